From an optimization exercise on the open Yosys and OpenROAD flow, aimed at small area; shortcuts taken in it are not production practice. Where RTL was checked, it was by simulation tests only, not by an equivalence proof against the original. The runs stand in the order in which they began. Some may have run side by side, so a run need not build on the results above it, and the first need not be the original design. Some runs may be left out. An edit can pass the tests and still lose a function that they never use. Only the layout flow was run in run 1; the RTL was not checked for function there. Power and IR drop assume default switching activity. No driver is modelled on the clock port, so clocking that relies on it looks cheaper here than on a real chip.

### config.mk
export PLATFORM = sky130hd
export DESIGN_NAME = rclc_link
export DESIGN_NICKNAME = rclc_link
export VERILOG_FILES = /design/flow/design.v
export SDC_FILE = /design/flow/constraint.sdc
export NUM_CORES = 4
export LEC_CHECK = 0
export CAP_MARGIN = 20
export CORE_MARGIN = 2
export CORE_UTILIZATION = 40
export SLEW_MARGIN = 20
### constraint.sdc
create_clock -name core_clock -period 10.0 [get_ports {clk}]
set_input_delay 2.0000 -clock core_clock [delete_from_list [all_inputs] [get_ports {clk}]]
set_output_delay 2.0000 -clock core_clock [all_outputs]
set_load 0.01 [all_outputs]
### design.v
module rclc_crc8_step #(
    parameter [7:0] POLY = 8'hD5
) (
    input  wire [7:0] crc_in,
    input  wire [7:0] data_in,
    output wire [7:0] crc_out
);
    wire [7:0] r0 = crc_in ^ data_in;
    wire [7:0] r1 = r0[7] ? ({r0[6:0], 1'b0} ^ POLY) : {r0[6:0], 1'b0};
    wire [7:0] r2 = r1[7] ? ({r1[6:0], 1'b0} ^ POLY) : {r1[6:0], 1'b0};
    wire [7:0] r3 = r2[7] ? ({r2[6:0], 1'b0} ^ POLY) : {r2[6:0], 1'b0};
    wire [7:0] r4 = r3[7] ? ({r3[6:0], 1'b0} ^ POLY) : {r3[6:0], 1'b0};
    wire [7:0] r5 = r4[7] ? ({r4[6:0], 1'b0} ^ POLY) : {r4[6:0], 1'b0};
    wire [7:0] r6 = r5[7] ? ({r5[6:0], 1'b0} ^ POLY) : {r5[6:0], 1'b0};
    wire [7:0] r7 = r6[7] ? ({r6[6:0], 1'b0} ^ POLY) : {r6[6:0], 1'b0};
    wire [7:0] r8 = r7[7] ? ({r7[6:0], 1'b0} ^ POLY) : {r7[6:0], 1'b0};
    assign crc_out = r8;
endmodule
module rclc_link (
    input  wire       clk,
    input  wire       rst,           
    input  wire       ms_tick,       
    input  wire       pay_we,
    input  wire [5:0] pay_addr,
    input  wire [7:0] pay_wdata,
    input  wire       send_valid,
    input  wire [7:0] send_cmd,
    input  wire [7:0] send_budget,
    input  wire [7:0] send_len,
    output reg  [3:0] op_err,        
    output wire       tx_valid,
    output wire [7:0] tx_data,
    input  wire       tx_ready,
    input  wire       rx_valid,
    input  wire [7:0] rx_data,
    output wire       rx_ready,
    output reg  [2:0] txn_state,
    output reg  [1:0] txn_err,
    output reg  [7:0] txn_attempt,
    output reg  [7:0] txn_budget,
    output reg  [2:0] rx_state,
    output reg  [1:0] dec_event,
    output reg        frame_valid,
    output reg  [7:0] frame_dc,
    output reg  [7:0] frame_len,
    input  wire [5:0] rd_addr,
    output wire [7:0] rd_data
);
    localparam [7:0] V2_POLY   = 8'hD5;
    localparam [3:0] DEVICE_ID = 4'h0;
    localparam [7:0] HDR_V2    = 8'hCC;
    localparam [7:0] MAX_PAY   = 8'd62;
    localparam [9:0] T_ATTEMPT = 10'd1000;
    localparam [2:0] T_IDLE    = 3'd0,
                     T_SENDING = 3'd1,
                     T_AWAIT_H = 3'd2,
                     T_AWAIT_B = 3'd3,
                     T_SUCCESS = 3'd4,
                     T_FAILED  = 3'd5;
    localparam [2:0] S_HEADER = 3'd0,
                     S_DC     = 3'd1,
                     S_LEN    = 3'd2,
                     S_PAY    = 3'd3,
                     S_CRC    = 3'd4;
    localparam [1:0] EV_NONE     = 2'd0,
                     EV_FRAME    = 2'd1,
                     EV_FRAMING  = 2'd2,
                     EV_CHECKSUM = 2'd3;
    localparam [1:0] ERR_NONE    = 2'd0,
                     ERR_TIMEOUT = 2'd1,
                     ERR_INVALID = 2'd2;
    localparam [3:0] OP_OK        = 4'd0,
                     OP_IN_FLIGHT = 4'd1,
                     OP_ENCODING  = 4'd2,
                     OP_ILLEGAL   = 4'd4;
    reg  [495:0] req_pay;      
    reg  [3:0]   txn_cmd;
    reg  [7:0]   txn_len;
    reg  [6:0]   tx_idx;       
    reg  [7:0]   tx_crc;       
    reg  [9:0]   elapsed;      
    reg  [7:0]   rx_dc;
    reg  [7:0]   rx_len;
    reg  [7:0]   rx_cnt;
    reg  [7:0]   rx_crc;
    reg  [495:0] rx_pay;
    reg  [495:0] frame_pay;
    wire busy      = (txn_state == T_SENDING) || (txn_state == T_AWAIT_H) ||
                     (txn_state == T_AWAIT_B);
    wire in_flight = (txn_state == T_AWAIT_H) || (txn_state == T_AWAIT_B);
    wire timed_out = in_flight && (elapsed >= T_ATTEMPT);
    reg [7:0] tx_byte;
    always @(*) begin
        if (tx_idx == 7'd0)
            tx_byte = HDR_V2;
        else if (tx_idx == 7'd1)
            tx_byte = {DEVICE_ID, txn_cmd};
        else if (tx_idx == 7'd2)
            tx_byte = txn_len;
        else if ({1'b0, tx_idx} == txn_len + 8'd3)
            tx_byte = tx_crc;
        else
            tx_byte = req_pay[8*(tx_idx - 7'd3) +: 8];
    end
    assign tx_valid = (txn_state == T_SENDING);
    assign tx_data  = tx_byte;
    wire [7:0] tx_crc_next;
    rclc_crc8_step #(.POLY(V2_POLY)) u_tx_crc (
        .crc_in (tx_crc),
        .data_in(tx_byte),
        .crc_out(tx_crc_next)
    );
    assign rx_ready = in_flight && !timed_out;
    wire [7:0] rx_crc_in = (rx_state == S_HEADER) ? 8'h00 : rx_crc;
    wire [7:0] rx_crc_next;
    rclc_crc8_step #(.POLY(V2_POLY)) u_rx_crc (
        .crc_in (rx_crc_in),
        .data_in(rx_data),
        .crc_out(rx_crc_next)
    );
    integer i;
    task start_attempt;
        begin
            txn_state <= T_SENDING;
            tx_idx    <= 7'd0;
            tx_crc    <= 8'h00;
            elapsed   <= 10'd0;
            rx_state  <= S_HEADER;
            rx_dc     <= 8'h00;
            rx_len    <= 8'd0;
            rx_cnt    <= 8'd0;
            rx_crc    <= 8'h00;
        end
    endtask
    task attempt_failed(input [1:0] kind);
        begin
            txn_err <= kind;
            if (txn_attempt < txn_budget) begin
                txn_attempt <= txn_attempt + 8'd1;
                start_attempt;
            end else begin
                txn_state <= T_FAILED;
            end
        end
    endtask
    task deframer_clear;
        begin
            rx_state <= S_HEADER;
            rx_dc    <= 8'h00;
            rx_len   <= 8'd0;
            rx_cnt   <= 8'd0;
            rx_crc   <= 8'h00;
        end
    endtask
    always @(posedge clk) begin
        if (rst) begin
            op_err      <= OP_OK;
            txn_state   <= T_IDLE;
            txn_err     <= ERR_NONE;
            txn_attempt <= 8'd0;
            txn_budget  <= 8'd0;
            txn_cmd     <= 4'd0;
            txn_len     <= 8'd0;
            tx_idx      <= 7'd0;
            tx_crc      <= 8'h00;
            elapsed     <= 10'd0;
            req_pay     <= 496'd0;
            rx_state    <= S_HEADER;
            dec_event   <= EV_NONE;
            rx_dc       <= 8'h00;
            rx_len      <= 8'd0;
            rx_cnt      <= 8'd0;
            rx_crc      <= 8'h00;
            rx_pay      <= 496'd0;
            frame_valid <= 1'b0;
            frame_dc    <= 8'h00;
            frame_len   <= 8'd0;
            frame_pay   <= 496'd0;
        end else begin
            if (pay_we && !busy && !send_valid)
                req_pay[8*pay_addr +: 8] <= pay_wdata;
            if (send_valid) begin
                if (busy)
                    op_err <= OP_IN_FLIGHT;
                else if (send_budget == 8'd0)
                    op_err <= OP_ILLEGAL;
                else if (send_cmd > 8'h0F || send_len > MAX_PAY)
                    op_err <= OP_ENCODING;
                else begin
                    op_err      <= OP_OK;
                    txn_cmd     <= send_cmd[3:0];
                    txn_len     <= send_len;
                    txn_budget  <= send_budget;
                    txn_attempt <= 8'd1;
                    txn_err     <= ERR_NONE;
                    frame_valid <= 1'b0;
                    start_attempt;
                end
            end
            if (txn_state == T_SENDING) begin
                if (ms_tick && elapsed < T_ATTEMPT)
                    elapsed <= elapsed + 10'd1;
                if (tx_ready) begin
                    tx_crc <= tx_crc_next;
                    if ({1'b0, tx_idx} == txn_len + 8'd3)
                        txn_state <= T_AWAIT_H;
                    else
                        tx_idx <= tx_idx + 7'd1;
                end
            end else if (in_flight) begin
                if (timed_out) begin
                    attempt_failed(ERR_TIMEOUT);
                end else begin
                    if (ms_tick)
                        elapsed <= elapsed + 10'd1;
                    if (rx_valid) begin
                        case (rx_state)
                            S_HEADER: begin
                                if (rx_data == HDR_V2) begin
                                    rx_crc    <= rx_crc_next;
                                    rx_state  <= S_DC;
                                    txn_state <= T_AWAIT_B;
                                    dec_event <= EV_NONE;
                                end else begin
                                    dec_event <= EV_FRAMING;
                                end
                            end
                            S_DC: begin
                                if (rx_data[7:4] != DEVICE_ID) begin
                                    deframer_clear;
                                    txn_state <= T_AWAIT_H;
                                    dec_event <= EV_FRAMING;
                                end else begin
                                    rx_dc     <= rx_data;
                                    rx_crc    <= rx_crc_next;
                                    rx_state  <= S_LEN;
                                    dec_event <= EV_NONE;
                                end
                            end
                            S_LEN: begin
                                if (rx_data > MAX_PAY) begin
                                    deframer_clear;
                                    txn_state <= T_AWAIT_H;
                                    dec_event <= EV_FRAMING;
                                end else begin
                                    rx_len    <= rx_data;
                                    rx_cnt    <= 8'd0;
                                    rx_crc    <= rx_crc_next;
                                    rx_state  <= (rx_data == 8'd0) ? S_CRC : S_PAY;
                                    dec_event <= EV_NONE;
                                end
                            end
                            S_PAY: begin
                                for (i = 0; i < 62; i = i + 1)
                                    if (rx_cnt == i)
                                        rx_pay[8*i +: 8] <= rx_data;
                                rx_cnt    <= rx_cnt + 8'd1;
                                rx_crc    <= rx_crc_next;
                                if (rx_cnt + 8'd1 == rx_len)
                                    rx_state <= S_CRC;
                                dec_event <= EV_NONE;
                            end
                            default: begin    
                                deframer_clear;
                                txn_state <= T_AWAIT_H;
                                if (rx_data == rx_crc) begin
                                    frame_valid <= 1'b1;
                                    frame_dc    <= rx_dc;
                                    frame_len   <= rx_len;
                                    for (i = 0; i < 62; i = i + 1)
                                        if (i < rx_len)
                                            frame_pay[8*i +: 8] <= rx_pay[8*i +: 8];
                                    dec_event   <= EV_FRAME;
                                    if (rx_dc[3:0] == txn_cmd) begin
                                        txn_state <= T_SUCCESS;
                                        txn_err   <= ERR_NONE;
                                    end else begin
                                        attempt_failed(ERR_INVALID);
                                    end
                                end else begin
                                    dec_event <= EV_CHECKSUM;
                                    attempt_failed(ERR_INVALID);
                                end
                            end
                        endcase
                    end
                end
            end
        end
    end
    assign rd_data = (rd_addr < 6'd62) ? frame_pay[8*rd_addr +: 8] : 8'h00;
endmodule
### run.sh
#!/bin/bash
# synth_recipe.tcl (not shown) runs the flow's synth.tcl, then flattens the netlist and writes it again
# the make line also repeats each setting of config.mk as NAME=value (left out here)
make -C /OpenROAD-flow-scripts/flow DESIGN_CONFIG=/design/flow/config.mk WORK_HOME=/design/flow/orfs CLKGATE_MAP_FILE= SYNTH_SCRIPT=/design/flow/synth_recipe.tcl finish
==> impl_results.md, run 1 <==
* Syn-to-layout area delta at 12.1%
* Final setup violation count at 0
* Core footprint at 170000 µm²
* CTS buffer count at roughly 160
* First-pass GRT wire length at around 340 mm
* Register area share after synthesis at a little under half
* Peak Freq at between 100 and 150 MHz
* Critical-path top delay cell: ha_4
* Die width at roughly 420 µm
* Total gr overflow at 0
* Max_slew headroom at about a fifth
* Max Cap Viol at 0
* Least-Margin Pin Slew at 1220 ps
* H-Tree Depth at 4
* Ranking of synthesized cells by area: dfxtp_1, nand2_1, a21oi_1
* Fin Hold WS at 438 ps
* Final net count at ~8000
* Power Total at roughly 13 mW
* Initial Util at between 40 and 50%
* Num rows at roughly 150
* Required @ worst endpoint at approximately 8000 ps
* DRT iter0 DRCs at 6429
* Antenna violations before repair at 5
* Buf+Inv Stages, Crit Path at 4
* Crit path cell chain: inv_1 > ha_4 > buf_4 > buf_4 > mux4_2 > nand2_1 > and3_1 > a311oi_1 > o21ai_0 > a21boi_1 > o21ba_2 > clkdlybuf4s50_1
* Number of I/O pins at 124
* Biggest cell delay along the critical path at ~830 ps
* Post-synthesis cell area at 68400 µm²
* Largest area contributor in the netlist: dfxtp_1
* Via density at 5.66
* R2R depth at 16
* GR Util All Layers at 25.1%
* Via count at ~58000
* Most common cell after layout, fill and taps aside: nand2_1
* Die area at roughly 170000 µm²
* Root buffer cell: clkbuf_16
* Setup TNS at 0 ps
* Pre-Repair DR Iteration Count at 6
* Hold Path Class: flip-flop to flip-flop
* Share of the synthesized area in the top cell type at 46.9%
* Outcome: timing/DRC/antenna clean
* Die H at between 400 and 500 µm
* Hold Buf Count CTS at 0
* Reg clk slew, reported paths at roughly 60 ps
* RSZ-0062 raised after global routing: false
* Largest net degree at the start of global routing at ~240
* Number of synthesized flops with an enable pin at 0
* HPWL after DPL at about 150 mm
* Share of post-route cells with drive strength above 1 at roughly 8.4%
* Internal reg-to-reg setup slack at 4110 ps
* Filler Cells Inserted at ~16000
* Period utilisation layout at 77.7%
* Critical path's top delay family: buffers and inverters
* Residual DRC at 0
* CP max FO at 37
* CP startpoint kind: flip-flop
* Critical path type: flip-flop to primary output
* Min cycle time layout at 7770 ps
* Post-synth top flop: dfxtp_1
* Arr. time, crit path at 5770 ps
* Static leakage power at ~25 nW
* Worst hold path cell count at 2
* Cells after Synth at about 8000
* VDD IR max at between 0.00015 and 0.0002 V
* Crit end category: primary output
* Async set or reset register ratio after synthesis at 0%
* Post-CTS Setup Bufs at 0
* PD cells at 173 nW/µm²
* Clk sinks at 1603
* Mean routed wirelength per cell at 22.1 µm
* CTS tree: done
* Most used cell, CP: buf_4
* Worst-case clock buffer depth at 3
* Cell variety after synth at 93
* Routed wire length at between 200 and 250 mm
* GP Congestion at 0.925
* Number of synthesized register bits at approximately 1600
* Hold Fails Final Rpt at 0
* Layout Skew at about 33 ps
* Buffers added on ports at 122
* Vias in the first global route at between 50000 and 60000
* Critical path depth in cells at 12
* Synthesized area per cell at approximately 8.5 µm²
* Post-route ant nets at 0
* Max-slew violation count at 0
* Clk Latency, worst-skew pair at 820 ps
* Post-cts sizing count at 0
* Highest-count cells in the layout ignoring fill and taps: nand2_1, dfxtp_1, a21oi_1, nor2_1, mux2i_1
* Yosys warnings at 1
cell usage after synthesis, types with 10 or more instances:
cell,n
mux2_2,17
xor2_1,34
nor2_1,726
nand3_1,95
nor3b_1,11
a2111oi_0,13
a21o_1,15
o211ai_1,12
nand2_1,2307
and3_1,34
buf_4,13
nand2b_1,17
nor2b_1,18
inv_1,31
buf_2,23
mux4_2,215
xnor2_1,57
buf_1,30
o21ai_0,182
a31oi_1,12
a21oi_1,1198
and2_1,19
o21ai_1,10
nor3_1,34
mux2i_1,554
nand4_1,21
nor4_1,10
dfxtp_1,1603
ha_1,21
buf_6,17
a22oi_1,30
clkbuf_1,438
a221oi_1,10
nand3b_1,15
a211oi_1,15
worst register-to-register path: stages, from the launching register on:
cell and delay (ps):
dfxtp_1 520, inv_1 150, ha_4 830, buf_4 590
buf_4 380, mux4_2 550, nand2_1 80, and3_1 160
a311oi_1 50, o21ai_0 700, a21boi_1 230, mux2_2 370
xnor2_1 260, xor3_2 360, xnor3_1 350, o21a_1 170
nor2_1 70
power breakdown:
part           leakage, nW  switching [mW]  internal [mW]  total (mW)
clock network         2.66            2.63           3.63        6.26
registers             12.9         0.00804           6.39        6.40
logic                 9.89           0.411          0.170       0.581
flip-flops by register name (all words and copies together), names as in the netlist, 10 cells and up:
signal / count
frame_pay: 496
req_pay: 496
rx_pay: 496
elapsed: 10
final cells by class:
| class | instances | area, µm² | share of cell area, % |
|---|---|---|---|
| inverters | 33 | 124 | 0.162 |
| flip-flops and latches | 1603 | 32100 | 41.9 |
| repair buffers | 227 | 2070 | 2.71 |
| diodes | 2 | 5.00 | 0.00653 |
| well taps | 2218 | 2780 | 3.62 |
| multi-input cells | 5849 | 34200 | 44.6 |
| clock inverters | 49 | 659 | 0.860 |
| clock buffers | 237 | 4750 | 6.20 |
logic make-up (layout without fill, tap and decap cells):
logic type	count (synthesis)	after routing	synth area share (%)
xor+xnor	95	95	1.30
buf+inv	556	546	3.38
compound gates	1588	1588	12.6
fa+ha+maj	21	21	0.384
other cells	1	3	0.00548
simple gates	3343	3343	19.4
flops	1603	1603	46.9
mux	801	801	16.0
worst paths after layout:
path	end	start
worst max-delay path	tx_data[4]	tx_idx[1]
worst min-delay path	frame_pay[181]	rx_pay[181]
worst max register to register	tx_crc[0]	tx_idx[1]
worst min register to register	frame_pay[181]	rx_pay[181]
per-stage QoR:
stage | utilization (%) | setup slack (ps) | instances | area [µm²]
finish | 45.2 | 2230 | 10200 | 76700
global route | 45.2 | 1930 | 10200 | 76600
CTS | 45.2 | 2150 | 10200 | 76600
detailed placement | 42.0 | 2450 | 9927 | 71200
global placement | 41.9 | 2350 | 9925 | 71100
floorplan | - | 2940 | 8008 | 68400
per-layer routing:
layer  up-vias  track usage [%]  wire (µm)
met2      2272             38.9     101000
met5         -                0          0
met4         0             8.88       8050
met3       419             3.90      17700
li1      27000                -          -
met1     28100             35.4      99500
==> run 2: changes to the inputs <==
==> design.v (replaced) <==
module rclc_crc8_step #(
    parameter [7:0] POLY = 8'hD5
) (
    input  wire [7:0] crc_in,
    input  wire [7:0] data_in,
    output wire [7:0] crc_out
);
    wire [7:0] r0 = crc_in ^ data_in;
    wire [7:0] r1 = r0[7] ? ({r0[6:0], 1'b0} ^ POLY) : {r0[6:0], 1'b0};
    wire [7:0] r2 = r1[7] ? ({r1[6:0], 1'b0} ^ POLY) : {r1[6:0], 1'b0};
    wire [7:0] r3 = r2[7] ? ({r2[6:0], 1'b0} ^ POLY) : {r2[6:0], 1'b0};
    wire [7:0] r4 = r3[7] ? ({r3[6:0], 1'b0} ^ POLY) : {r3[6:0], 1'b0};
    wire [7:0] r5 = r4[7] ? ({r4[6:0], 1'b0} ^ POLY) : {r4[6:0], 1'b0};
    wire [7:0] r6 = r5[7] ? ({r5[6:0], 1'b0} ^ POLY) : {r5[6:0], 1'b0};
    wire [7:0] r7 = r6[7] ? ({r6[6:0], 1'b0} ^ POLY) : {r6[6:0], 1'b0};
    wire [7:0] r8 = r7[7] ? ({r7[6:0], 1'b0} ^ POLY) : {r7[6:0], 1'b0};
    assign crc_out = r8;
endmodule
module rclc_link (
    input  wire       clk,
    input  wire       rst,           
    input  wire       ms_tick,       
    input  wire       pay_we,
    input  wire [5:0] pay_addr,
    input  wire [7:0] pay_wdata,
    input  wire       send_valid,
    input  wire [7:0] send_cmd,
    input  wire [7:0] send_budget,
    input  wire [7:0] send_len,
    output reg  [3:0] op_err,        
    output wire       tx_valid,
    output wire [7:0] tx_data,
    input  wire       tx_ready,
    input  wire       rx_valid,
    input  wire [7:0] rx_data,
    output wire       rx_ready,
    output reg  [2:0] txn_state,
    output reg  [1:0] txn_err,
    output reg  [7:0] txn_attempt,
    output reg  [7:0] txn_budget,
    output reg  [2:0] rx_state,
    output reg  [1:0] dec_event,
    output reg        frame_valid,
    output wire [7:0] frame_dc,
    output wire [7:0] frame_len,
    input  wire [5:0] rd_addr,
    output wire [7:0] rd_data
);
    localparam [7:0] V2_POLY   = 8'hD5;
    localparam [7:0] HDR_V2    = 8'hCC;
    localparam [7:0] MAX_PAY   = 8'd62;
    localparam [9:0] T_ATTEMPT = 10'd1000;
    localparam [2:0] T_IDLE    = 3'd0,
                     T_SENDING = 3'd1,
                     T_AWAIT_H = 3'd2,
                     T_AWAIT_B = 3'd3,
                     T_SUCCESS = 3'd4,
                     T_FAILED  = 3'd5;
    localparam [2:0] S_HEADER = 3'd0,
                     S_DC     = 3'd1,
                     S_LEN    = 3'd2,
                     S_PAY    = 3'd3,
                     S_CRC    = 3'd4;
    localparam [1:0] EV_NONE     = 2'd0,
                     EV_FRAME    = 2'd1,
                     EV_FRAMING  = 2'd2,
                     EV_CHECKSUM = 2'd3;
    localparam [1:0] ERR_NONE    = 2'd0,
                     ERR_TIMEOUT = 2'd1,
                     ERR_INVALID = 2'd2;
    localparam [3:0] OP_OK        = 4'd0,
                     OP_IN_FLIGHT = 4'd1,
                     OP_ENCODING  = 4'd2,
                     OP_ILLEGAL   = 4'd4;
    localparam [1:0] X_HDR = 2'd0,
                     X_CMD = 2'd1,
                     X_LEN = 2'd2,
                     X_PAY = 2'd3;    
    function [7:0] crc_step(input [7:0] c, input [7:0] b);
        reg [7:0] r;
        integer k;
        begin
            r = c ^ b;
            for (k = 0; k < 8; k = k + 1)
                r = r[7] ? ({r[6:0], 1'b0} ^ V2_POLY) : {r[6:0], 1'b0};
            crc_step = r;
        end
    endfunction
    function [7:0] sel62(input [495:0] v, input [5:0] a);
        integer j;
        begin
            sel62 = 8'h00;
            for (j = 0; j < 62; j = j + 1)
                sel62 = sel62 | (v[8*j +: 8] & {8{a == j}});
        end
    endfunction
    reg  [495:0] req_pay;      
    reg  [3:0]   txn_cmd;
    reg  [5:0]   txn_len;
    reg  [1:0]   tx_ph;
    reg  [9:0]   elapsed;      
    reg  [5:0]   cnt;          
    reg  [7:0]   crc;
    reg  [3:0]   rx_cmd;
    reg  [5:0]   rx_len;
    reg  [495:0] rx_pay;       
    reg  [495:0] frame_pay;    
    reg  [3:0]   f_dc;
    reg  [5:0]   f_len;
    assign frame_dc  = {4'h0, f_dc};
    assign frame_len = {2'b00, f_len};
    wire sending   = (txn_state == T_SENDING);
    wire in_flight = (txn_state == T_AWAIT_H) || (txn_state == T_AWAIT_B);
    wire busy      = sending || in_flight;
    wire tick_full = (elapsed == T_ATTEMPT);
    wire timed_out = in_flight && tick_full;
    wire [7:0] pay_byte = sel62(req_pay, cnt);
    wire       cnt_eq   = (cnt == (sending ? txn_len : rx_len));
    reg  [7:0] tx_byte;
    always @(*) begin
        case (tx_ph)
            X_HDR:   tx_byte = HDR_V2;
            X_CMD:   tx_byte = {4'h0, txn_cmd};
            X_LEN:   tx_byte = {2'b00, txn_len};
            default: tx_byte = cnt_eq ? crc : pay_byte;
        endcase
    end
    assign tx_valid = sending;
    assign tx_data  = tx_byte;
    assign rx_ready = in_flight && !tick_full;
    wire [7:0] crc_next;
    rclc_crc8_step #(.POLY(V2_POLY)) u_crc (
        .crc_in (crc),
        .data_in(sending ? tx_byte : rx_data),
        .crc_out(crc_next)
    );
    wire [7:0] crc_hdr = crc_step(8'h00, HDR_V2);
    task start_attempt;
        begin
            txn_state <= T_SENDING;
            tx_ph     <= X_HDR;
            elapsed   <= 10'd0;
            rx_state  <= S_HEADER;
        end
    endtask
    task attempt_failed(input [1:0] kind);
        begin
            txn_err <= kind;
            if (txn_attempt < txn_budget) begin
                txn_attempt <= txn_attempt + 8'd1;
                start_attempt;
            end else begin
                txn_state <= T_FAILED;
            end
        end
    endtask
    always @(posedge clk) begin
        if (pay_we && !busy && !send_valid)
            req_pay[8*pay_addr +: 8] <= pay_wdata;
        if (in_flight && !tick_full && rx_valid && rx_state == S_PAY)
            rx_pay <= {rx_pay[487:0], rx_data};
        if (in_flight && !tick_full && rx_valid && rx_state == S_CRC &&
            rx_data == crc) begin
            frame_pay <= rx_pay;
            f_dc      <= rx_cmd;
            f_len     <= rx_len;
        end
    end
    always @(posedge clk) begin
        if (rst) begin
            op_err      <= OP_OK;
            txn_state   <= T_IDLE;
            txn_err     <= ERR_NONE;
            txn_attempt <= 8'd0;
            txn_budget  <= 8'd0;
            rx_state    <= S_HEADER;
            dec_event   <= EV_NONE;
            frame_valid <= 1'b0;
        end else begin
            if (send_valid) begin
                if (busy)
                    op_err <= OP_IN_FLIGHT;
                else if (send_budget == 8'd0)
                    op_err <= OP_ILLEGAL;
                else if (send_cmd > 8'h0F || send_len > MAX_PAY)
                    op_err <= OP_ENCODING;
                else begin
                    op_err      <= OP_OK;
                    txn_cmd     <= send_cmd[3:0];
                    txn_len     <= send_len[5:0];
                    txn_budget  <= send_budget;
                    txn_attempt <= 8'd1;
                    txn_err     <= ERR_NONE;
                    frame_valid <= 1'b0;
                    start_attempt;
                end
            end
            if (busy && ms_tick && !tick_full)
                elapsed <= elapsed + 10'd1;
            if (sending) begin
                if (tx_ready) begin
                    crc <= crc_next;
                    case (tx_ph)
                        X_HDR: begin crc <= crc_hdr; tx_ph <= X_CMD; end
                        X_CMD: tx_ph <= X_LEN;
                        X_LEN: begin tx_ph <= X_PAY; cnt <= 6'd0; end
                        default: begin
                            if (cnt_eq)
                                txn_state <= T_AWAIT_H;
                            else
                                cnt <= cnt + 6'd1;
                        end
                    endcase
                end
            end else if (in_flight) begin
                if (tick_full) begin
                    attempt_failed(ERR_TIMEOUT);
                end else if (rx_valid) begin
                    case (rx_state)
                        S_HEADER: begin
                            if (rx_data == HDR_V2) begin
                                crc       <= crc_hdr;
                                rx_state  <= S_DC;
                                txn_state <= T_AWAIT_B;
                                dec_event <= EV_NONE;
                            end else begin
                                dec_event <= EV_FRAMING;
                            end
                        end
                        S_DC: begin
                            if (rx_data[7:4] != 4'h0) begin
                                rx_state  <= S_HEADER;
                                txn_state <= T_AWAIT_H;
                                dec_event <= EV_FRAMING;
                            end else begin
                                rx_cmd    <= rx_data[3:0];
                                crc       <= crc_next;
                                rx_state  <= S_LEN;
                                dec_event <= EV_NONE;
                            end
                        end
                        S_LEN: begin
                            if (rx_data > MAX_PAY) begin
                                rx_state  <= S_HEADER;
                                txn_state <= T_AWAIT_H;
                                dec_event <= EV_FRAMING;
                            end else begin
                                rx_len    <= rx_data[5:0];
                                cnt       <= 6'd1;
                                crc       <= crc_next;
                                rx_state  <= (rx_data == 8'd0) ? S_CRC : S_PAY;
                                dec_event <= EV_NONE;
                            end
                        end
                        S_PAY: begin
                            cnt       <= cnt + 6'd1;
                            crc       <= crc_next;
                            if (cnt_eq)
                                rx_state <= S_CRC;
                            dec_event <= EV_NONE;
                        end
                        default: begin    
                            rx_state  <= S_HEADER;
                            txn_state <= T_AWAIT_H;
                            if (rx_data == crc) begin
                                frame_valid <= 1'b1;
                                dec_event   <= EV_FRAME;
                                if (rx_cmd == txn_cmd) begin
                                    txn_state <= T_SUCCESS;
                                    txn_err   <= ERR_NONE;
                                end else begin
                                    attempt_failed(ERR_INVALID);
                                end
                            end else begin
                                dec_event <= EV_CHECKSUM;
                                attempt_failed(ERR_INVALID);
                            end
                        end
                    endcase
                end
            end
        end
    end
    wire [5:0] rd_pos = f_len + ~rd_addr;
    assign rd_data = sel62(frame_pay, rd_pos);
endmodule
==> impl_results.md, run 2 <==
* Switch share at 21.7% (was 23.0%)
* Arr. time, crit path at 7440 ps (was 5770 ps)
* Max Cap Viol at 0 (unchanged)
* VDD IR max at 0.000193 V (was 0.000151 V)
* Via density at 6.24 (was 5.66)
* Setup TNS at 0 ps (unchanged)
* Initial Util at 40.4% (was 40.3%)
* CP startpoint kind: input pin (was flip-flop)
* Critical path type: input pin to primary output (was flip-flop to primary output)
* P_sw at 3.06 mW (was 3.05 mW)
* Post-CTS Setup Bufs at 0 (unchanged)
* Number of synthesized flops with an enable pin at 1544 (was 0)
* Most common cell after layout, fill and taps aside: edfxtp_1 (was nand2_1)
* Top-count cell post-synth: edfxtp_1 (was nand2_1)
* Die width at 404 µm (was 418 µm)
* Peak Freq at 106 MHz (was 129 MHz)
* Hold Fails Final Rpt at 0 (unchanged)
* Share of the synthesized area in the top cell type at 72.3% (was 46.9%)
* Num rows at 146 (was 151)
* Largest net degree at the start of global routing at 163 (was 236)
* Ranking of synthesized cells by area: edfxtp_1, mux2_2, nand3_1 (was dfxtp_1, nand2_1, a21oi_1)
* Share of post-route cells with drive strength above 1 at 23.1% (was 8.43%)
* H-Tree Depth at 4 (unchanged)
* Required @ worst endpoint at 8000 ps (about the same)
* Mean routed wirelength per cell at 34.1 µm (was 22.1 µm)
* Hold Path Class: flip-flop to flip-flop (unchanged)
* Sequential power share at 51.8% (was 48.4%)
* Core footprint at 159000 µm² (was 170000 µm²)
* CTS buffer count at 164 (unchanged)
* Final setup violation count at 0 (unchanged)
* Gate power share at 4.0% (was 4.4%)
* PD cells at 190 nW/µm² (was 173 nW/µm²)
* Static leakage power at 23.2 nW (was 25.5 nW)
* Total gr overflow at 0 (unchanged)
* Post-synth top flop: edfxtp_1 (was dfxtp_1)
* Biggest regs: frame_pay x496, req_pay x496, rx_pay x496 (unchanged)
* HPWL after DPL at 148 mm (was 147 mm)
* Max-slew violation count at 0 (unchanged)
* Cell variety after synth at 83 (was 93)
* Period utilisation layout at 94.4% (was 77.7%)
* First-pass GRT wire length at 302 mm (was 339 mm)
* Clk sinks at 1574 (was 1603)
* Antenna violations before repair at 10 (was 5)
* Routed wire length at 220 mm (was 226 mm)
* Synthesized area per cell at 16.1 µm² (was 8.54 µm²)
* Async set or reset register ratio after synthesis at 0% (unchanged)
* Post-Route Utilization at 46.7% (was 45.2%)
* Buffers added on ports at 116 (was 122)
* Hold Buf Count CTS at 0 (unchanged)
* Synth cell count leaders: edfxtp_1, mux2_2, nand3_1 (was nand2_1, dfxtp_1, a21oi_1)
* Yosys warnings at 1 (unchanged)
* Post-synthesis cell area at 64100 µm² (was 68400 µm²)
* Power Total at 14.1 mW (was 13.2 mW)
* Vias in the first global route at 37600 (was 53800)
* Layout Skew at 38.9 ps (was 33.4 ps)
* DRT iter0 DRCs at 6617 (was 6429)
* CP max FO at 12 (was 37)
* GR Util All Layers at 26.4% (was 25.1%)
* Reg clk slew, reported paths at 60 ps (about the same)
* GP Congestion at 1.03 (was 0.925)
* CTS tree: done (unchanged)
* Crit end category: primary output (unchanged)
* Post-cts sizing count at 0 (unchanged)
* Cells after Synth at 3982 (was 8008)
* Worst-case clock buffer depth at 3 (unchanged)
* Clk network pwr share at 44.2% (was 47.3%)
* Syn-to-layout area delta at 15.7% (was 12.1%)
* Pre-Repair DR Iteration Count at 6 (unchanged)
* Outcome: timing/DRC/antenna clean (unchanged)
* Residual DRC at 0 (unchanged)
* Least-Margin Pin Slew at 1270 ps (was 1220 ps)
* Final net count at 4322 (was 7958)
* Register area share after synthesis at 73.3% (was 46.9%)
* Min cycle time layout at 9440 ps (was 7770 ps)
* Root buffer cell: clkbuf_16 (unchanged)
* Number of synthesized register bits at 1574 (was 1603)
* Cell internal pwr at 11.0 mW (was 10.2 mW)
* Number of I/O pins at 124 (unchanged)
* Largest area contributor in the netlist: edfxtp_1 (was dfxtp_1)
* Post-Layout Cell Count at 6447 (was 10200)
* Post-route ant nets at 0 (unchanged)
* Placed cell count at 6142 (was 9927)
* RSZ-0062 raised after global routing: false (unchanged)
* Die area at 163000 µm² (was 174000 µm²)
* Highest-count cells in the layout ignoring fill and taps: edfxtp_1, mux2_2, nand3_1, nor2_1, a22oi_1 (was nand2_1, dfxtp_1, a21oi_1, nor2_1, mux2i_1)
* Clk Latency, worst-skew pair at 820 ps (about the same)
* Via count at 40200 (was 57800)
* Max_slew headroom at 15.3% (was 18.8%)
* Die H at 404 µm (was 418 µm)
-- run 2: changes by cell type after synthesis, moves of 142 or more --
cell,previous run,this run
o21ai_0,182,40
mux4_2,215,1
dfxtp_1,1603,30
nor2_1,726,197
a21oi_1,1198,72
nand2_1,2307,147
clkbuf_1,438,148
mux2i_1,554,18
edfxtp_1,0,1544
mux2_2,17,504
nand3_1,95,286
-- run 2: cells by family (layout without fill, tap and decap cells) --
logic type | after synthesis | after routing | synth area share [%]
flops | 1574 | 1574 | 73.3
compound gates | 555 | 555 | 6.46
xor+xnor | 51 | 51 | 0.804
other cells | 1 | 11 | 0.00585
simple gates | 1014 | 1014 | 8.21
fa+ha+maj | 27 | 27 | 0.539
buf+inv | 236 | 619 | 1.53
mux | 524 | 524 | 9.19
-- run 2: path summary, 6_finish.rpt --
path                                   from              to  slack (ps)  cells past startpoint
worst max register to register       cnt[3]          crc[2]        4190                     13
worst min-delay path            rx_pay[495]  frame_pay[495]         420                      0
worst min register to register  rx_pay[495]  frame_pay[495]         420                      0
worst max-delay path             rd_addr[2]      rd_data[6]         560                     14
-- run 2: worst max-delay path, stage by stage --
cell and delay [ps]:
clkdlybuf4s50_1 510, inv_1 180, ha_1 450, a21oi_1 160
o21bai_1 180, a21oi_2 110, xnor2_1 780, nand2_1 660
nor2_1 1040, a22oi_1 210, nand4_1 140, a211oi_1 70
nand4_1 320, clkdlybuf4s50_1 600
-- run 2: layout make-up --
cell class | count | area, µm²
timing repair buffer | 286 | 2540
fill | 13600 | 84600
sequential | 1574 | 47000
antenna | 4 | 10.0
clock buffer | 189 | 4240
inverter | 32 | 120
clock inverter | 112 | 1190
multi-input combinational | 2178 | 16500
tap | 2072 | 2590
-- run 2: power by group through the flow --
| stage | Sequential, mW | Clock (mW) | Combinational [mW] |
|---|---|---|---|
| floorplan | 7.47 | 0 | 0.304 |
| finish | 7.31 | 6.23 | 0.566 |
| detailed placement | 7.45 | 0 | 0.554 |
| CTS | 7.31 | 6.34 | 0.556 |
| global route | 7.32 | 6.58 | 0.591 |
| global placement | 7.45 | 0 | 0.548 |
-- run 2: metal layers --
metal	global-route usage [%]	wire, µm	vias to the layer above
met5	0	43	-
met4	8.86	7120	8
met3	7.05	24600	383
met2	37.0	92800	2502
met1	39.6	95300	20800
li1	-	-	16500
-- run 2: per-stage QoR --
stage | area, µm² | hold WS (ps) | setup WS [ps]
floorplan | 64200 | 400 | -5010
global placement | 68700 | 403 | 725
detailed placement | 68700 | 405 | 572
CTS | 74100 | 419 | 553
global route | 74100 | 428 | 431
finish | 74200 | 418 | 562
==> run 3: changes to the inputs <==
--- a/design.v
+++ b/design.v
@@ -87,12 +87,4 @@
         end
     endfunction
-    function [7:0] sel62(input [495:0] v, input [5:0] a);
-        integer j;
-        begin
-            sel62 = 8'h00;
-            for (j = 0; j < 62; j = j + 1)
-                sel62 = sel62 | (v[8*j +: 8] & {8{a == j}});
-        end
-    endfunction
     reg  [495:0] req_pay;      
     reg  [3:0]   txn_cmd;
@@ -115,5 +107,6 @@
     wire tick_full = (elapsed == T_ATTEMPT);
     wire timed_out = in_flight && tick_full;
-    wire [7:0] pay_byte = sel62(req_pay, cnt);
+    wire [7:0] pay_byte;
+    rclc_rdport u_txrd (.v(req_pay), .a(cnt), .y(pay_byte));
     wire       cnt_eq   = (cnt == (sending ? txn_len : rx_len));
     reg  [7:0] tx_byte;
@@ -155,14 +148,36 @@
         end
     endtask
+    wire        rx_take = in_flight && !tick_full && rx_valid;
+    wire        rx_sh   = rx_take && (rx_state == S_PAY);
+    wire        fr_ld   = rx_take && (rx_state == S_CRC) && (rx_data == crc);
+    wire        rx_sh_n = ~rx_sh;
+    wire        fr_ld_n = ~fr_ld;
+    wire [61:0] wr_en, wr_en_n;
+    wire [495:0] req_d, rx_d, fr_d;
+    wire [503:0] rx_in = {rx_pay, rx_data};
+    rclc_wdec u_wdec (
+        .we  (pay_we && !busy && !send_valid),
+        .a   (pay_addr),
+        .en  (wr_en),
+        .en_n(wr_en_n)
+    );
+    genvar gi;
+    generate
+        for (gi = 0; gi < 496; gi = gi + 1) begin : g_st
+            rclc_hold u_req (.s(wr_en[gi/8]), .d(pay_wdata[gi%8]),
+                             .s_n(wr_en_n[gi/8]), .q(req_pay[gi]), .y(req_d[gi]));
+            rclc_hold u_rx  (.s(rx_sh), .d(rx_in[gi]),
+                             .s_n(rx_sh_n), .q(rx_pay[gi]), .y(rx_d[gi]));
+            rclc_hold u_fr  (.s(fr_ld), .d(rx_pay[gi]),
+                             .s_n(fr_ld_n), .q(frame_pay[gi]), .y(fr_d[gi]));
+        end
+    endgenerate
     always @(posedge clk) begin
-        if (pay_we && !busy && !send_valid)
-            req_pay[8*pay_addr +: 8] <= pay_wdata;
-        if (in_flight && !tick_full && rx_valid && rx_state == S_PAY)
-            rx_pay <= {rx_pay[487:0], rx_data};
-        if (in_flight && !tick_full && rx_valid && rx_state == S_CRC &&
-            rx_data == crc) begin
-            frame_pay <= rx_pay;
-            f_dc      <= rx_cmd;
-            f_len     <= rx_len;
+        req_pay   <= req_d;
+        rx_pay    <= rx_d;
+        frame_pay <= fr_d;
+        if (fr_ld) begin
+            f_dc  <= rx_cmd;
+            f_len <= rx_len;
         end
     end
@@ -283,4 +298,104 @@
     end
     wire [5:0] rd_pos = f_len + ~rd_addr;
-    assign rd_data = sel62(frame_pay, rd_pos);
+    rclc_rdport u_rd (.v(frame_pay), .a(rd_pos), .y(rd_data));
+endmodule
+module rclc_hold (input s, input d, input s_n, input q, output y);
+    assign y = (s & d) | (s_n & q);
+endmodule
+module rclc_aoi222 (input a1, input a2, input b1, input b2, input c1, input c2,
+                    output y);
+    assign y = ~((a1 & a2) | (b1 & b2) | (c1 & c2));
+endmodule
+module rclc_nand4 (input a, input b, input c, input d, output y);
+    assign y = ~(a & b & c & d);
+endmodule
+module rclc_and4 (input a, input b, input c, input d, output y);
+    assign y = a & b & c & d;
+endmodule
+module rclc_nand3 (input a, input b, input c, output y);
+    assign y = ~(a & b & c);
+endmodule
+module rclc_nor2 (input a, input b, output y);
+    assign y = ~(a | b);
+endmodule
+module rclc_inv (input a, output y);
+    assign y = ~a;
+endmodule
+module rclc_pdec3 (input [2:0] a, input e, output [7:0] y_n);
+    wire [2:0] an;
+    rclc_inv i0 (.a(a[0]), .y(an[0]));
+    rclc_inv i1 (.a(a[1]), .y(an[1]));
+    rclc_inv i2 (.a(a[2]), .y(an[2]));
+    genvar k;
+    generate
+        for (k = 0; k < 8; k = k + 1) begin : g
+            rclc_nand4 u (.a(k[0] ? a[0] : an[0]), .b(k[1] ? a[1] : an[1]),
+                          .c(k[2] ? a[2] : an[2]), .d(e), .y(y_n[k]));
+        end
+    endgenerate
+endmodule
+module rclc_pdec3n (input [2:0] a, output [7:0] y_n);
+    wire [2:0] an;
+    rclc_inv i0 (.a(a[0]), .y(an[0]));
+    rclc_inv i1 (.a(a[1]), .y(an[1]));
+    rclc_inv i2 (.a(a[2]), .y(an[2]));
+    genvar k;
+    generate
+        for (k = 0; k < 8; k = k + 1) begin : g
+            rclc_nand3 u (.a(k[0] ? a[0] : an[0]), .b(k[1] ? a[1] : an[1]),
+                          .c(k[2] ? a[2] : an[2]), .y(y_n[k]));
+        end
+    endgenerate
+endmodule
+module rclc_wdec (input we, input [5:0] a, output [61:0] en, output [61:0] en_n);
+    wire [7:0] lo_n, hi_n;
+    rclc_pdec3  u_lo (.a(a[2:0]), .e(we), .y_n(lo_n));
+    rclc_pdec3n u_hi (.a(a[5:3]), .y_n(hi_n));
+    genvar i;
+    generate
+        for (i = 0; i < 62; i = i + 1) begin : g
+            rclc_nor2 u_e (.a(lo_n[i % 8]), .b(hi_n[i / 8]), .y(en[i]));
+            rclc_inv  u_n (.a(en[i]), .y(en_n[i]));
+        end
+    endgenerate
+endmodule
+module rclc_rdport (input [495:0] v, input [5:0] a, output [7:0] y);
+    wire [7:0]  lo_n, hi_n;
+    wire [61:0] oh;
+    rclc_pdec3n u_lo (.a(a[2:0]), .y_n(lo_n));
+    rclc_pdec3n u_hi (.a(a[5:3]), .y_n(hi_n));
+    genvar i, b;
+    generate
+        for (i = 0; i < 62; i = i + 1) begin : g_oh
+            rclc_nor2 u (.a(lo_n[i % 8]), .b(hi_n[i / 8]), .y(oh[i]));
+        end
+        for (b = 0; b < 8; b = b + 1) begin : g_bit
+            wire [20:0] t_n;    
+            wire [4:0]  h;
+            wire [1:0]  l;
+            for (i = 0; i < 21; i = i + 1) begin : g_t
+                if (i < 20) begin : full
+                    rclc_aoi222 u (
+                        .a1(v[8*(3*i) + b]),     .a2(oh[3*i]),
+                        .b1(v[8*(3*i+1) + b]),   .b2(oh[3*i+1]),
+                        .c1(v[8*(3*i+2) + b]),   .c2(oh[3*i+2]),
+                        .y(t_n[i]));
+                end else begin : last
+                    rclc_aoi222 u (
+                        .a1(v[8*60 + b]), .a2(oh[60]),
+                        .b1(v[8*61 + b]), .b2(oh[61]),
+                        .c1(v[8*61 + b]), .c2(oh[61]),
+                        .y(t_n[i]));
+                end
+            end
+            rclc_nand4 u_h0 (.a(t_n[0]),  .b(t_n[1]),  .c(t_n[2]),  .d(t_n[3]),  .y(h[0]));
+            rclc_nand4 u_h1 (.a(t_n[4]),  .b(t_n[5]),  .c(t_n[6]),  .d(t_n[7]),  .y(h[1]));
+            rclc_nand4 u_h2 (.a(t_n[8]),  .b(t_n[9]),  .c(t_n[10]), .d(t_n[11]), .y(h[2]));
+            rclc_nand4 u_h3 (.a(t_n[12]), .b(t_n[13]), .c(t_n[14]), .d(t_n[15]), .y(h[3]));
+            rclc_and4  u_h4 (.a(t_n[16]), .b(t_n[17]), .c(t_n[18]), .d(t_n[19]), .y(h[4]));
+            rclc_nor2  u_l0 (.a(h[0]), .b(h[1]), .y(l[0]));
+            rclc_nor2  u_l1 (.a(h[2]), .b(h[3]), .y(l[1]));
+            rclc_nand4 u_y  (.a(l[0]), .b(l[1]), .c(h[4]), .d(t_n[20]), .y(y[b]));
+        end
+    endgenerate
 endmodule
--- a/config.mk
+++ b/config.mk
@@ -10,2 +10,4 @@
 export CORE_UTILIZATION = 40
 export SLEW_MARGIN = 20
+export SYNTH_HIERARCHICAL = 1
+export SYNTH_MINIMUM_KEEP_SIZE = 0
==> impl_results.md, run 3 <==
* Outcome: timing/DRC/antenna clean (unchanged)
* CP startpoint kind: input pin (unchanged)
* Mean routed wirelength per cell at 24.6 µm (was 34.1 µm)
* Buffers added on ports at 116 (unchanged)
* Core footprint at 133000 µm² (was 159000 µm²)
* Top-count cell post-synth: dfxtp_1 (was edfxtp_1)
* Via count at 40800 (was 40200)
* Post-route ant nets at 0 (unchanged)
* Num rows at 134 (was 146)
* Ranking of synthesized cells by area: dfxtp_1, a22o_1, a222oi_1 (was edfxtp_1, mux2_2, nand3_1)
* Die width at 370 µm (was 404 µm)
* XOR/XNOR Fraction of Synth Area at 1.10% (was 0.804%)
* Post-synthesis compound-gate area fraction at 32.0% (was 6.46%)
* CTS buffer count at 161 (was 164)
* Crit path cell chain: clkdlybuf4s50_1 > inv_1 > ha_1 > a21o_1 > a21oi_1 > o21bai_1 > a21oi_1 > xnor2_1 > inv_1 > nand3_1 > nor2_1 > a222oi_1 > nand4_1 > nor2_1 > nand4_1 > clkdlybuf4s50_1 (was clkdlybuf4s50_1 > inv_1 > ha_1 > a21oi_1 > o21bai_1 > a21oi_2 > xnor2_1 > nand2_1 > nor2_1 > a22oi_1 > nand4_1 > a211oi_1 > nand4_1 > clkdlybuf4s50_1)
* Power Total at 13.2 mW (was 14.1 mW)
* H-Tree Depth at 4 (unchanged)
* Post-synthesis cell area at 53700 µm² (was 64100 µm²)
* Residual DRC at 0 (unchanged)
* Arr. time, crit path at 6890 ps (was 7440 ps)
* Pre-Repair DR Iteration Count at 15 (was 6)
* Async set or reset register ratio after synthesis at 0% (unchanged)
* Hold Buf Count CTS at 0 (unchanged)
* Synthesized area per cell at 12.4 µm² (was 16.1 µm²)
* Die H at 370 µm (was 404 µm)
* Initial Util at 40.3% (was 40.4%)
* Worst-case clock buffer depth at 3 (unchanged)
* Clk Latency, worst-skew pair at 800 ps (was 820 ps)
* Post-synth top flop: dfxtp_1 (was edfxtp_1)
* Vias in the first global route at 38500 (was 37600)
* GP Congestion at 0.888 (was 1.03)
* GR Util All Layers at 22.5% (was 26.4%)
* Max Cap Viol at 0 (unchanged)
* Total gr overflow at 0 (unchanged)
* Cells after Synth at 4327 (was 3982)
* Final net count at 4689 (was 4322)
* Least-Margin Pin Slew at 1150 ps (was 1270 ps)
* Critical-path top delay cell: xnor2_1 (was nor2_1)
* Static leakage power at 23.3 nW (was 23.2 nW)
* Final setup violation count at 0 (unchanged)
* Register area share after synthesis at 59.8% (was 73.3%)
* Critical path type: input pin to primary output (unchanged)
* Number of synthesized register bits at 1574 (unchanged)
* Yosys warnings at 7 (was 1)
* Number of synthesized flops with an enable pin at 56 (was 1544)
* Root buffer cell: clkbuf_16 (unchanged)
* Reg clk slew, reported paths at 60 ps (about the same)
* Cell variety after synth at 71 (was 83)
* Most common cell after layout, fill and taps aside: dfxtp_1 (was edfxtp_1)
* Internal reg-to-reg setup slack at 4690 ps (was 4190 ps)
* DRT iter0 DRCs at 5790 (was 6617)
* Main combinational cell family by area after synthesis: compound AO/OA/AOI/OAI gates (was multiplexers)
* Post-cts sizing count at 0 (unchanged)
* Die area at 137000 µm² (was 163000 µm²)
* Filler Cells Inserted at 11900 (was 13600)
* CTS tree: done (unchanged)
* Share of the synthesized area in the top cell type at 56.6% (was 72.3%)
* Routed wire length at 160 mm (was 220 mm)
* Peak Freq at 112 MHz (was 106 MHz)
* Share of post-route cells with drive strength above 1 at 6.38% (was 23.1%)
* Synth cell count leaders: dfxtp_1, a22o_1, a222oi_1 (was edfxtp_1, mux2_2, nand3_1)
* Layout Skew at 46.6 ps (was 38.9 ps)
* Hold Path Class: flip-flop to flip-flop (unchanged)
* Multiplexer area fraction after synthesis at 0.264% (was 9.19%)
* Largest net degree at the start of global routing at 202 (was 163)
* VDD IR max at 0.000168 V (was 0.000193 V)
* Post-Route Utilization at 46.9% (was 46.7%)
* HPWL after DPL at 102 mm (was 148 mm)
* Crit end category: primary output (unchanged)
* Min cycle time layout at 8890 ps (was 9440 ps)
* Max_slew headroom at 23.0% (was 15.3%)
* Setup TNS at 0 ps (unchanged)
* Largest area contributor in the netlist: dfxtp_1 (was edfxtp_1)
* Antenna violations before repair at 1 (was 10)
* Period utilisation layout at 88.9% (was 94.4%)
* Required @ worst endpoint at 8000 ps (about the same)
* Max-slew violation count at 0 (unchanged)
* Biggest regs: frame_pay x496, req_pay x496, rx_pay x496 (unchanged)
* RSZ-0062 raised after global routing: false (unchanged)
* Syn-to-layout area delta at 16.6% (was 15.7%)
* Via density at 6.27 (was 6.24)
* Post-Layout Cell Count at 6506 (was 6447)
* Area after DPL at 57100 µm² (was 68700 µm²)
* Number of I/O pins at 124 (unchanged)
* Post-synthesis adder-cell area fraction at 0.527% (was 0.539%)
* PD cells at 210 nW/µm² (was 190 nW/µm²)
* Final instance area at 62500 µm² (was 74200 µm²)
* CP max FO at 8 (was 12)
* Hold Fails Final Rpt at 0 (unchanged)
* First-pass GRT wire length at 244 mm (was 302 mm)
* Post-CTS Setup Bufs at 0 (unchanged)
* Biggest cell delay along the critical path at 790 ps (was 1040 ps)
* Placed cell count at 6213 (was 6142)
* Simple-gate portion of the synthesized area at 5.27% (was 8.21%)
* Highest-count cells in the layout ignoring fill and taps: dfxtp_1, a22o_1, a222oi_1, nor2_1, clkbuf_16 (was edfxtp_1, mux2_2, nand3_1, nor2_1, a22oi_1)
* Clk sinks at 1574 (unchanged)
[run 3: changes by cell type after synthesis, moves of 80 or more]
cell and change:
a222oi_1 +329, nand3_1 -227, nand2_1 -80, a22oi_1 -163
dfxtp_1 +1488, mux2_2 -503, edfxtp_1 -1488, a22o_1 +1426
clkbuf_1 -132
[run 3: worst paths after layout]
| path | start | end | cells past startpoint |
|---|---|---|---|
| min | txn_err[0] | txn_err[0] | 2 |
| max | rd_addr[1] | rd_data[2] | 16 |
| min reg2reg | txn_err[0] | txn_err[0] | 2 |
| max reg2reg | cnt[2] | crc[2] | 13 |
[run 3: per-module statistics from Yosys (local to each module, per instance), excerpt]
module / times used / area, µm²
rclc_inv: 80 / 3.75
rclc_link: 1 / 34900
rclc_nand3: 40 / 5.00
rclc_nor2: 218 / 3.75
rclc_nand4: 88 / 6.26
rclc_aoi222: 336 / 10.0
rclc_and4: 16 / 8.76
rclc_hold: 1488 / 8.76
[run 3: area by class of cell]
class                           count  area (µm²)  area share [%]
Clock inverter                     53         617           0.986
Antenna cell                        1        2.50         0.00400
Timing Repair Buffer              140        1360            2.18
Tap cell                         1768        2210            3.54
Multi-Input combinational cell   2624       21100            33.7
Inverter                          107         429           0.686
Sequential cell                  1574       32100            51.3
Clock buffer                      239        4780            7.64
[run 3: power by group]
part,switching [mW],internal [mW],total (mW)
combinational,0.251,0.247,0.498
clock,2.55,3.49,6.04
sequential,0.118,6.50,6.61
[run 3: cells by family (layout without fill, tap and decap cells)]
logic type | Yosys count | in the layout
muxes | 14 | 14
adders and majority gates | 22 | 22
AOI/OAI and AO/OA | 1947 | 1947
other | 1 | 8
DFF | 1574 | 1574
xor gates and xnor gates | 50 | 50
buffers and inverters | 135 | 539
and+or+nand+nor | 584 | 584
[run 3: stage by stage]
step	hold WS (ps)	worst slack (ps)
finish	465	1110
detailed placement	443	1280
CTS	466	1240
global route	477	910
floorplan	426	-23770
global placement	451	1280
[run 3: critical path: cells and delay by family]
| family | cells | cell delay [ps] |
|---|---|---|
| XOR/XNOR | 1 | 790 |
| adder cells (fa/ha/maj) | 1 | 290 |
| AO/OA/AOI/OAI | 5 | 870 |
| AND/OR/NAND/NOR | 5 | 1540 |
| buffers and inverters | 4 | 1380 |
[run 3: layer usage]
metal	GRT usage [%]	vias to the layer above	part of all wire [%]
met5	0	-	0
met4	7.15	0	2.8
met3	4.54	300	7.1
met2	33.8	1591	44
met1	32.3	20100	46
li1	-	18700	-
==> run 4: changes to the inputs <==
--- a/config.mk
+++ b/config.mk
@@ -9,4 +9,7 @@
 export CORE_MARGIN = 2
 export CORE_UTILIZATION = 40
+export CTS_BUF_LIST = sky130_fd_sc_hd__clkbuf_16
+export CTS_CLUSTER_DIAMETER = 80
+export CTS_CLUSTER_SIZE = 25
 export SLEW_MARGIN = 20
 export SYNTH_HIERARCHICAL = 1
==> impl_results.md, run 4 <==
* Post-synth top flop: dfxtp_1 (unchanged)
* CP max FO at 8 (unchanged)
* Initial Util at 40.3% (unchanged)
* Crit end category: primary output (unchanged)
* Hold Path Class: flip-flop to flip-flop (unchanged)
* Max_slew headroom at 15.5% (was 23.0%)
* Crit path cell chain: clkdlybuf4s50_1 > inv_1 > ha_1 > a21o_1 > a21oi_1 > o21bai_1 > a21oi_1 > xnor2_1 > inv_1 > nand3_1 > nor2_1 > a222oi_1 > nand4_1 > nor2_1 > nand4_1 > clkdlybuf4s50_1 (unchanged)
* Async set or reset register ratio after synthesis at 0% (unchanged)
* PD cells at 181 nW/µm² (was 210 nW/µm²)
* Required @ worst endpoint at 8000 ps (about the same)
* Register area share after synthesis at 59.8% (unchanged)
* CTS tree: done (unchanged)
* Synthesized area per cell at 12.4 µm² (unchanged)
* Layout Skew at 44.8 ps (was 46.6 ps)
* Worst hold path cell count at 2 (unchanged)
* Post-route ant nets at 0 (unchanged)
* Reg clk slew, reported paths at 100 ps (was 60 ps)
* Final setup margin at 1060 ps (was 1110 ps)
* Reg-to-Reg Start: cnt[2] (unchanged)
* Synth cell count leaders: dfxtp_1, a22o_1, a222oi_1 (unchanged)
* Period utilisation layout at 89.4% (was 88.9%)
* Min cycle time layout at 8940 ps (was 8890 ps)
* Total gr overflow at 0 (unchanged)
* Largest net degree at the start of global routing at 202 (unchanged)
* Die H at 370 µm (unchanged)
* Clk sinks at 1574 (unchanged)
* Via count at 40100 (was 40800)
* Arr. time, crit path at 6940 ps (was 6890 ps)
* Mean routed wirelength per cell at 24.9 µm (was 24.6 µm)
* RSZ-0062 raised after global routing: false (unchanged)
* Peak Freq at 112 MHz (about the same)
* Share of post-route cells with drive strength above 1 at 3.45% (was 6.38%)
* Clk Latency, worst-skew pair at 730 ps (was 800 ps)
* Final net count at 4607 (was 4689)
* Number of I/O pins at 124 (unchanged)
* HPWL after DPL at 102 mm (unchanged)
* Num rows at 134 (unchanged)
* Top-count cell post-synth: dfxtp_1 (unchanged)
* Share of the synthesized area in the top cell type at 56.6% (unchanged)
* Largest area contributor in the netlist: dfxtp_1 (unchanged)
* H-Tree Depth at 3 (was 4)
* Die area at 137000 µm² (unchanged)
* First-pass GRT wire length at 240 mm (was 244 mm)
* Pre-Repair DR Iteration Count at 12 (was 15)
* Worst-case clock buffer depth at 3 (unchanged)
* Post-cts sizing count at 0 (unchanged)
* Biggest cell delay along the critical path at 770 ps (was 790 ps)
* Setup TNS at 0 ps (unchanged)
* Biggest regs: frame_pay x496, req_pay x496, rx_pay x496 (unchanged)
* Max Cap Viol at 0 (unchanged)
* Residual DRC at 0 (unchanged)
* Filler Cells Inserted at 12200 (was 11900)
* Die width at 370 µm (unchanged)
* Number of synthesized register bits at 1574 (unchanged)
* R2R depth at 13 (unchanged)
* DRT iter0 DRCs at 5931 (was 5790)
* Highest-count cells in the layout ignoring fill and taps: dfxtp_1, a22o_1, a222oi_1, nor2_1, inv_1 (was dfxtp_1, a22o_1, a222oi_1, nor2_1, clkbuf_16)
* Max-slew violation count at 0 (unchanged)
* Vias in the first global route at 37500 (was 38500)
* VDD IR max at 0.000164 V (was 0.000168 V)
* Routed wire length at 158 mm (was 160 mm)
* Ranking of synthesized cells by area: dfxtp_1, a22o_1, a222oi_1 (unchanged)
* Setup WS pre-CTS at 1280 ps (unchanged)
* Hold Fails Final Rpt at 0 (unchanged)
* Post-CTS Setup Bufs at 0 (unchanged)
* Root buffer cell: clkbuf_16 (unchanged)
* GR Util All Layers at 22.1% (was 22.5%)
* R2R Path End: crc[7] (was crc[2])
* Min-delay src: frame_valid (was txn_err[0])
* Least-Margin Pin Slew at 1270 ps (was 1150 ps)
* Cell variety after synth at 71 (unchanged)
* Hold Buf Count CTS at 0 (unchanged)
* WHS Endpoint: frame_valid (was txn_err[0])
* Buffers added on ports at 116 (unchanged)
* Cells after Synth at 4327 (unchanged)
* Final setup violation count at 0 (unchanged)
* Via density at 6.34 (was 6.27)
* Critical-path top delay cell: xnor2_1 (unchanged)
* Yosys warnings at 7 (unchanged)
* CTS buffer count at 79 (was 161)
* CP startpoint kind: input pin (unchanged)
* Core footprint at 133000 µm² (unchanged)
* Outcome: timing/DRC/antenna clean (unchanged)
* Syn-to-layout area delta at 11.0% (was 16.6%)
* Post-Route Utilization at 44.7% (was 46.9%)
* GP Congestion at 0.888 (unchanged)
* Internal reg-to-reg setup slack at 4710 ps (was 4690 ps)
* Critical path type: input pin to primary output (unchanged)
* Most common cell after layout, fill and taps aside: dfxtp_1 (unchanged)
* Antenna violations before repair at 2 (was 1)
* Static leakage power at 21.8 nW (was 23.3 nW)
* Number of synthesized flops with an enable pin at 56 (unchanged)
* Post-synthesis cell area at 53700 µm² (unchanged)
-- run 4: changes by cell type in the layout (fill, tap and decap cells not counted), moves of 3 or more --
cell,change
inv_1,+5
clkbuf_1,-39
inv_16,+3
clkinv_2,-18
bufinv_16,-4
clkinvlp_4,-7
clkbuf_8,-33
clkbuf_16,-88
-- run 4: kinds of logic after synthesis --
kind of cell / after synthesis / share of synthesized area [%]
buf+inv: 135 / 1.05
flops: 1574 / 59.8
compound gates: 1947 / 32.0
xor+xnor: 50 / 1.10
mux: 14 / 0.263
fa+ha+maj: 22 / 0.527
other cells: 1 / 0.00699
simple gates: 584 / 5.27
-- run 4: per-stage QoR --
stage / power, mW / hold WS [ps] / instance area (µm²) / instances
global placement: 7.23 / 451 / 57100 / 6213
global route: 11.2 / 487 / 59500 / 6326
detailed placement: 7.23 / 443 / 57100 / 6213
CTS: 10.9 / 472 / 59500 / 6325
finish: 10.8 / 471 / 59500 / 6326
floorplan: 7.04 / 426 / 53700 / 4333
-- run 4: how the worst max path moves through the flow --
stage | from | end | cells past startpoint
after global placement | rd_addr[0] | rd_data[2] | 16
after CTS | rd_addr[0] | rd_data[5] | 16
after floorplan | rx_data[6] | frame_pay[0] | 7
after global routing | rd_addr[1] | rd_data[2] | 16
final | rd_addr[1] | rd_data[2] | 16
after detailed placement | rd_addr[0] | rd_data[2] | 16
-- run 4: per-module statistics from Yosys (local to each module, per instance), a selection --
module | cells | flip-flops and latches
rclc_and4 | 1 | 0
rclc_aoi222 | 1 | 0
rclc_hold | 1 | 0
rclc_inv | 1 | 0
rclc_link | 2039 | 1574
rclc_nand3 | 1 | 0
rclc_nand4 | 1 | 0
rclc_nor2 | 1 | 0
-- run 4: worst max-delay path, delay by kind of cell --
family / cells / cell delay (ps)
AOI/OAI and AO/OA: 5 / 900
xor gates and xnor gates: 1 / 770
adders and majority gates: 1 / 290
buffers and inverters: 4 / 1390
and+or+nand+nor: 5 / 1570
-- run 4: final cells by class --
class	count	area, µm²	area share (%)
Tap cell	1768	2210	3.72
Timing Repair Buffer	140	1360	2.29
Clock buffer	79	1980	3.32
Clock inverter	33	427	0.717
Multi-Input combinational cell	2624	21100	35.4
Inverter	107	429	0.721
Sequential cell	1574	32100	53.9
Antenna cell	1	2.50	0.00420
-- run 4: layer usage --
metal	part of all wire, %	track usage [%]
met2	44	33.6
met4	2.4	5.84
met5	0	0
met3	6.9	3.58
met1	46	32.3
-- run 4: where the power goes --
| group | leakage (nW) | total [mW] | internal, mW | switching [mW] |
|---|---|---|---|---|
| logic | 7.86 | 0.498 | 0.247 | 0.251 |
| clock network | 1.19 | 3.69 | 1.55 | 2.14 |
| registers | 12.8 | 6.61 | 6.49 | 0.118 |
==> run 5: changes to the inputs <==
==> flow/run.sh (new file) <==
#!/bin/bash
# Standard ORFS layout, with two changes: clock tree synthesis without dummy
# loads (larger sink clusters of clkbuf_16), and the smallest buffer on each port.
set -euo pipefail
bash standard.sh \
  "CTS_ARGS=-sink_clustering_enable -repair_clock_nets -dont_use_dummy_load -buf_list sky130_fd_sc_hd__clkbuf_16 -sink_clustering_size 25 -sink_clustering_max_diameter 80" \
  "BUFFER_PORTS_ARGS=-buffer_cell sky130_fd_sc_hd__buf_1" \
  finish > flow_make.log 2>&1
==> standard.sh (new file) <==
#!/bin/bash
# synth_recipe.tcl (not shown) runs the flow's synth.tcl, then flattens the netlist and writes it again
# the make line also repeats each setting of config.mk as NAME=value (left out here)
make -C /OpenROAD-flow-scripts/flow DESIGN_CONFIG=/design/flow/config.mk WORK_HOME=/design/flow/orfs CLKGATE_MAP_FILE= SYNTH_SCRIPT=/design/flow/synth_recipe.tcl "${@:-finish}"
--- a/config.mk
+++ b/config.mk
@@ -9,7 +9,4 @@
 export CORE_MARGIN = 2
 export CORE_UTILIZATION = 40
-export CTS_BUF_LIST = sky130_fd_sc_hd__clkbuf_16
-export CTS_CLUSTER_DIAMETER = 80
-export CTS_CLUSTER_SIZE = 25
 export SLEW_MARGIN = 20
 export SYNTH_HIERARCHICAL = 1
removed: run.sh
==> impl_results.md, run 5 <==
* Buffers added on ports at 116 (unchanged)
* Fin Hold WS at 466 ps (was 471 ps)
* Post-synthesis compound-gate area fraction at 32.0% (unchanged)
* Post-Layout Cell Count at 6296 (was 6326)
* Min-delay src: dec_event[0] (was frame_valid)
* Multiplexer area fraction after synthesis at 0.264% (unchanged)
* CP max FO at 8 (unchanged)
* Critical-path top delay cell: xnor2_1 (unchanged)
* Core footprint at 133000 µm² (unchanged)
* Die H at 370 µm (unchanged)
* Via count at 40000 (was 40100)
* Top-count cell post-synth: dfxtp_1 (unchanged)
* Post-cts sizing count at 0 (unchanged)
* Hold Path Class: flip-flop to flip-flop (unchanged)
* Yosys warnings at 7 (unchanged)
* Syn-to-layout area delta at 8.96% (was 11.0%)
* Num rows at 134 (unchanged)
* Worst hold path cell count at 2 (unchanged)
* RSZ-0062 raised after global routing: false (unchanged)
* Share of post-route cells with drive strength above 1 at 2.92% (was 3.45%)
* Register area share after synthesis at 59.8% (unchanged)
* Hold Buf Count CTS at 0 (unchanged)
* CP startpoint kind: input pin (unchanged)
* Post-synthesis adder-cell area fraction at 0.527% (unchanged)
* VDD IR max at 0.000133 V (was 0.000164 V)
* Biggest regs: frame_pay x496, req_pay x496, rx_pay x496 (unchanged)
* Min cycle time layout at 8180 ps (was 8940 ps)
* Max Cap Viol at 0 (unchanged)
* Async set or reset register ratio after synthesis at 0% (unchanged)
* Ranking of synthesized cells by area: dfxtp_1, a22o_1, a222oi_1 (unchanged)
* Crit end category: primary output (unchanged)
* Post-synth top flop: dfxtp_1 (unchanged)
* PD cells at 178 nW/µm² (was 181 nW/µm²)
* Area after DPL at 56500 µm² (was 57100 µm²)
* Peak Freq at 122 MHz (was 112 MHz)
* Required @ worst endpoint at 8000 ps (about the same)
* Final instance area at 58500 µm² (was 59500 µm²)
* Critical path type: input pin to primary output (unchanged)
* Via density at 6.35 (was 6.34)
* DRT iter0 DRCs at 6067 (was 5931)
* H-Tree Depth at 3 (unchanged)
* Cells after Synth at 4327 (unchanged)
* Synthesized area per cell at 12.4 µm² (unchanged)
* Post-CTS Setup Bufs at 0 (unchanged)
* Final setup violation count at 0 (unchanged)
* Initial Util at 40.3% (unchanged)
* Biggest cell delay along the critical path at 690 ps (was 770 ps)
* Pre-Repair DR Iteration Count at 14 (was 12)
* Reg-to-Reg Start: cnt[0] (was cnt[2])
* Die area at 137000 µm² (unchanged)
* Die width at 370 µm (unchanged)
* Largest area contributor in the netlist: dfxtp_1 (unchanged)
* Setup TNS at 0 ps (unchanged)
* Clk Latency, worst-skew pair at 700 ps (was 730 ps)
* Clk sinks at 1574 (unchanged)
* Number of I/O pins at 124 (unchanged)
* Share of the synthesized area in the top cell type at 56.6% (unchanged)
* Antenna violations before repair at 4 (was 2)
* Internal reg-to-reg setup slack at 4700 ps (was 4710 ps)
* Max_slew headroom at 15.5% (about the same)
* Highest-count cells in the layout ignoring fill and taps: dfxtp_1, a22o_1, a222oi_1, nor2_1, buf_1 (was dfxtp_1, a22o_1, a222oi_1, nor2_1, inv_1)
* Arr. time, crit path at 6180 ps (was 6940 ps)
* Hold Fails Final Rpt at 0 (unchanged)
* First-pass GRT wire length at 239 mm (was 240 mm)
* Main combinational cell family by area after synthesis: compound AO/OA/AOI/OAI gates (unchanged)
* HPWL after DPL at 101 mm (was 102 mm)
* Simple-gate portion of the synthesized area at 5.27% (unchanged)
* Cell variety after synth at 71 (unchanged)
* Post-synthesis cell area at 53700 µm² (unchanged)
* Placed cell count at 6215 (was 6213)
* Synth cell count leaders: dfxtp_1, a22o_1, a222oi_1 (unchanged)
* Vias in the first global route at 37300 (was 37500)
* Reg clk slew, reported paths at 100 ps (about the same)
* CTS buffer count at 78 (was 79)
* Max-slew violation count at 0 (unchanged)
* Mean routed wirelength per cell at 24.8 µm (was 24.9 µm)
* XOR/XNOR Fraction of Synth Area at 1.10% (unchanged)
* Critical path's top delay family: simple AND/OR/NAND/NOR gates (unchanged)
* Crit path cell chain: buf_1 > inv_1 > ha_1 > a21o_1 > a21oi_1 > o21bai_1 > a21oi_1 > xnor2_1 > inv_1 > nand3_1 > nor2_1 > a222oi_1 > nand4_1 > nor2_1 > nand4_1 > buf_1 (was clkdlybuf4s50_1 > inv_1 > ha_1 > a21o_1 > a21oi_1 > o21bai_1 > a21oi_1 > xnor2_1 > inv_1 > nand3_1 > nor2_1 > a222oi_1 > nand4_1 > nor2_1 > nand4_1 > clkdlybuf4s50_1)
* GP Congestion at 0.890 (was 0.888)
* Worst-case clock buffer depth at 3 (unchanged)
* Residual DRC at 0 (unchanged)
* CTS tree: done (unchanged)
* R2R depth at 13 (unchanged)
* Period utilisation layout at 81.8% (was 89.4%)
* Final net count at 4609 (was 4607)
* Outcome: timing/DRC/antenna clean (unchanged)
* Largest net degree at the start of global routing at 225 (was 202)
* GR Util All Layers at 21.9% (was 22.1%)
* Buf+Inv Stages, Crit Path at 4 (unchanged)
* Number of synthesized register bits at 1574 (unchanged)
* Total gr overflow at 0 (unchanged)
* Root buffer cell: clkbuf_16 (unchanged)
* WHS Endpoint: dec_event[0] (was frame_valid)
* Routed wire length at 156 mm (was 158 mm)
* Least-Margin Pin Slew at 1270 ps (about the same)
* Most common cell after layout, fill and taps aside: dfxtp_1 (unchanged)
* Post-route ant nets at 0 (unchanged)
* Layout Skew at 85.0 ps (was 44.8 ps)
* Static leakage power at 21.4 nW (was 21.8 nW)
* Number of synthesized flops with an enable pin at 56 (unchanged)
* R2R Path End: crc[7] (unchanged)
## run 5: metal layers
metal  share of wire (%)  vias up  wire length [µm]  GRT usage [%]
li1                    -    18500                 -              -
met5              0.0051        -                 8              0
met1                  46    19700             72500           32.4
met4                 2.9        2              4530           6.40
met2                  43     1555             67900           32.7
met3                 7.3      247             11400           3.61
## run 5: modules after synthesis, one instance, submodules excluded, a selection
module       flops+latches  times used
rclc_aoi222              0         336
rclc_link             1574           1
rclc_nor2                0         218
rclc_and4                0          16
rclc_nand3               0          40
rclc_inv                 0          80
rclc_nand4               0          88
rclc_hold                0        1488
## run 5: kinds of logic (layout without fill, tap and decap cells)
group | after synthesis | in the layout
AOI/OAI and AO/OA | 1947 | 1947
DFF | 1574 | 1574
and+or+nand+nor | 584 | 584
buffers and inverters | 135 | 328
xor gates and xnor gates | 50 | 50
adders and majority gates | 22 | 22
muxes | 14 | 14
other | 1 | 9
## run 5: final cells by class
class / count / area [µm²]
fill: 12300 / 74800
sequential: 1574 / 32100
multi-input combinational: 2624 / 21100
tap: 1768 / 2210
clock buffer: 78 / 1950
timing repair buffer: 143 / 733
inverter: 107 / 429
antenna: 2 / 5.00
## run 5: stage by stage
step,util (%),total power [mW],setup slack [ps]
3_5_place_dp,42.4,7.21,1960
2_1_floorplan,-,7.04,-23770
4_1_cts,43.9,10.5,1950
5_1_grt,43.9,10.8,1560
6_report,43.9,10.4,1820
3_3_place_gp,42.4,7.20,2000
## run 5: report_power, final
group          leakage [nW]  internal, mW  switching [mW]
Combinational          7.61         0.226           0.249
Sequential             12.8          6.49           0.116
Clock                 0.961          1.40            1.93
## run 5: worst max-delay path by stage
stage                          start           end  slack [ps]  depth (start not counted)
final                     rd_addr[1]    rd_data[5]        1820                         16
after global routing      rd_addr[1]    rd_data[5]        1560                         16
after CTS                 rd_addr[1]    rd_data[5]        1950                         16
after detailed placement  rd_addr[1]    rd_data[5]        1960                         16
after global placement    rd_addr[1]    rd_data[5]        2000                         16
after floorplan           rx_data[6]  frame_pay[0]      -23770                          7
## run 5: tightest hold or removal path: cells and delay by family (launching register included)
kind             cells  cell delay, ps
flip-flops           1             330
AO/OA/AOI/OAI        1              50
AND/OR/NAND/NOR      1              50
==> run 6: changes to the inputs <==
--- a/design.v
+++ b/design.v
@@ -50,5 +50,6 @@
     localparam [7:0] HDR_V2    = 8'hCC;
     localparam [7:0] MAX_PAY   = 8'd62;
-    localparam [9:0] T_ATTEMPT = 10'd1000;
+    localparam [9:0] E_START   = 10'h001;
+    localparam [9:0] E_FULL    = 10'h3AC;
     localparam [2:0] T_IDLE    = 3'd0,
                      T_SENDING = 3'd1,
@@ -105,8 +106,9 @@
     wire in_flight = (txn_state == T_AWAIT_H) || (txn_state == T_AWAIT_B);
     wire busy      = sending || in_flight;
-    wire tick_full = (elapsed == T_ATTEMPT);
+    wire tick_full = (elapsed == E_FULL);
     wire timed_out = in_flight && tick_full;
-    wire [7:0] pay_byte;
-    rclc_rdport u_txrd (.v(req_pay), .a(cnt), .y(pay_byte));
+    wire [61:0] req_sel, req_sel_n;
+    wire [7:0]  pay_byte;
+    rclc_sel62 u_txrd (.v(req_pay), .oh(req_sel), .y(pay_byte));
     wire       cnt_eq   = (cnt == (sending ? txn_len : rx_len));
     reg  [7:0] tx_byte;
@@ -133,5 +135,5 @@
             txn_state <= T_SENDING;
             tx_ph     <= X_HDR;
-            elapsed   <= 10'd0;
+            elapsed   <= E_START;
             rx_state  <= S_HEADER;
         end
@@ -153,18 +155,18 @@
     wire        rx_sh_n = ~rx_sh;
     wire        fr_ld_n = ~fr_ld;
-    wire [61:0] wr_en, wr_en_n;
     wire [495:0] req_d, rx_d, fr_d;
     wire [503:0] rx_in = {rx_pay, rx_data};
+    wire [7:0]  req_in = sending ? pay_byte : pay_wdata;
     rclc_wdec u_wdec (
-        .we  (pay_we && !busy && !send_valid),
-        .a   (pay_addr),
-        .en  (wr_en),
-        .en_n(wr_en_n)
+        .we  (sending || (pay_we && !busy && !send_valid)),
+        .a   (sending ? cnt : pay_addr),
+        .en  (req_sel),
+        .en_n(req_sel_n)
     );
     genvar gi;
     generate
         for (gi = 0; gi < 496; gi = gi + 1) begin : g_st
-            rclc_hold u_req (.s(wr_en[gi/8]), .d(pay_wdata[gi%8]),
-                             .s_n(wr_en_n[gi/8]), .q(req_pay[gi]), .y(req_d[gi]));
+            rclc_hold u_req (.s(req_sel[gi/8]), .d(req_in[gi%8]),
+                             .s_n(req_sel_n[gi/8]), .q(req_pay[gi]), .y(req_d[gi]));
             rclc_hold u_rx  (.s(rx_sh), .d(rx_in[gi]),
                              .s_n(rx_sh_n), .q(rx_pay[gi]), .y(rx_d[gi]));
@@ -212,5 +214,5 @@
             end
             if (busy && ms_tick && !tick_full)
-                elapsed <= elapsed + 10'd1;
+                elapsed <= {elapsed[8:0], elapsed[9] ^ elapsed[6]};
             if (sending) begin
                 if (tx_ready) begin
@@ -365,9 +367,15 @@
     rclc_pdec3n u_lo (.a(a[2:0]), .y_n(lo_n));
     rclc_pdec3n u_hi (.a(a[5:3]), .y_n(hi_n));
-    genvar i, b;
+    genvar i;
     generate
         for (i = 0; i < 62; i = i + 1) begin : g_oh
             rclc_nor2 u (.a(lo_n[i % 8]), .b(hi_n[i / 8]), .y(oh[i]));
         end
+    endgenerate
+    rclc_sel62 u_sel (.v(v), .oh(oh), .y(y));
+endmodule
+module rclc_sel62 (input [495:0] v, input [61:0] oh, output [7:0] y);
+    genvar i, b;
+    generate
         for (b = 0; b < 8; b = b + 1) begin : g_bit
             wire [20:0] t_n;    
==> run.sh (new file) <==
#!/bin/bash
# synth_recipe.tcl (not shown) runs the flow's synth.tcl, then flattens the netlist and writes it again
# the make line also repeats each setting of config.mk as NAME=value (left out here)
make -C /OpenROAD-flow-scripts/flow DESIGN_CONFIG=/design/flow/config.mk WORK_HOME=/design/flow/orfs CLKGATE_MAP_FILE= SYNTH_SCRIPT=/design/flow/synth_recipe.tcl finish
--- a/config.mk
+++ b/config.mk
@@ -9,4 +9,7 @@
 export CORE_MARGIN = 2
 export CORE_UTILIZATION = 40
+export CTS_BUF_LIST = sky130_fd_sc_hd__clkbuf_16
+export CTS_CLUSTER_DIAMETER = 80
+export CTS_CLUSTER_SIZE = 25
 export SLEW_MARGIN = 20
 export SYNTH_HIERARCHICAL = 1
removed: flow/run.sh
removed: standard.sh
==> impl_results.md, run 6 <==
* Number of I/O pins at 124 (unchanged)
* Max_slew headroom at 12.3% (was 15.5%)
* Final setup margin at 1150 ps (was 1820 ps)
* Initial Util at 40.2% (was 40.3%)
* Post-route ant nets at 0 (unchanged)
* Num rows at 134 (unchanged)
* CTS tree: done (unchanged)
* VDD IR max at 0.000130 V (was 0.000133 V)
* Outcome: timing/DRC/antenna clean (unchanged)
* GR Util All Layers at 20.8% (was 21.9%)
* Min cycle time layout at 8850 ps (was 8180 ps)
* Synth cell count leaders: dfxtp_1, a22o_1, a222oi_1 (unchanged)
* Critical path's top delay family: simple AND/OR/NAND/NOR gates (unchanged)
* Synthesized area per cell at 12.4 µm² (about the same)
* Share of post-route cells with drive strength above 1 at 5.15% (was 2.92%)
* Biggest regs: frame_pay x496, req_pay x496, rx_pay x496 (unchanged)
* Vias in the first global route at 37300 (about the same)
* Largest area contributor in the netlist: dfxtp_1 (unchanged)
* Post-synthesis cell area at 53500 µm² (was 53700 µm²)
* Pre-Repair DR Iteration Count at 14 (unchanged)
* Arr. time, crit path at 6850 ps (was 6180 ps)
* Buffers added on ports at 116 (unchanged)
* Filler Cells Inserted at 12300 (about the same)
* Register area share after synthesis at 59.9% (was 59.8%)
* Setup TNS at 0 ps (unchanged)
* Peak Freq at 113 MHz (was 122 MHz)
* Async set or reset register ratio after synthesis at 0% (unchanged)
* Hold Buf Count CTS at 0 (unchanged)
* Die area at 137000 µm² (about the same)
* RSZ-0062 raised after global routing: false (unchanged)
* Ranking of synthesized cells by area: dfxtp_1, a22o_1, a222oi_1 (unchanged)
* Clk sinks at 1574 (unchanged)
* Die width at 370 µm (about the same)
* H-Tree Depth at 3 (unchanged)
* Final net count at 4640 (was 4609)
* Least-Margin Pin Slew at 1320 ps (was 1270 ps)
* First-pass GRT wire length at 230 mm (was 239 mm)
* Mean routed wirelength per cell at 23.3 µm (was 24.8 µm)
* Crit path cell chain: clkdlybuf4s50_1 > inv_1 > ha_1 > fa_1 > xor2_1 > inv_1 > nand3_1 > nor2_1 > a222oi_1 > nand4_1 > nor2_1 > nand4_1 > clkdlybuf4s50_1 (was buf_1 > inv_1 > ha_1 > a21o_1 > a21oi_1 > o21bai_1 > a21oi_1 > xnor2_1 > inv_1 > nand3_1 > nor2_1 > a222oi_1 > nand4_1 > nor2_1 > nand4_1 > buf_1)
* Hold Fails Final Rpt at 0 (unchanged)
* Reg clk slew, reported paths at 90 ps (was 100 ps)
* Cell variety after synth at 66 (was 71)
* Yosys warnings at 7 (unchanged)
* Hold Path Class: flip-flop to flip-flop (unchanged)
* Antenna violations before repair at 0 (was 4)
* Via density at 6.26 (was 6.35)
* Biggest cell delay along the critical path at 640 ps (was 690 ps)
* DRT iter0 DRCs at 5618 (was 6067)
* Number of synthesized register bits at 1574 (unchanged)
* GP Congestion at 0.866 (was 0.890)
* Top-count cell post-synth: dfxtp_1 (unchanged)
* Clk Latency, worst-skew pair at 720 ps (was 700 ps)
* Cells after Synth at 4303 (was 4327)
* Area after DPL at 57600 µm² (was 56500 µm²)
* Final instance area at 60100 µm² (was 58500 µm²)
* PD cells at 192 nW/µm² (was 178 nW/µm²)
* Root buffer cell: clkbuf_16 (unchanged)
* Share of the synthesized area in the top cell type at 56.8% (was 56.6%)
* Largest net degree at the start of global routing at 223 (was 225)
* Most common cell after layout, fill and taps aside: dfxtp_1 (unchanged)
* Antenna Cells at 0 (was 2)
* Routed wire length at 148 mm (was 156 mm)
* Syn-to-layout area delta at 12.4% (was 8.96%)
* Final setup violation count at 0 (unchanged)
* Max-slew violation count at 0 (unchanged)
* Setup WS pre-CTS at 1320 ps (was 1960 ps)
* Worst-case clock buffer depth at 3 (unchanged)
* Critical-path top delay cell: nand3_1 (was xnor2_1)
* HPWL after DPL at 93.7 mm (was 101 mm)
* CP max FO at 8 (unchanged)
* Max Cap Viol at 0 (unchanged)
* Core footprint at 133000 µm² (about the same)
* Crit end category: primary output (unchanged)
* Highest-count cells in the layout ignoring fill and taps: dfxtp_1, a22o_1, a222oi_1, nor2_1, clkdlybuf4s50_1 (was dfxtp_1, a22o_1, a222oi_1, nor2_1, buf_1)
* Number of synthesized flops with an enable pin at 56 (unchanged)
* Period utilisation layout at 88.5% (was 81.8%)
* Static leakage power at 22.3 nW (was 21.4 nW)
* Post-cts sizing count at 0 (unchanged)
* Total gr overflow at 0 (unchanged)
* Die H at 370 µm (about the same)
* Power Total at 11.5 mW (was 10.4 mW)
* Critical path type: input pin to primary output (unchanged)
* Post-synth top flop: dfxtp_1 (unchanged)
* Layout Skew at 45.4 ps (was 85.0 ps)
* Residual DRC at 0 (unchanged)
* Post-Route Utilization at 45.2% (was 43.9%)
* Post-CTS Setup Bufs at 0 (unchanged)
* CTS buffer count at 79 (was 78)
* Via count at 39900 (was 40000)
* Buf+Inv Stages, Crit Path at 4 (unchanged)
* CP startpoint kind: input pin (unchanged)
* Required @ worst endpoint at 8000 ps (about the same)
## run 6: changes by cell type after synthesis, sizes merged, moves of 8 or more
cell | previous run | this run
nor2 | 263 | 208
nand2 | 69 | 91
clkbuf | 16 | 27
o21ai | 31 | 20
mux2i | 13 | 3
a22oi | 6 | 15
a31oi | 0 | 9
nand4 | 99 | 107
## run 6: path summary, 6_finish.rpt
| check | start | end | slack (ps) | depth (start not counted) |
|---|---|---|---|---|
| setup / recovery | rd_addr[0] | rd_data[4] | 1150 | 13 |
| hold reg to reg | frame_valid | frame_valid | 470 | 2 |
| hold / removal | frame_valid | frame_valid | 470 | 2 |
| setup reg to reg | txn_state[2] | crc[2] | 3530 | 17 |
## run 6: Yosys stat by module, one instance, submodules excluded, a selection
module	copies in the design	cells inside	cell area, µm²	flops+latches
rclc_nor2	156	1	3.75	0
rclc_nand3	24	1	5.00	0
rclc_nand4	88	1	6.26	0
rclc_inv	74	1	3.75	0
rclc_link	1	2099	35100	1574
rclc_hold	1488	1	8.76	0
rclc_and4	16	1	8.76	0
rclc_aoi222	336	1	10.0	0
## run 6: per-layer routing
metal  GRT usage, %  vias to the layer above  wire [µm]
met4           4.78                        0       2990
met2           31.1                     1242      64900
met1           31.5                    19900      71800
li1               -                    18500          -
met5              0                        -          0
met3           2.73                      201       8520
## run 6: tightest hold or removal path: cells and delay by family, from the launching register on
kind / cells / cell delay [ps]
DFF: 1 / 330
and+or+nand+nor: 1 / 50
AOI/OAI and AO/OA: 1 / 50
## run 6: report_power, final
group | internal, mW | total, mW | switching, mW | leakage, nW
clock network | 1.63 | 3.74 | 2.11 | 1.24
logic | 0.406 | 0.788 | 0.383 | 8.25
registers | 6.75 | 6.99 | 0.246 | 12.8
total | 8.78 | 11.5 | 2.74 | 22.3
## run 6: cells by family (layout without fill, tap and decap cells)
family	after synthesis	after routing	share of synthesized area (%)
flops	1574	1574	59.9
mux	5	5	0.0982
xor+xnor	48	48	1.07
simple gates	556	556	5.06
other cells	1	7	0.00701
compound gates	1957	1957	32.3
buf+inv	142	433	1.06
fa+ha+maj	20	20	0.482
## run 6: layout make-up
type                       instances  area [µm²]  area share, %
clock buffer                      83        2080           3.45
clock inverter                    37         404          0.672
inverter                         101         395          0.658
multi-input combinational       2593       21000           34.9
sequential                      1574       32100           53.3
tap                             1768        2210           3.68
timing repair buffer             212        1980           3.29
## run 6: stage by stage
step	std cells	hold WS, ps
floorplan	4309	439
global placement	6247	449
detailed placement	6247	453
CTS	6367	472
global route	6368	487
finish	6368	470
==> run 7: changes to the inputs <==
--- a/design.v
+++ b/design.v
@@ -6,14 +6,44 @@
     output wire [7:0] crc_out
 );
-    wire [7:0] r0 = crc_in ^ data_in;
-    wire [7:0] r1 = r0[7] ? ({r0[6:0], 1'b0} ^ POLY) : {r0[6:0], 1'b0};
-    wire [7:0] r2 = r1[7] ? ({r1[6:0], 1'b0} ^ POLY) : {r1[6:0], 1'b0};
-    wire [7:0] r3 = r2[7] ? ({r2[6:0], 1'b0} ^ POLY) : {r2[6:0], 1'b0};
-    wire [7:0] r4 = r3[7] ? ({r3[6:0], 1'b0} ^ POLY) : {r3[6:0], 1'b0};
-    wire [7:0] r5 = r4[7] ? ({r4[6:0], 1'b0} ^ POLY) : {r4[6:0], 1'b0};
-    wire [7:0] r6 = r5[7] ? ({r5[6:0], 1'b0} ^ POLY) : {r5[6:0], 1'b0};
-    wire [7:0] r7 = r6[7] ? ({r6[6:0], 1'b0} ^ POLY) : {r6[6:0], 1'b0};
-    wire [7:0] r8 = r7[7] ? ({r7[6:0], 1'b0} ^ POLY) : {r7[6:0], 1'b0};
-    assign crc_out = r8;
+    generate
+        if (POLY == 8'hD5) begin : g_d5
+            wire [7:0] x;
+            wire a, b, s, t, u, ub, p0, p5;
+            genvar i;
+            for (i = 0; i < 8; i = i + 1) begin : g_x
+                rclc_xor2 u_x (.a(crc_in[i]), .b(data_in[i]), .y(x[i]));
+            end
+            rclc_xor2 u_a  (.a(x[1]), .b(x[2]), .y(a));           
+            rclc_xor2 u_b  (.a(x[6]), .b(x[7]), .y(b));           
+            rclc_xor2 u_s  (.a(a),    .b(b),    .y(s));           
+            rclc_xor2 u_o3 (.a(s),    .b(x[3]), .y(crc_out[3]));
+            rclc_xor2 u_t  (.a(x[4]), .b(x[7]), .y(t));           
+            rclc_xor2 u_o1 (.a(a),    .b(t),    .y(crc_out[1]));
+            rclc_xor2 u_o6 (.a(crc_out[1]), .b(x[0]), .y(crc_out[6]));
+            rclc_xor2 u_o4 (.a(crc_out[6]), .b(b),    .y(crc_out[4]));
+            rclc_xor2 u_u  (.a(x[0]), .b(x[5]), .y(u));           
+            rclc_xor2 u_o2 (.a(s),    .b(u),    .y(crc_out[2]));
+            rclc_xor2 u_ub (.a(u),    .b(b),    .y(ub));          
+            rclc_xor2 u_o7 (.a(ub),   .b(x[2]), .y(crc_out[7]));
+            rclc_xor2 u_p0 (.a(x[0]), .b(x[2]), .y(p0));          
+            rclc_xor2 u_o0 (.a(crc_out[3]), .b(p0), .y(crc_out[0]));
+            rclc_xor2 u_p5 (.a(x[5]), .b(x[6]), .y(p5));          
+            rclc_xor2 u_o5 (.a(crc_out[3]), .b(p5), .y(crc_out[5]));
+        end else begin : g_any
+            wire [7:0] r0 = crc_in ^ data_in;
+            wire [7:0] r1 = r0[7] ? ({r0[6:0], 1'b0} ^ POLY) : {r0[6:0], 1'b0};
+            wire [7:0] r2 = r1[7] ? ({r1[6:0], 1'b0} ^ POLY) : {r1[6:0], 1'b0};
+            wire [7:0] r3 = r2[7] ? ({r2[6:0], 1'b0} ^ POLY) : {r2[6:0], 1'b0};
+            wire [7:0] r4 = r3[7] ? ({r3[6:0], 1'b0} ^ POLY) : {r3[6:0], 1'b0};
+            wire [7:0] r5 = r4[7] ? ({r4[6:0], 1'b0} ^ POLY) : {r4[6:0], 1'b0};
+            wire [7:0] r6 = r5[7] ? ({r5[6:0], 1'b0} ^ POLY) : {r5[6:0], 1'b0};
+            wire [7:0] r7 = r6[7] ? ({r6[6:0], 1'b0} ^ POLY) : {r6[6:0], 1'b0};
+            wire [7:0] r8 = r7[7] ? ({r7[6:0], 1'b0} ^ POLY) : {r7[6:0], 1'b0};
+            assign crc_out = r8;
+        end
+    endgenerate
+endmodule
+module rclc_xor2 (input a, input b, output y);
+    assign y = a ^ b;
 endmodule
 module rclc_link (
@@ -124,8 +154,11 @@
     assign tx_data  = tx_byte;
     assign rx_ready = in_flight && !tick_full;
+    wire [7:0] crc_in = !sending      ? rx_data :
+                        tx_ph == X_CMD ? {4'h0, txn_cmd} :
+                        tx_ph == X_LEN ? {2'b00, txn_len} : pay_byte;
     wire [7:0] crc_next;
     rclc_crc8_step #(.POLY(V2_POLY)) u_crc (
         .crc_in (crc),
-        .data_in(sending ? tx_byte : rx_data),
+        .data_in(crc_in),
         .crc_out(crc_next)
     );
@@ -142,5 +175,5 @@
         begin
             txn_err <= kind;
-            if (txn_attempt < txn_budget) begin
+            if (txn_attempt != txn_budget) begin
                 txn_attempt <= txn_attempt + 8'd1;
                 start_attempt;
==> flow/run.sh (new file) <==
#!/bin/bash
# Standard ORFS layout, with two changes: clock tree synthesis without dummy
# loads (larger sink clusters of clkbuf_16), and the smallest buffer on each port.
set -euo pipefail
bash standard.sh \
  "CTS_ARGS=-sink_clustering_enable -repair_clock_nets -dont_use_dummy_load -buf_list sky130_fd_sc_hd__clkbuf_16 -sink_clustering_size 25 -sink_clustering_max_diameter 80" \
  "BUFFER_PORTS_ARGS=-buffer_cell sky130_fd_sc_hd__buf_1" \
  finish > flow_make.log 2>&1
==> standard.sh (new file) <==
#!/bin/bash
# synth_recipe.tcl (not shown) runs the flow's synth.tcl, then flattens the netlist and writes it again
# the make line also repeats each setting of config.mk as NAME=value (left out here)
make -C /OpenROAD-flow-scripts/flow DESIGN_CONFIG=/design/flow/config.mk WORK_HOME=/design/flow/orfs CLKGATE_MAP_FILE= SYNTH_SCRIPT=/design/flow/synth_recipe.tcl "${@:-finish}"
--- a/config.mk
+++ b/config.mk
@@ -9,7 +9,4 @@
 export CORE_MARGIN = 2
 export CORE_UTILIZATION = 40
-export CTS_BUF_LIST = sky130_fd_sc_hd__clkbuf_16
-export CTS_CLUSTER_DIAMETER = 80
-export CTS_CLUSTER_SIZE = 25
 export SLEW_MARGIN = 20
 export SYNTH_HIERARCHICAL = 1
removed: run.sh
==> impl_results.md, run 7 <==
* Synth cell count leaders: dfxtp_1, a22o_1, a222oi_1 (unchanged)
* Max-slew violation count at 0 (unchanged)
* Post-route ant nets at 0 (unchanged)
* Fin Hold WS at 438 ps (was 470 ps)
* Yosys warnings at 7 (unchanged)
* CTS buffer count at 80 (was 79)
* Power Total at 10.3 mW (was 11.5 mW)
* Arr. time, crit path at 6320 ps (was 6850 ps)
* GP Congestion at 0.846 (was 0.866)
* Die H at 369 µm (was 370 µm)
* Critical path type: input pin to primary output (unchanged)
* Max Cap Viol at 0 (unchanged)
* Simple-gate portion of the synthesized area at 4.76% (was 5.06%)
* CP startpoint kind: input pin (unchanged)
* Static leakage power at 21.4 nW (was 22.3 nW)
* Post-synthesis compound-gate area fraction at 32.3% (about the same)
* Syn-to-layout area delta at 9.60% (was 12.4%)
* Clk network pwr share at 32.7% (was 32.4%)
* Async set or reset register ratio after synthesis at 0% (unchanged)
* Main combinational cell family by area after synthesis: compound AO/OA/AOI/OAI gates (unchanged)
* XOR/XNOR Fraction of Synth Area at 0.971% (was 1.07%)
* Largest area contributor in the netlist: dfxtp_1 (unchanged)
* Crit end category: primary output (unchanged)
* Routed wire length at 145 mm (was 148 mm)
* Most common cell after layout, fill and taps aside: dfxtp_1 (unchanged)
* Die width at 369 µm (was 370 µm)
* Sequential power share at 64.0% (was 60.7%)
* Switch share at 21.7% (was 23.8%)
* Max_slew headroom at 10.7% (was 12.3%)
* Via count at 39400 (was 39900)
* Hold Path Class: flip-flop to flip-flop (unchanged)
* Post-synthesis cell area at 53200 µm² (was 53500 µm²)
* Ranking of synthesized cells by area: dfxtp_1, a22o_1, a222oi_1 (unchanged)
* Core footprint at 132000 µm² (was 133000 µm²)
* Residual DRC at 0 (unchanged)
* Final setup violation count at 0 (unchanged)
* Post-synth top flop: dfxtp_1 (unchanged)
* Multiplexer area fraction after synthesis at 0.322% (was 0.0982%)
* Share of the synthesized area in the top cell type at 57.1% (was 56.8%)
* Via density at 6.30 (was 6.26)
* Share of post-route cells with drive strength above 1 at 3.98% (was 5.15%)
* GR Util All Layers at 20.3% (was 20.8%)
* P_sw at 2.24 mW (was 2.74 mW)
* Number of I/O pins at 124 (unchanged)
* Clk sinks at 1574 (unchanged)
* Clk Latency, worst-skew pair at 720 ps (about the same)
* Top-count cell post-synth: dfxtp_1 (unchanged)
* Mean routed wirelength per cell at 23.1 µm (was 23.3 µm)
* Min cycle time layout at 8320 ps (was 8850 ps)
* First-pass GRT wire length at 225 mm (was 230 mm)
* Total gr overflow at 0 (unchanged)
* Root buffer cell: clkbuf_16 (unchanged)
* Synthesized area per cell at 12.5 µm² (was 12.4 µm²)
* Reg clk slew, reported paths at 100 ps (was 90 ps)
* VDD IR max at 0.000145 V (was 0.000130 V)
* Initial Util at 40.4% (was 40.2%)
* Hold Fails Final Rpt at 0 (unchanged)
* H-Tree Depth at 3 (unchanged)
* Biggest regs: frame_pay x496, req_pay x496, rx_pay x496 (unchanged)
* Buffers added on ports at 116 (unchanged)
* Layout Skew at 76.3 ps (was 45.4 ps)
* Antenna violations before repair at 0 (unchanged)
* Cells after Synth at 4265 (was 4303)
* Post-synthesis adder-cell area fraction at 0.296% (was 0.482%)
* Hold Buf Count CTS at 0 (unchanged)
* Number of synthesized register bits at 1574 (unchanged)
* Period utilisation layout at 83.2% (was 88.5%)
* Cell variety after synth at 65 (was 66)
* Register area share after synthesis at 60.3% (was 59.9%)
* Gate power share at 3.4% (was 6.8%)
* RSZ-0062 raised after global routing: false (unchanged)
* Antenna Cells at 0 (unchanged)
* Setup TNS at 0 ps (unchanged)
* Cell internal pwr at 8.07 mW (was 8.78 mW)
* Highest-count cells in the layout ignoring fill and taps: dfxtp_1, a22o_1, a222oi_1, nor2_1, buf_1 (was dfxtp_1, a22o_1, a222oi_1, nor2_1, clkdlybuf4s50_1)
* Peak Freq at 120 MHz (was 113 MHz)
* Vias in the first global route at 36700 (was 37300)
* Final net count at 4568 (was 4640)
* CP max FO at 8 (unchanged)
* Outcome: timing/DRC/antenna clean (unchanged)
* Worst-case clock buffer depth at 3 (unchanged)
* Num rows at 133 (was 134)
* Pre-Repair DR Iteration Count at 10 (was 14)
* Number of synthesized flops with an enable pin at 56 (unchanged)
* DRT iter0 DRCs at 5241 (was 5618)
* Die area at 136000 µm² (was 137000 µm²)
* CTS tree: done (unchanged)
* HPWL after DPL at 88.0 mm (was 93.7 mm)
* Required @ worst endpoint at 8000 ps (about the same)
* Least-Margin Pin Slew at 1340 ps (was 1320 ps)
* PD cells at 177 nW/µm² (was 192 nW/µm²)
* Largest net degree at the start of global routing at 233 (was 223)
* Post-cts sizing count at 0 (unchanged)
* Post-CTS Setup Bufs at 0 (unchanged)
## run 7: cell types whose count changed after synthesis, moves of 11 or more
cell,previous run,this run
mux2i_1,3,16
nand2_1,91,103
nand3_1,56,39
nand4_1,107,96
xnor2_1,31,17
xor2_1,5,42
## run 7: cell families (layout without fill, tap and decap cells)
| logic type | after synthesis | after routing |
|---|---|---|
| flip-flops | 1574 | 1574 |
| buffers and inverters | 136 | 360 |
| AO/OA/AOI/OAI | 1940 | 1940 |
| other | 1 | 7 |
| XOR/XNOR | 59 | 59 |
| adder cells (fa/ha/maj) | 12 | 12 |
| multiplexers | 17 | 17 |
| AND/OR/NAND/NOR | 526 | 526 |
## run 7: power groups by stage
stage	logic (mW)	clock network [mW]	registers (mW)
after CTS	0.341	3.46	6.59
after detailed placement	0.340	0	6.73
after global routing	0.373	3.68	6.61
final	0.345	3.37	6.59
after global placement	0.330	0	6.74
after floorplan	0.238	0	6.70
## run 7: critical path, cell delays in order
cell	delay (ps)
buf_1	100
inv_1	60
ha_1	210
fa_1	410
xor2_1	610
inv_1	220
nand3_1	580
nor2_1	420
a222oi_1	650
nand4_1	310
nor2_1	420
nand4_1	160
buf_1	160
## run 7: per-module statistics from Yosys, one instance, submodules excluded, a selection
module / cell area [µm²] / flops+latches / copies in the design
rclc_nand3: 5.00 / 0 / 24
rclc_aoi222: 10.0 / 0 / 336
rclc_hold: 8.76 / 0 / 1488
rclc_nor2: 3.75 / 0 / 156
rclc_xor2: 8.76 / 0 / 24
rclc_inv: 3.75 / 0 / 74
rclc_link: 34900 / 1574 / 1
rclc_nand4: 6.26 / 0 / 88
rclc_and4: 8.76 / 0 / 16
## run 7: worst paths after layout
check,slack (ps),to,from,cells past startpoint
min,440,f_dc[0],rx_cmd[0],0
max reg2reg,3190,crc[0],txn_state[0],21
min reg2reg,440,f_dc[0],rx_cmd[0],0
max,1680,rd_data[0],rd_addr[0],13
## run 7: cell type report
| type | instances | area, µm² |
|---|---|---|
| fillers | 12200 | 73500 |
| flip-flops and latches | 1574 | 32100 |
| multi-input cells | 2561 | 20700 |
| well taps | 1755 | 2200 |
| clock buffers | 80 | 2000 |
| repair buffers | 182 | 998 |
| inverters | 98 | 383 |
## run 7: metal layers
metal / part of all wire [%] / global-route usage, %
met1: 49 / 30.9
met2: 43 / 29.7
met3: 5.9 / 3.11
met4: 2.5 / 5.16
met5: 0 / 0
## run 7: per-stage QoR
step | instance area [µm²] | setup WS, ps | std cells | utilization [%]
4_1_cts | 58300 | 1830 | 6249 | 44.2
6_report | 58300 | 1680 | 6250 | 44.2
5_1_grt | 58300 | 1580 | 6250 | 44.2
3_3_place_gp | 56300 | 1900 | 6168 | 42.7
3_5_place_dp | 56300 | 1850 | 6169 | 42.7
2_1_floorplan | 53200 | -22930 | 4271 | -
==> run 8: changes to the inputs <==
--- a/design.v
+++ b/design.v
@@ -138,7 +138,6 @@
     wire tick_full = (elapsed == E_FULL);
     wire timed_out = in_flight && tick_full;
-    wire [61:0] req_sel, req_sel_n;
-    wire [7:0]  pay_byte;
-    rclc_sel62 u_txrd (.v(req_pay), .oh(req_sel), .y(pay_byte));
+    wire [7:0] pay_byte;
+    rclc_rdport u_txrd (.v(req_pay), .a(cnt), .y(pay_byte));
     wire       cnt_eq   = (cnt == (sending ? txn_len : rx_len));
     reg  [7:0] tx_byte;
@@ -190,16 +189,16 @@
     wire [495:0] req_d, rx_d, fr_d;
     wire [503:0] rx_in = {rx_pay, rx_data};
-    wire [7:0]  req_in = sending ? pay_byte : pay_wdata;
+    wire [61:0] wr_en, wr_en_n;
     rclc_wdec u_wdec (
-        .we  (sending || (pay_we && !busy && !send_valid)),
-        .a   (sending ? cnt : pay_addr),
-        .en  (req_sel),
-        .en_n(req_sel_n)
+        .we  (pay_we && !busy && !send_valid),
+        .a   (pay_addr),
+        .en  (wr_en),
+        .en_n(wr_en_n)
     );
     genvar gi;
     generate
         for (gi = 0; gi < 496; gi = gi + 1) begin : g_st
-            rclc_hold u_req (.s(req_sel[gi/8]), .d(req_in[gi%8]),
-                             .s_n(req_sel_n[gi/8]), .q(req_pay[gi]), .y(req_d[gi]));
+            rclc_hold u_req (.s(wr_en[gi/8]), .d(pay_wdata[gi%8]),
+                             .s_n(wr_en_n[gi/8]), .q(req_pay[gi]), .y(req_d[gi]));
             rclc_hold u_rx  (.s(rx_sh), .d(rx_in[gi]),
                              .s_n(rx_sh_n), .q(rx_pay[gi]), .y(rx_d[gi]));
==> impl_results.md, run 8 <==
* Outcome: timing/DRC/antenna clean (unchanged)
* Post-synthesis cell area at 53300 µm² (was 53200 µm²)
* Highest-count cells in the layout ignoring fill and taps: dfxtp_1, a22o_1, a222oi_1, nor2_1, buf_1 (unchanged)
* Synth cell count leaders: dfxtp_1, a22o_1, a222oi_1 (unchanged)
* H-Tree Depth at 3 (unchanged)
* Register area share after synthesis at 60.2% (was 60.3%)
* Via count at 39600 (was 39400)
* Cells after Synth at 4301 (was 4265)
* Mean routed wirelength per cell at 24.5 µm (was 23.1 µm)
* Async set or reset register ratio after synthesis at 0% (unchanged)
* Max Cap Viol at 0 (unchanged)
* Total gr overflow at 0 (unchanged)
* Share of the synthesized area in the top cell type at 57.0% (was 57.1%)
* Top-count cell post-synth: dfxtp_1 (unchanged)
* Die width at 369 µm (about the same)
* Root buffer cell: clkbuf_16 (unchanged)
* Critical path type: input pin to primary output (unchanged)
* Crit end category: primary output (unchanged)
* Post-Layout Cell Count at 6251 (was 6250)
* Die area at 136000 µm² (about the same)
* Area after DPL at 56100 µm² (was 56300 µm²)
* First-pass GRT wire length at 233 mm (was 225 mm)
* Fin Hold WS at 442 ps (was 438 ps)
* Setup WS pre-CTS at 2220 ps (was 1850 ps)
* Worst hold path cell count at 1 (was 0)
* Residual DRC at 0 (unchanged)
* Final setup violation count at 0 (unchanged)
* Pre-Repair DR Iteration Count at 13 (was 10)
* Biggest regs: frame_pay x496, req_pay x496, rx_pay x496 (unchanged)
* VDD IR max at 0.000130 V (was 0.000145 V)
* Internal reg-to-reg setup slack at 4210 ps (was 3190 ps)
* Yosys warnings at 7 (unchanged)
* Final instance area at 58100 µm² (was 58300 µm²)
* Max_slew headroom at 19.9% (was 10.7%)
* Number of synthesized register bits at 1574 (unchanged)
* Min-delay src: rx_pay[414] (was rx_cmd[0])
* Number of I/O pins at 124 (unchanged)
* R2R depth at 17 (was 21)
* Min cycle time layout at 7980 ps (was 8320 ps)
* Period utilisation layout at 79.8% (was 83.2%)
* Routed wire length at 153 mm (was 145 mm)
* Share of post-route cells with drive strength above 1 at 2.78% (was 3.98%)
* Final net count at 4568 (unchanged)
* DRT iter0 DRCs at 5838 (was 5241)
* Setup TNS at 0 ps (unchanged)
* PD cells at 177 nW/µm² (about the same)
* Reg clk slew, reported paths at 100 ps (about the same)
* CTS buffer count at 80 (unchanged)
* Cell variety after synth at 57 (was 65)
* Clk sinks at 1574 (unchanged)
* Die H at 369 µm (about the same)
* Buffers added on ports at 116 (unchanged)
* Post-CTS Setup Bufs at 0 (unchanged)
* Vias in the first global route at 36700 (about the same)
* Hold Path Class: flip-flop to flip-flop (unchanged)
* Ranking of synthesized cells by area: dfxtp_1, a22o_1, a222oi_1 (unchanged)
* Clk Latency, worst-skew pair at 710 ps (was 720 ps)
* Largest area contributor in the netlist: dfxtp_1 (unchanged)
* CTS tree: done (unchanged)
* Via density at 6.34 (was 6.30)
* Synthesized area per cell at 12.4 µm² (was 12.5 µm²)
* Peak Freq at 125 MHz (was 120 MHz)
* Final setup margin at 2020 ps (was 1680 ps)
* Least-Margin Pin Slew at 1200 ps (was 1340 ps)
* Crit path cell chain: buf_1 > inv_1 > ha_1 > fa_1 > xor2_1 > inv_1 > nand3_1 > nor2_1 > a222oi_1 > nand4_1 > nor2_1 > nand4_1 > buf_1 (unchanged)
* Post-route ant nets at 0 (unchanged)
* Hold Buf Count CTS at 0 (unchanged)
* Antenna violations before repair at 1 (was 0)
* Hold Fails Final Rpt at 0 (unchanged)
* RSZ-0062 raised after global routing: false (unchanged)
* Critical path depth in cells at 13 (unchanged)
* HPWL after DPL at 98.4 mm (was 88.0 mm)
* Reg-to-Reg Start: cnt[0] (was txn_state[0])
* Core footprint at 132000 µm² (unchanged)
* Worst-case clock buffer depth at 3 (unchanged)
* Arr. time, crit path at 5980 ps (was 6320 ps)
* Post-cts sizing count at 0 (unchanged)
* Max-slew violation count at 0 (unchanged)
* WHS Endpoint: rx_pay[422] (was f_dc[0])
* CP max FO at 8 (unchanged)
* Static leakage power at 21.3 nW (was 21.4 nW)
* Post-synth top flop: dfxtp_1 (unchanged)
* R2R Path End: crc[5] (was crc[0])
* CP startpoint kind: input pin (unchanged)
* GP Congestion at 0.901 (was 0.846)
* Syn-to-layout area delta at 9.01% (was 9.60%)
* Initial Util at 40.4% (about the same)
* Critical path's top delay family: simple AND/OR/NAND/NOR gates (unchanged)
* Number of synthesized flops with an enable pin at 56 (unchanged)
* Critical-path top delay cell: nand3_1 (was a222oi_1)
* Placed cell count at 6170 (was 6169)
* GR Util All Layers at 21.5% (was 20.3%)
* Largest net degree at the start of global routing at 224 (was 233)
* Most common cell after layout, fill and taps aside: dfxtp_1 (unchanged)
* Num rows at 133 (unchanged)
* Biggest cell delay along the critical path at 640 ps (was 650 ps)
* Layout Skew at 90.0 ps (was 76.3 ps)
* Required @ worst endpoint at 8000 ps (about the same)
* Buf+Inv Stages, Crit Path at 4 (unchanged)
run 8: cells by family after synthesis:
logic type | after synthesis | synth area share [%]
compound gates | 1934 | 32.1
flops | 1574 | 60.2
simple gates | 569 | 5.11
buf+inv | 136 | 1.03
xor+xnor | 59 | 0.969
mux | 16 | 0.300
fa+ha+maj | 12 | 0.296
other cells | 1 | 0.00703
run 8: cell type report:
cell class                 count  area (µm²)
antenna                        1        2.50
clock buffer                  80        2000
fill                       12200       73700
inverter                     102         398
multi-input combinational   2597       20700
sequential                  1574       32100
tap                         1755        2200
timing repair buffer         142         716
run 8: modules after synthesis, one instance, submodules excluded, a selection:
module,flops+latches,cells inside,times used
rclc_link,1574,2011,1
rclc_hold,0,1,1488
rclc_xor2,0,1,24
rclc_nand4,0,1,88
rclc_nand3,0,1,40
rclc_inv,0,1,80
run 8: per-layer routing:
layer / track usage, % / share of wire, %
met1: 32.2 / 47
met3: 3.25 / 7.4
met4: 5.57 / 2.2
met2: 32.1 / 43
met5: 0 / 0.0085
run 8: worst register-to-register path, cell delays in order (launching register included):
cell and delay, ps:
edfxtp_1 630, inv_1 170, nand3_1 690, nor2_1 360, a222oi_1 500, nand4_1 290
nor2_1 360, nand4_1 320, mux2i_1 220, nor2_1 60, a21oi_1 130, o21ai_0 110
xor2_1 410, xor2_1 300, xor2_1 300, xor2_1 380, xor2_1 110, nand2b_1 160
run 8: worst max path at each step:
stage / from / endpoint / slack, ps
floorplan: rx_valid / frame_pay[0] / -23650
global placement: rd_addr[0] / rd_data[6] / 2320
detailed placement: rd_addr[0] / rd_data[5] / 2220
CTS: rd_addr[0] / rd_data[5] / 2200
global route: rd_addr[0] / rd_data[5] / 1950
finish: rd_addr[0] / rd_data[2] / 2020
run 8: power breakdown:
part | switching [mW] | total, mW | internal, mW
combinational | 0.184 | 0.326 | 0.142
clock | 1.93 | 3.36 | 1.43
sequential | 0.103 | 6.57 | 6.47
total | 2.22 | 10.3 | 8.04
run 8: per-stage QoR:
stage	total power, mW	util [%]
after floorplan	6.88	-
after global placement	7.02	42.6
after detailed placement	7.03	42.6
after CTS	10.3	44.1
after global routing	10.6	44.1
final	10.3	44.1
==> run 9: changes to the inputs <==
==> flow/run.sh (replaced) <==
#!/bin/bash
# Standard ORFS layout, with two changes: clock tree synthesis without dummy
# loads (larger sink clusters of clkbuf_16), and the smallest buffer on each port.
set -euo pipefail
bash standard.sh \
  "CTS_ARGS=-sink_clustering_enable -repair_clock_nets -dont_use_dummy_load -buf_list sky130_fd_sc_hd__clkbuf_16 -sink_clustering_size 30 -sink_clustering_max_diameter 80" \
  "BUFFER_PORTS_ARGS=-buffer_cell sky130_fd_sc_hd__buf_1" \
  finish > flow_make.log 2>&1
--- a/config.mk
+++ b/config.mk
@@ -8,5 +8,6 @@
 export CAP_MARGIN = 20
 export CORE_MARGIN = 2
-export CORE_UTILIZATION = 40
+export CORE_UTILIZATION = 65
+export PLACE_DENSITY = 0.75
 export SLEW_MARGIN = 20
 export SYNTH_HIERARCHICAL = 1
==> impl_results.md, run 9 <==
* Outcome: timing/DRC/antenna clean (unchanged)
* Fin Hold WS at 465 ps (was 442 ps)
* RSZ-0062 raised after global routing: false (unchanged)
* Biggest regs: frame_pay x496, req_pay x496, rx_pay x496 (unchanged)
* Multi-input combinational cell area at 20700 µm² (unchanged)
* Share of the synthesized area in the top cell type at 57.0% (unchanged)
* Core footprint at 81600 µm² (was 132000 µm²)
* Post-Layout Cell Count at 5551 (was 6251)
* Synth cell count leaders: dfxtp_1, a22o_1, a222oi_1 (unchanged)
* Max_slew headroom at 26.0% (was 19.9%)
* Largest area contributor in the netlist: dfxtp_1 (unchanged)
* Root buffer cell: clkbuf_16 (unchanged)
* Hold Path Class: flip-flop to flip-flop (unchanged)
* PD cells at 172 nW/µm² (was 177 nW/µm²)
* DRT iter0 DRCs at 6201 (was 5838)
* R2R Path End: crc[0] (was crc[5])
* Hold Buf Count CTS at 0 (unchanged)
* Top-count cell post-synth: dfxtp_1 (unchanged)
* Peak Freq at 124 MHz (was 125 MHz)
* CTS buffer count at 60 (was 80)
* Setup TNS at 0 ps (unchanged)
* Least-Margin Pin Slew at 1110 ps (was 1200 ps)
* Routed wire length at 146 mm (was 153 mm)
* Ranking of synthesized cells by area: dfxtp_1, a22o_1, a222oi_1 (unchanged)
* Syn-to-layout area delta at 6.49% (was 9.01%)
* Most common cell after layout, fill and taps aside: dfxtp_1 (unchanged)
* Residual DRC at 0 (unchanged)
* Arr. time, crit path at 6070 ps (was 5980 ps)
* R2R depth at 17 (unchanged)
* HPWL after DPL at 95.6 mm (was 98.4 mm)
* Period utilisation layout at 80.7% (was 79.8%)
* Num rows at 105 (was 133)
* Final net count at 4554 (was 4568)
* Cell variety after synth at 57 (unchanged)
* GR Util All Layers at 32.9% (was 21.5%)
* H-Tree Depth at 2 (was 3)
* Async set or reset register ratio after synthesis at 0% (unchanged)
* Placed cell count at 5490 (was 6170)
* Post-synthesis cell area at 53300 µm² (unchanged)
* Mean routed wirelength per cell at 26.2 µm (was 24.5 µm)
* Largest net degree at the start of global routing at 214 (was 224)
* Pre-Repair DR Iteration Count at 14 (was 13)
* Number of synthesized flops with an enable pin at 56 (unchanged)
* Total gr overflow at 0 (unchanged)
* Number of synthesized register bits at 1574 (unchanged)
* Final setup violation count at 0 (unchanged)
* Number of I/O pins at 124 (unchanged)
* Seq. cell area at 32100 µm² (unchanged)
* Post-CTS Setup Bufs at 0 (unchanged)
* Clk sinks at 1574 (unchanged)
* Cells after Synth at 4301 (unchanged)
* Initial Util at 65.3% (was 40.4%)
* GP Congestion at 0.932 (was 0.901)
* Yosys warnings at 7 (unchanged)
* Reg clk slew, reported paths at 90 ps (was 100 ps)
* Post-route ant nets at 0 (unchanged)
* First-pass GRT wire length at 224 mm (was 233 mm)
* Die width at 290 µm (was 369 µm)
* Die area at 84300 µm² (was 136000 µm²)
* Internal reg-to-reg setup slack at 4150 ps (was 4210 ps)
* Antenna Cells at 0 (was 1)
* Post-synth top flop: dfxtp_1 (unchanged)
* Critical path type: input pin to primary output (unchanged)
* Static leakage power at 21.1 nW (was 21.3 nW)
* Max-slew violation count at 0 (unchanged)
* Worst-case clock buffer depth at 3 (unchanged)
* CP startpoint kind: input pin (unchanged)
* Required @ worst endpoint at 8000 ps (about the same)
* Filler Cells Inserted at 6018 (was 12200)
* Min cycle time layout at 8070 ps (was 7980 ps)
* VDD IR max at 0.000157 V (was 0.000130 V)
* CP max FO at 8 (unchanged)
* CTS tree: done (unchanged)
* Critical path capture point: rd_data[2] (unchanged)
* Reg-to-Reg Start: cnt[2] (was cnt[0])
* Share of post-route cells with drive strength above 1 at 2.48% (was 2.78%)
* Highest-count cells in the layout ignoring fill and taps: dfxtp_1, a22o_1, a222oi_1, nor2_1, buf_1 (unchanged)
* Antenna violations before repair at 0 (was 1)
* Clk Latency, worst-skew pair at 690 ps (was 710 ps)
* Via count at 40200 (was 39600)
* Synthesized area per cell at 12.4 µm² (unchanged)
* Die H at 290 µm (was 369 µm)
* Max Cap Viol at 0 (unchanged)
* CP Launch Point: rd_addr[0] (unchanged)
* Crit end category: primary output (unchanged)
* Register area share after synthesis at 60.2% (unchanged)
* Power Total at 9.77 mW (was 10.3 mW)
* Hold Fails Final Rpt at 0 (unchanged)
* Post-cts sizing count at 0 (unchanged)
* Via density at 7.25 (was 6.34)
* Layout Skew at 67.5 ps (was 90.0 ps)
* Buffers added on ports at 116 (unchanged)
* Vias in the first global route at 36700 (about the same)
run 9: worst min-delay path by stage:
stage | from | endpoint | slack, ps | depth (start not counted)
final | op_err[2] | op_err[2] | 470 | 2
after global routing | frame_valid | frame_valid | 480 | 2
after CTS | op_err[2] | op_err[2] | 470 | 2
after detailed placement | req_pay[147] | req_pay[147] | 450 | 1
after global placement | frame_valid | frame_valid | 440 | 2
after floorplan | frame_pay[0] | frame_pay[0] | 440 | 1
run 9: per-stage QoR:
stage	utilization (%)	area, µm²	worst slack, ps
global route	69.6	56800	1870
global placement	67.7	55200	2240
detailed placement	67.7	55200	2100
floorplan	-	53300	-23650
CTS	69.6	56700	2100
finish	69.6	56800	1930
run 9: modules after synthesis (local to each module, per instance), excerpt:
module,cell area (µm²),flip-flops and latches,copies in the design,cells inside
rclc_xor2,8.76,0,24,1
rclc_nor2,3.75,0,218,1
rclc_inv,3.75,0,80,1
rclc_and4,8.76,0,16,1
rclc_nand4,6.26,0,88,1
rclc_hold,8.76,0,1488,1
rclc_link,34700,1574,1,2011
rclc_aoi222,10.0,0,336,1
rclc_nand3,5.00,0,40,1
run 9: critical path, stage by stage:
cell and delay, ps:
buf_1 70, inv_1 40, ha_1 200, fa_1 400
xor2_1 610, inv_1 190, nand3_1 510, nor2_1 310
a222oi_1 490, nand4_1 230, nor2_1 520, nand4_1 280
buf_1 200
run 9: kinds of logic (layout without fill, tap and decap cells):
kind of cell               after synthesis  count (layout)  share of synthesized area (%)
buffers and inverters                  136             310                           1.03
and+or+nand+nor                        569             569                           5.11
other                                    1               7                        0.00703
DFF                                   1574            1574                           60.2
AOI/OAI and AO/OA                     1934            1934                           32.1
xor gates and xnor gates                59              59                          0.969
adders and majority gates               12              12                          0.296
muxes                                   16              16                          0.300
run 9: final cells by class:
| class | count | share of cell area (%) |
|---|---|---|
| multi-input combinational | 2597 | 36.5 |
| tap | 1070 | 2.36 |
| timing repair buffer | 148 | 1.29 |
| sequential | 1574 | 56.5 |
| inverter | 102 | 0.701 |
| clock buffer | 60 | 2.64 |
run 9: report_power, final:
part	switching, mW	total, mW	internal, mW
Clock	1.80	2.88	1.08
Sequential	0.103	6.57	6.47
Combinational	0.181	0.322	0.142
run 9: per-layer routing:
layer	share of wire [%]	wire length (µm)	GRT usage, %
met5	0	0	0
met4	4.5	6540	13.1
met3	7.6	11000	3.95
met2	45	66200	51.8
met1	42	61800	46.5
==> run 10: changes to the inputs <==
==> flow/run.sh (replaced) <==
#!/bin/bash
# Standard ORFS layout, with two changes: clock tree synthesis without dummy
# loads (larger sink clusters of clkbuf_16), and the smallest buffer on each port.
set -euo pipefail
bash standard.sh \
  "CTS_ARGS=-sink_clustering_enable -repair_clock_nets -dont_use_dummy_load -buf_list sky130_fd_sc_hd__clkbuf_16 -sink_clustering_size 35 -sink_clustering_max_diameter 80" \
  "BUFFER_PORTS_ARGS=-buffer_cell sky130_fd_sc_hd__buf_1" \
  finish > flow_make.log 2>&1
==> impl_results.md, run 10 <==
* Outcome: timing/DRC/antenna clean (unchanged)
* Residual DRC at 0 (unchanged)
* Core footprint at 81600 µm² (unchanged)
* Antenna Cells at 0 (unchanged)
* CP max FO at 8 (unchanged)
* Most used cell, CP: nor2_1
* Via density at 7.21 (was 7.25)
* Static leakage power at 21.0 nW (was 21.1 nW)
* Vias in the first global route at 36600 (was 36700)
* Filler Cells Inserted at 6035 (was 6018)
* Met1 Use GR at 46.6% (was 46.5%)
* Peak Freq at 123 MHz (was 124 MHz)
* Post-synth top flop: dfxtp_1 (unchanged)
* Share of the synthesized area in the top cell type at 57.0% (unchanged)
* Die H at 290 µm (unchanged)
* Final instance area at 56600 µm² (was 56800 µm²)
* Hold Buf Count CTS at 0 (unchanged)
* Max Cap Viol at 0 (unchanged)
* Via count at 40000 (was 40200)
* Setup TNS at 0 ps (unchanged)
* Final net count at 4548 (was 4554)
* Cell variety after synth at 57 (unchanged)
* Routed wire length at 146 mm (about the same)
* VDD IR max at 0.000170 V (was 0.000157 V)
* Hold Path Class: flip-flop to flip-flop (unchanged)
* Buffers added on ports at 116 (unchanged)
* Least-Margin Pin Slew at 1110 ps (about the same)
* Clk sinks at 1574 (unchanged)
* Max_slew headroom at 26.0% (about the same)
* Worst-case clock buffer depth at 3 (unchanged)
* Biggest regs: frame_pay x496, req_pay x496, rx_pay x496 (unchanged)
* Hold Fails Final Rpt at 0 (unchanged)
* Top-count cell post-synth: dfxtp_1 (unchanged)
* GP Congestion at 0.932 (unchanged)
* DRT iter0 DRCs at 6054 (was 6201)
* Reg clk slew, reported paths at 110 ps (was 90 ps)
* Layout Skew at 76.8 ps (was 67.5 ps)
* GR Util All Layers at 32.9% (about the same)
* Mean routed wirelength per cell at 26.3 µm (was 26.2 µm)
* Pre-Repair DR Iteration Count at 22 (was 14)
* Crit end category: primary output (unchanged)
* Total gr overflow at 0 (unchanged)
* Register area share after synthesis at 60.2% (unchanged)
* Post-route ant nets at 0 (unchanged)
* Highest-count cells in the layout ignoring fill and taps: dfxtp_1, a22o_1, a222oi_1, nor2_1, buf_1 (unchanged)
* Buf+Inv Stages, Crit Path at 4 (unchanged)
* CP startpoint kind: input pin (unchanged)
* Largest area contributor in the netlist: dfxtp_1 (unchanged)
* Number of synthesized register bits at 1574 (unchanged)
* Critical path depth in cells at 16 (was 13)
* Post-cts sizing count at 0 (unchanged)
* Arr. time, crit path at 6110 ps (was 6070 ps)
* Biggest cell delay along the critical path at 500 ps (was 610 ps)
* Crit path cell chain: buf_1 > inv_1 > ha_1 > fa_1 > a21oi_1 > nor2_1 > nor2_1 > xnor2_1 > inv_1 > nand3_1 > nor2_1 > a222oi_1 > nand4_1 > nor2_1 > nand4_1 > buf_1 (was buf_1 > inv_1 > ha_1 > fa_1 > xor2_1 > inv_1 > nand3_1 > nor2_1 > a222oi_1 > nand4_1 > nor2_1 > nand4_1 > buf_1)
* Root buffer cell: clkbuf_16 (unchanged)
* Most common cell after layout, fill and taps aside: dfxtp_1 (unchanged)
* Synthesized area per cell at 12.4 µm² (unchanged)
* Die area at 84300 µm² (unchanged)
* Number of synthesized flops with an enable pin at 56 (unchanged)
* Cells after Synth at 4301 (unchanged)
* First-pass GRT wire length at 223 mm (was 224 mm)
* PD cells at 171 nW/µm² (was 172 nW/µm²)
* Syn-to-layout area delta at 6.21% (was 6.49%)
* Share of post-route cells with drive strength above 1 at 2.35% (was 2.48%)
* H-Tree Depth at 2 (unchanged)
* Initial Util at 65.3% (unchanged)
* CTS buffer count at 54 (was 60)
* Min cycle time layout at 8110 ps (was 8070 ps)
* Max-slew violation count at 0 (unchanged)
* Critical path type: input pin to primary output (unchanged)
* Synth cell count leaders: dfxtp_1, a22o_1, a222oi_1 (unchanged)
* Grt peak-use layer: met2 (unchanged)
* Yosys warnings at 7 (unchanged)
* Required @ worst endpoint at 8000 ps (about the same)
* Post-synthesis cell area at 53300 µm² (unchanged)
* Critical-path top delay cell: nor2_1 (was xor2_1)
* CTS tree: done (unchanged)
* Area after DPL at 55200 µm² (unchanged)
* Worst hold path cell count at 2 (unchanged)
* Critical path's top delay family: simple AND/OR/NAND/NOR gates (unchanged)
* HPWL after DPL at 95.6 mm (unchanged)
* M3 GR Usage at 3.88% (was 3.95%)
* Async set or reset register ratio after synthesis at 0% (unchanged)
* Met2 Use GR at 51.8% (about the same)
* Num rows at 105 (unchanged)
* Final setup violation count at 0 (unchanged)
* Post-CTS Setup Bufs at 0 (unchanged)
* RSZ-0062 raised after global routing: false (unchanged)
* R2R depth at 17 (unchanged)
* Die width at 290 µm (unchanged)
* Largest net degree at the start of global routing at 214 (unchanged)
* Period utilisation layout at 81.1% (was 80.7%)
* Clk Latency, worst-skew pair at 690 ps (about the same)
* Number of I/O pins at 124 (unchanged)
* Antenna violations before repair at 0 (unchanged)
* Ranking of synthesized cells by area: dfxtp_1, a22o_1, a222oi_1 (unchanged)
-- run 10: cell counts after synthesis --
No cell type changed its count.
-- run 10: routing by layer --
metal,vias up,wire length [µm]
met5,-,0
met4,0,6490
met3,315,10400
met2,1706,66500
met1,19800,62200
li1,18200,-
-- run 10: where the power goes --
group / internal, mW / total (mW) / switching (mW)
sequential: 6.47 / 6.57 / 0.103
combinational: 0.142 / 0.322 / 0.180
clock: 0.978 / 2.77 / 1.79
total: 7.59 / 9.66 / 2.07
-- run 10: cell families after synthesis --
| group | count (synthesis) | share of synthesized area [%] |
|---|---|---|
| AOI/OAI and AO/OA | 1934 | 32.1 |
| DFF | 1574 | 60.2 |
| and+or+nand+nor | 569 | 5.11 |
| buffers and inverters | 136 | 1.03 |
| xor gates and xnor gates | 59 | 0.969 |
| muxes | 16 | 0.300 |
| adders and majority gates | 12 | 0.296 |
| other | 1 | 0.00703 |
-- run 10: Yosys stat by module, one instance, submodules excluded, excerpt --
module	cells	flops+latches
rclc_and4	1	0
rclc_aoi222	1	0
rclc_hold	1	0
rclc_inv	1	0
rclc_link	2011	1574
rclc_nand3	1	0
rclc_nand4	1	0
rclc_nor2	1	0
rclc_xor2	1	0
-- run 10: area by class of cell --
class	count	area (µm²)	area share, %
clock buffer	54	1350	2.39
inverter	102	398	0.703
multi-input combinational	2597	20700	36.6
sequential	1574	32100	56.6
tap	1070	1340	2.36
timing repair buffer	148	731	1.29
-- run 10: worst paths after layout --
path,start,to,slack (ps)
worst max register to register,cnt[2],crc[0],4130
worst min register to register,op_err[2],op_err[2],470
worst max-delay path,rd_addr[0],rd_data[1],1890
worst min-delay path,op_err[2],op_err[2],470
-- run 10: worst reg2reg max path, delay by kind of cell (launching register included) --
family | cells | cell delay (ps)
xor+xnor | 5 | 1490
compound gates | 3 | 800
buf+inv | 1 | 190
mux | 1 | 220
flops | 1 | 730
simple gates | 7 | 2180
-- run 10: stage by stage --
| stage | util [%] | hold WS, ps | cells | power, mW | worst slack (ps) |
|---|---|---|---|---|---|
| floorplan | - | 439 | 4307 | 6.88 | -23650 |
| global placement | 67.7 | 445 | 5490 | 7.01 | 2240 |
| detailed placement | 67.7 | 453 | 5490 | 7.02 | 2100 |
| CTS | 69.4 | 474 | 5544 | 9.70 | 2070 |
| global route | 69.4 | 491 | 5545 | 9.94 | 1870 |
| finish | 69.4 | 467 | 5545 | 9.66 | 1890 |

[static timing again, ports no longer ideal]
How much do the figures lean on ideal ports? The routed layouts below were timed once more, with nothing changed but the port constraints.
Step 1 (the two cells are an assumption about what drives the block):
set clk [get_ports {clk}]
set_driving_cell -lib_cell sky130_fd_sc_hd__clkbuf_16 $clk
set_driving_cell -lib_cell sky130_fd_sc_hd__buf_2 [delete_from_list [all_inputs] $clk]
Step 2 times the ports against the registers' clock, not the clock port: input delays grow and output delays shrink by t, the midpoint of the rising clock arrivals with the driver on.
Three values: ideal ports, drivers, drivers and shift; two values: the first two.
run	shift t [ns]	setup WS [ns]	worst hold slack (ns)	worst slew at a driven data input, ns
run 1	0.898	2.229 / 2.132 / 2.261	0.438 / 0.438 / 0.438	0.15
run 2	0.879	0.562 / 0.538 / 0.538	0.418 / 0.418 / 0.418	0.08
run 3	0.863	1.107 / 1.078 / 1.078	0.465 / 0.465 / 0.465	0.08
run 4	0.795	1.057 / 1.028 / 1.028	0.471 / 0.471 / 0.471	0.07
run 5	0.743	1.818 / 1.793 / 1.793	0.466 / 0.466 / 0.466	0.11
run 6	0.784	1.150 / 1.126 / 1.126	0.470 / 0.470 / 0.470	0.10
run 7	0.746	1.683 / 1.659 / 1.659	0.438 / 0.438 / 0.438	0.11
run 8	0.748	2.019 / 1.991 / 1.991	0.442 / 0.442 / 0.442	0.08
run 9	0.730	1.932 / 1.906 / 1.906	0.465 / 0.465 / 0.465	0.04
run 10	0.723	1.892 / 1.866 / 1.866	0.467 / 0.467 / 0.467	0.04
After both steps every run listed still meets setup and hold.
